From an optimization exercise on the open Yosys and OpenROAD flow, aimed at small area, a short achievable clock period and few clock cycles; shortcuts taken in it are not production practice. Only simulation tests tie the RTL to the original design; equivalence was not proved. The runs stand in the order in which they began. Some may have run side by side, so a run need not build on the results above it, and the first need not be the original design. Some runs may be left out. An edit can pass the tests and still lose a function that they never use. Power is estimated from default activity; no workload was simulated.

File: design/flow/run.sh
#!/bin/bash
# synth_recipe.tcl (not shown) runs the flow's synth.tcl, then flattens the netlist and writes it again
# the make line also repeats each setting of config.mk as NAME=value (left out here)
make -C /OpenROAD-flow-scripts/flow DESIGN_CONFIG=/design/flow/config.mk WORK_HOME=/design/flow/orfs CLKGATE_MAP_FILE= SYNTH_SCRIPT=/design/flow/synth_recipe.tcl finish
File: design/flow/config.mk
export PLATFORM = sky130hd
export DESIGN_NAME = rbfc
export DESIGN_NICKNAME = rbfc
export VERILOG_FILES = /design/flow/design.v
export SDC_FILE = /design/flow/constraint.sdc
export NUM_CORES = 4
export LEC_CHECK = 0
export CAP_MARGIN = 20
export CORE_MARGIN = 2
export CORE_UTILIZATION = 25
export PLACE_DENSITY = 0.45
export SLEW_MARGIN = 20
File: design/flow/constraint.sdc
create_clock -name core_clock -period 15.0 [get_ports {clk}]
set_input_delay 3.0000 -clock core_clock [delete_from_list [all_inputs] [get_ports {clk}]]
set_output_delay 3.0000 -clock core_clock [all_outputs]
set_load 0.01 [all_outputs]
File: design/flow/design.v
module rbfc (
    input  wire        clk,
    input  wire        rst,         
    input  wire        bus_valid,
    input  wire        bus_write,
    input  wire [15:0] bus_addr,
    input  wire [1:0]  bus_size,    
    input  wire [31:0] bus_wdata,
    output reg         bus_rvalid,
    output reg         bus_err,
    output reg  [31:0] bus_rdata,
    output wire        irq
);
    localparam integer IN_CAP  = 64;
    localparam integer OUT_CAP = 72;
    localparam integer WCAP    = IN_CAP + 5;    
    localparam [7:0]   BASE    = 8'd252;        
    localparam [31:0] ID_VALUE = 32'h52424631;
    localparam [31:0] RSV_VALUE = 32'hFF0A0D00;
    localparam [31:0] CFG_VALUE = 32'h0000FC04;
    localparam [3:0] E_OK = 4'd0, E_SHORT = 4'd1, E_CSUM = 4'd2, E_BADOP = 4'd3,
                     E_LEN = 4'd4, E_OVF = 4'd5;
    localparam [3:0] S_IDLE     = 4'd0,
                     S_START    = 4'd1,
                     S_CRC      = 4'd2,    
                     S_FLOAD    = 4'd3,    
                     S_FDIV     = 4'd4,    
                     S_SUM      = 4'd5,    
                     S_SUMFIN   = 4'd6,
                     S_DDIG     = 4'd7,    
                     S_DMUL     = 4'd8,    
                     S_DCHK     = 4'd9,    
                     S_DCRC     = 4'd10,   
                     S_DFIN     = 4'd11;
    reg        irq_en;
    reg        busy, done, werr;
    reg [3:0]  errcode;
    reg [3:0]  last_op;
    reg [15:0] in_len;
    reg [15:0] out_len;
    reg [31:0] result, result1;
    reg [31:0] arg0, arg1, arg2;
    reg [7:0] in_buf  [0:IN_CAP-1];
    reg [7:0] out_buf [0:OUT_CAP-1];
    reg [7:0] work    [0:WCAP-1];
    assign irq = irq_en & done;
    wire [2:0] nbytes = (bus_size == 2'd0) ? 3'd1 : (bus_size == 2'd1) ? 3'd2 : 3'd4;
    wire misaligned = (bus_size == 2'd1 && bus_addr[0]) ||
                      (bus_size == 2'd2 && bus_addr[1:0] != 2'b00);
    wire size_ok  = (bus_size != 2'd3) && !misaligned;
    wire hit_reg  = (bus_addr < 16'h003C) && (bus_size == 2'd2) && (bus_addr[1:0] == 2'b00);
    wire hit_in   = (bus_addr >= 16'h4000) && (bus_addr < 16'h4000 + IN_CAP) && size_ok;
    wire hit_out  = (bus_addr >= 16'h8000) && (bus_addr < 16'h8000 + OUT_CAP) && size_ok;
    wire bus_ok   = hit_reg | hit_in | hit_out;
    wire [15:0] in_off  = bus_addr - 16'h4000;
    wire [15:0] out_off = bus_addr - 16'h8000;
    wire [5:0]  reg_idx = bus_addr[7:2];
    wire wr       = bus_valid & bus_write & bus_ok;
    wire wr_reg   = wr & hit_reg;
    wire wr_ctrl  = wr_reg & (reg_idx == 6'd1);
    wire wr_stat  = wr_reg & (reg_idx == 6'd2);
    wire wr_cmd   = wr_reg & (reg_idx == 6'd3);
    wire wr_inlen = wr_reg & (reg_idx == 6'd4);
    wire wr_arg0  = wr_reg & (reg_idx == 6'd8);
    wire wr_arg1  = wr_reg & (reg_idx == 6'd9);
    wire wr_arg2  = wr_reg & (reg_idx == 6'd10);
    wire wr_in    = wr & hit_in;
    wire locked_wr = wr_cmd | wr_inlen | wr_arg0 | wr_arg1 | wr_arg2 | wr_in;
    wire soft_rst = wr_ctrl & bus_wdata[1];
    wire issue    = wr_cmd & ~busy;
    reg [31:0] reg_rdata;
    always @(*) begin
        case (reg_idx)
            6'd0:  reg_rdata = ID_VALUE;
            6'd1:  reg_rdata = {31'd0, irq_en};
            6'd2:  reg_rdata = {23'd0, werr, errcode, 1'b0, (errcode != 4'd0), done, busy};
            6'd3:  reg_rdata = {28'd0, last_op};
            6'd4:  reg_rdata = {16'd0, in_len};
            6'd5:  reg_rdata = {16'd0, out_len};
            6'd6:  reg_rdata = result;
            6'd7:  reg_rdata = result1;
            6'd8:  reg_rdata = arg0;
            6'd9:  reg_rdata = arg1;
            6'd10: reg_rdata = arg2;
            6'd11: reg_rdata = RSV_VALUE;
            6'd12: reg_rdata = CFG_VALUE;
            6'd13: reg_rdata = IN_CAP;
            6'd14: reg_rdata = OUT_CAP;
            default: reg_rdata = 32'd0;
        endcase
    end
    reg [31:0] buf_rdata;
    integer j;
    always @(*) begin
        buf_rdata = 32'd0;
        for (j = 0; j < 4; j = j + 1) begin
            if (j < nbytes) begin
                if (hit_in)
                    buf_rdata[8*j +: 8] = in_buf[in_off[5:0] + j];
                else
                    buf_rdata[8*j +: 8] = out_buf[out_off[6:0] + j];
            end
        end
    end
    always @(posedge clk) begin
        if (rst) begin
            bus_rvalid <= 1'b0;
            bus_err    <= 1'b0;
            bus_rdata  <= 32'd0;
        end else begin
            bus_rvalid <= bus_valid;
            bus_err    <= bus_valid & ~bus_ok;
            if (bus_valid & ~bus_write & bus_ok)
                bus_rdata <= hit_reg ? reg_rdata : buf_rdata;
            else
                bus_rdata <= 32'd0;
        end
    end
    reg [3:0]  state;
    reg [15:0] idx;        
    reg [6:0]  top;        
    reg [6:0]  dpos;       
    reg [7:0]  rem;        
    reg [6:0]  vlen;       
    reg [31:0] crc;
    reg [31:0] sum;
    reg [7:0]  crc_in_byte;
    reg [31:0] crc_next;
    integer b;
    always @(*) begin
        crc_next = crc ^ {24'd0, crc_in_byte};
        for (b = 0; b < 8; b = b + 1)
            crc_next = crc_next[0] ? ((crc_next >> 1) ^ 32'hEDB88320) : (crc_next >> 1);
    end
    wire [15:0] div_cur = {rem, work[idx[6:0]]};
    wire [7:0]  div_q   = div_cur / BASE;
    wire [7:0]  div_r   = div_cur % BASE;
    wire [7:0]  mul_w   = work[top];
    wire [15:0] mul_cur = mul_w * BASE + rem;
    reg [7:0] sub_byte;
    always @(*) begin
        case (div_r)
            8'h00: sub_byte = 8'hFC;
            8'h0D: sub_byte = 8'hFD;
            8'h0A: sub_byte = 8'hFE;
            default: sub_byte = div_r;
        endcase
    end
    wire [7:0] in_byte = in_buf[idx[5:0]];
    wire in_reserved = (in_byte == 8'h00) || (in_byte == 8'h0D) ||
                       (in_byte == 8'h0A) || (in_byte == 8'hFF);
    reg [7:0] unsub_byte;
    always @(*) begin
        case (in_byte)
            8'hFC: unsub_byte = 8'h00;
            8'hFD: unsub_byte = 8'h0D;
            8'hFE: unsub_byte = 8'h0A;
            default: unsub_byte = in_byte;
        endcase
    end
    wire [6:0] d_src = vlen - 7'd2 - idx[6:0];
    wire [7:0] d_byte = work[d_src];
    wire [6:0] d_plen = vlen - 7'd5;
    always @(*) begin
        if (state == S_DCRC) crc_in_byte = d_byte;
        else                 crc_in_byte = in_byte;
    end
    wire in_len_bad = (in_len > IN_CAP);
    wire [15:0] last_idx = in_len - 16'd1;
    integer k;
    always @(posedge clk) begin
        if (rst | soft_rst) begin
            irq_en  <= 1'b0;
            busy    <= 1'b0;
            done    <= 1'b0;
            werr    <= 1'b0;
            errcode <= E_OK;
            last_op <= 4'd0;
            in_len  <= 16'd0;
            out_len <= 16'd0;
            result  <= 32'd0;
            result1 <= 32'd0;
            arg0    <= 32'd0;
            arg1    <= 32'd0;
            arg2    <= 32'd0;
            state   <= S_IDLE;
            idx     <= 16'd0;
            top     <= 7'd0;
            dpos    <= 7'd0;
            rem     <= 8'd0;
            vlen    <= 7'd0;
            crc     <= 32'd0;
            sum     <= 32'd0;
        end else begin
            if (wr_ctrl)
                irq_en <= bus_wdata[0];
            if (wr_stat) begin
                if (bus_wdata[1]) done <= 1'b0;
                if (bus_wdata[8]) werr <= 1'b0;
            end
            if (locked_wr & busy)
                werr <= 1'b1;
            if (!busy) begin
                if (wr_inlen) in_len <= bus_wdata[15:0];
                if (wr_arg0)  arg0 <= bus_wdata;
                if (wr_arg1)  arg1 <= bus_wdata;
                if (wr_arg2)  arg2 <= bus_wdata;
                if (wr_in) begin
                    for (k = 0; k < 4; k = k + 1)
                        if (k < nbytes)
                            in_buf[in_off[5:0] + k] <= bus_wdata[8*k +: 8];
                end
            end
            if (issue) begin
                last_op <= bus_wdata[3:0];
                done    <= 1'b0;
                errcode <= E_OK;
                busy    <= 1'b1;
                state   <= S_START;
            end
            case (state)
            S_IDLE: ;
            S_START: begin
                idx <= 16'd0;
                crc <= 32'hFFFFFFFF;
                case (last_op)
                4'h0: begin
                    state <= S_IDLE; busy <= 1'b0; done <= 1'b1; errcode <= E_OK;
                end
                4'h1, 4'h2: begin    
                    if (in_len_bad) begin
                        state <= S_IDLE; busy <= 1'b0; done <= 1'b1; errcode <= E_LEN;
                    end else if (in_len == 16'd0) begin
                        state <= (last_op == 4'h2) ? S_FLOAD : S_IDLE;
                        if (last_op == 4'h1) begin
                            busy <= 1'b0; done <= 1'b1; errcode <= E_OK;
                            result <= 32'd0; result1 <= 32'd0;
                        end
                    end else begin
                        state <= S_CRC;
                    end
                end
                4'h3: begin          
                    if (in_len_bad) begin
                        state <= S_IDLE; busy <= 1'b0; done <= 1'b1; errcode <= E_LEN;
                    end else if (in_len == 16'd0 || in_buf[last_idx[5:0]] != 8'h0D) begin
                        state <= S_IDLE; busy <= 1'b0; done <= 1'b1; errcode <= E_SHORT;
                        out_len <= 16'd0; result <= 32'd0; result1 <= 32'd0;
                    end else begin
                        vlen  <= 7'd0;
                        state <= S_DDIG;
                    end
                end
                4'h4: begin          
                    out_buf[0] <= arg0[31:24];
                    out_buf[1] <= arg0[23:16];
                    out_buf[2] <= arg0[15:8];
                    out_buf[3] <= arg0[7:0];
                    out_len <= 16'd4;
                    result  <= arg0;
                    result1 <= 32'd0;
                    state <= S_IDLE; busy <= 1'b0; done <= 1'b1; errcode <= E_OK;
                end
                4'h5: begin          
                    state <= S_IDLE; busy <= 1'b0; done <= 1'b1;
                    if (in_len_bad) begin
                        errcode <= E_LEN;
                    end else if (in_len < 16'd4) begin
                        errcode <= E_SHORT; result <= 32'd0; result1 <= 32'd0;
                    end else begin
                        errcode <= E_OK;
                        result  <= {in_buf[0], in_buf[1], in_buf[2], in_buf[3]};
                        result1 <= 32'd0;
                    end
                end
                4'h6, 4'h7: begin    
                    if (in_len_bad) begin
                        state <= S_IDLE; busy <= 1'b0; done <= 1'b1; errcode <= E_LEN;
                    end else begin
                        if (last_op == 4'h7)
                            sum <= {16'd0, arg0[31:16]} + {16'd0, arg0[15:0]} +
                                   {16'd0, arg1[31:16]} + {16'd0, arg1[15:0]} +
                                   {16'd0, arg2[31:16]} + {16'd0, arg2[15:0]};
                        else
                            sum <= 32'd0;
                        state <= (in_len == 16'd0) ? S_SUMFIN : S_SUM;
                    end
                end
                default: begin       
                    state <= S_IDLE; busy <= 1'b0; done <= 1'b1; errcode <= E_BADOP;
                end
                endcase
            end
            S_CRC: begin
                crc <= crc_next;
                if (last_op == 4'h2)
                    work[in_len[6:0] + 7'd3 - idx[6:0]] <= in_byte;
                if (idx == last_idx) begin
                    if (last_op == 4'h1) begin
                        state <= S_IDLE; busy <= 1'b0; done <= 1'b1; errcode <= E_OK;
                        result <= ~crc_next; result1 <= 32'd0;
                    end else begin
                        state <= S_FLOAD;
                    end
                end
                idx <= idx + 16'd1;
            end
            S_FLOAD: begin
                work[0] <= ~crc[7:0];
                work[1] <= ~crc[15:8];
                work[2] <= ~crc[23:16];
                work[3] <= ~crc[31:24];
                work[in_len[6:0] + 7'd4] <= 8'h01;
                top   <= in_len[6:0] + 7'd4;
                idx   <= {9'd0, in_len[6:0] + 7'd4};
                dpos  <= in_len[6:0] + 7'd4;
                rem   <= 8'd0;
                out_buf[in_len[6:0] + 7'd5] <= 8'h0D;
                state <= S_FDIV;
            end
            S_FDIV: begin
                work[idx[6:0]] <= div_q;
                rem <= div_r;
                if (idx[6:0] == top && div_q == 8'd0 && top != 7'd0)
                    top <= top - 7'd1;
                if (idx[6:0] == 7'd0) begin
                    out_buf[dpos] <= sub_byte;
                    dpos <= dpos - 7'd1;
                    rem  <= 8'd0;
                    if (top == 7'd0 && div_q == 8'd0) begin
                        state   <= S_IDLE; busy <= 1'b0; done <= 1'b1; errcode <= E_OK;
                        out_len <= {9'd0, in_len[6:0] + 7'd6};
                        result  <= ~crc;
                        result1 <= 32'd0;
                    end else begin
                        idx <= {9'd0, (idx[6:0] == top && div_q == 8'd0) ? top - 7'd1 : top};
                    end
                end else begin
                    idx <= idx - 16'd1;
                end
            end
            S_DDIG: begin
                if (idx == last_idx) begin
                    state <= S_DCHK;
                end else if (in_reserved) begin
                    idx <= idx + 16'd1;
                end else begin
                    rem   <= unsub_byte;
                    top   <= 7'd0;           
                    state <= S_DMUL;
                end
            end
            S_DMUL: begin
                if (top < vlen) begin
                    work[top] <= mul_cur[7:0];
                    rem <= mul_cur[15:8];
                    top <= top + 7'd1;
                end else begin
                    if (rem != 8'd0) begin
                        work[vlen] <= rem;
                        vlen <= vlen + 7'd1;
                    end
                    idx   <= idx + 16'd1;
                    state <= S_DDIG;
                end
            end
            S_DCHK: begin
                if (vlen < 7'd5) begin
                    state <= S_IDLE; busy <= 1'b0; done <= 1'b1; errcode <= E_SHORT;
                    out_len <= 16'd0; result <= 32'd0; result1 <= 32'd0;
                end else begin
                    idx <= 16'd0;
                    crc <= 32'hFFFFFFFF;
                    state <= (d_plen == 7'd0) ? S_DFIN : S_DCRC;
                end
            end
            S_DCRC: begin
                crc <= crc_next;
                out_buf[idx[6:0]] <= d_byte;
                if (idx[6:0] == d_plen - 7'd1)
                    state <= S_DFIN;
                idx <= idx + 16'd1;
            end
            S_DFIN: begin
                state <= S_IDLE; busy <= 1'b0; done <= 1'b1;
                result <= ~crc;
                if (~crc != {work[3], work[2], work[1], work[0]}) begin
                    errcode <= E_CSUM;
                    out_len <= 16'd0;
                    result1 <= {work[3], work[2], work[1], work[0]};
                end else if (d_plen > OUT_CAP) begin
                    errcode <= E_OVF;
                    out_len <= 16'd0; result <= 32'd0; result1 <= 32'd0;
                end else begin
                    errcode <= E_OK;
                    out_len <= {9'd0, d_plen};
                    result1 <= ~crc;
                end
            end
            S_SUM: begin
                sum <= sum + (idx[0] ? {24'd0, in_byte} : {16'd0, in_byte, 8'd0});
                if (idx == last_idx)
                    state <= S_SUMFIN;
                idx <= idx + 16'd1;
            end
            S_SUMFIN: begin : sumfin
                reg [31:0] f;
                f = {16'd0, sum[15:0]} + {16'd0, sum[31:16]};
                f = {16'd0, f[15:0]} + {16'd0, f[31:16]};
                state <= S_IDLE; busy <= 1'b0; done <= 1'b1; errcode <= E_OK;
                result  <= {16'd0, ~f[15:0]};
                result1 <= 32'd0;
            end
            default: state <= S_IDLE;
            endcase
        end
    end
endmodule
==> summary.txt, run 1 <==
status no timing/DRC/antenna violations; vias post-DR 125000; Post-CTS Hold Buffers 0; share of layout cells above drive strength 1 24.6%; syn avg cell area 11.8 sq um; crit share post-route 69.1%; leakage power 52.2 nW; post-synth top area share 33.1%; ys flop type edfxtp_1; # nets final 12500; Gates resized, CTS repair 0; fin worst setup slack 4630 ps; clk latency of the worst-skew pair 1030 ps; Post-CTS Setup Bufs 0; cell type with the largest total area after synthesis edfxtp_1; setup TNS 0 ps; Net Count, Synth 13000; r2r setup slk 4630 ps; CP max-delay cell a2111oi_2; Max Cap Viol 0; Layout Skew 78.8 ps; routed wire length 751 mm; area growth from synthesis to layout 12.1%; Buf/Inv on CP 4; Fmax achieved 96.5 MHz; Iter 0 DRT Violations 20200; CP Class flip-flop to flip-flop; synth top area cells edfxtp_1 (33%), mux4_2 (30%), nand2_1 (4.7%); Mapped Cells 12700; family with the most delay on the worst path compound AO/OA/AOI/OAI gates; input/output buffers 88; largest net degree at the start of global routing 130; Worst Path Required 15600 ps; Tmin final 10370 ps; Pre-antenna DRT Iters 6; Worst path depth 23; CTS clock-pin slew for the worst setup and hold paths 60 ps; crit-path max cell delay 1040 ps; Clock Tree Root clkbuf_16; vias per inst 6.11; Die W 781 microns; Layout Utilization 28.1%; first-pass GRT wire length 1020 mm; Rel. slew slack 9.54%; startpoint class of the critical path flip-flop; clk buf depth 4; Mapped Area 151000 sq um; Seq/Total Area, Yosys 37.8%; pwr dens 82.4 nW/um^2; initial antenna violation count 82; Hold WS 457 ps; WP data arrival 10960 ps; #FFs+latches synth 2020; worst slew pin tran 1360 ps; grt ovf 0; unrepaired setup endpoints after global routing no; Worst VDD drop 0.000105 V; Clock Sinks 2020; yosys warns 1; number of routed nets with antenna violations 0; DRC 0; HPWL Detailed 518 mm; vias in the first global route 117000; H-tree levels 4; num rows 285; EDFF count, synth 1664; io pins 89; All-Layer GR Usage 23.7%; chip height 781 microns; reg2reg path depth 23; CP Max Fanout 89; cts bufs inserted 240; count of cell types in the netlist 111; crit-path cells buf_4 > buf_12 > mux4_2 > o22ai_1 > o221ai_1 > nand3_1 > a221oi_2 > or2_1 > nor3b_2 > o22ai_1 > a211oi_2 > mux2i_1 > a21oi_1 > a31oi_1 > nor3_1 > a211oi_2 > o41ai_2 > buf_4 > a2111oi_2 > a21oi_2 > a211oi_2 > nor2b_4 > buf_4; HP Class flip-flop to flip-flop; Placer Congestion 0.987; FILL cells 61800; Fin. Hold Viols 0; dpl ws 4380 ps; die area 610000 sq um; final setup violating endpoints 0; fin. max-slew vios 0; core box area 602000 sq um; Initial Util 25.1%; CTS tree done; hold depth 2; drt wl/cell 36.6 microns; Synth async-reset ratio 0%; Worst setup EP type flip-flop
-- worst paths after layout --
path,from,to
max,flip-flop,out_buf[61][7]$_DFFE_PP_
min,arg1[16]$_SDFFE_PP0P_,arg1[16]$_SDFFE_PP0P_
max reg2reg,flip-flop,out_buf[61][7]$_DFFE_PP_
min reg2reg,arg1[16]$_SDFFE_PP0P_,arg1[16]$_SDFFE_PP0P_
-- registers in the layout, summed over array words and instances (netlist names), 4 cells and up, named ones only --
register,cells
result1,32
out_buf,576
crc,32
state,4
in_buf,512
arg0,32
out_len,7
work,576
errcode,4
in_len,16
dpos,7
idx,16
vlen,7
arg1,32
rem,8
arg2,32
last_op,4
result,32
bus_rdata,32
sum,32
top,7
-- report_power, final --
part	internal [W]	total (W)	leakage, nW	switching [W]
registers	0.00600	0.00600	18.7	0.0000000781
clock network	0.00355	0.00627	3.91	0.00271
logic	0.000552	0.00167	29.6	0.00111
-- worst register-to-register path, cell delays in order, from the launching register on --
cell and delay (ps):
dfxtp_4 700, buf_4 660, buf_12 560, mux4_2 470
o22ai_1 80, o221ai_1 420, nand3_1 540, a221oi_2 450
or2_1 370, nor3b_2 310, o22ai_1 130, a211oi_2 390
mux2i_1 520, a21oi_1 160, a31oi_1 400, nor3_1 120
a211oi_2 700, o41ai_2 190, buf_4 240, a2111oi_2 1040
a21oi_2 280, a211oi_2 730, nor2b_4 60, buf_4 390
-- metal layers --
layer | GRT usage (%) | vias to the layer above | routed length [microns]
met4 | 13.0 | 76 | 50500
met5 | 0.0313 | - | 530
li1 | - | 49400 | -
met3 | 7.50 | 1996 | 93300
met2 | 35.3 | 9251 | 325000
met1 | 30.5 | 64600 | 282000
-- cell families after synthesis --
kind of cell	after synthesis	synth area share [%]
compound gates	2770	10.7
buf+inv	1369	3.57
fa+ha+maj	226	2.31
simple gates	3565	10.4
xor+xnor	306	1.78
mux	2481	33.4
flops	2020	37.8
-- per-stage QoR --
| step | instances | area, sq um | power [W] |
|---|---|---|---|
| after floorplan | 12700 | 151000 | 0.00704 |
| final | 20500 | 169000 | 0.0139 |
| after detailed placement | 20000 | 161000 | 0.00771 |
| after CTS | 20500 | 169000 | 0.0139 |
| after global placement | 20000 | 161000 | 0.00771 |
| after global routing | 20500 | 169000 | 0.0142 |
-- cell usage after synthesis (all sizes together), types with 169 or more instances --
master,instances
a21oi,998
buf,292
clkbuf,905
dfxtp,356
edfxtp,1664
inv,169
mux2i,424
mux4,2040
nand2,1899
nand3,368
nor2,695
o21ai,1083
xnor2,218
-- final cells by class --
class	instances	area [sq um]	area share, %
clock inverter	158	1750	1.03
clock buffer	294	6360	3.76
timing repair buffer	449	3810	2.25
sequential	2020	57100	33.8
tap	8036	10100	5.94
antenna	29	72.6	0.0429
inverter	172	669	0.396
multi-input combinational	9348	89300	52.8
-- cells in the final DEF (no fill, tap or decap), drive strengths merged, types with 80 or more instances in the layout --
| cell type | n |
|---|---|
| ha | 135 |
| edfxtp | 1664 |
| mux2i | 424 |
| nand3 | 368 |
| a21oi | 998 |
| dfxtp | 356 |
| a211oi | 80 |
| fa | 88 |
| mux4 | 2040 |
| xor2 | 88 |
| nor3 | 128 |
| nor2 | 695 |
| buf | 400 |
| xnor2 | 218 |
| inv | 175 |
| o21ai | 1083 |
| a22oi | 83 |
| clkinv | 103 |
| clkbuf | 294 |
| nand2 | 1899 |
Testbench counts, summed over its fixed seeds: cycles 84,548.
==> run 2, diff against run 1 <==
==> design/flow/design.v (replaced) <==
module rbfc (
    input  wire        clk,
    input  wire        rst,         
    input  wire        bus_valid,
    input  wire        bus_write,
    input  wire [15:0] bus_addr,
    input  wire [1:0]  bus_size,    
    input  wire [31:0] bus_wdata,
    output reg         bus_rvalid,
    output reg         bus_err,
    output wire [31:0] bus_rdata,
    output wire        irq
);
    localparam integer IN_CAP  = 64;
    localparam integer OUT_CAP = 72;
    localparam integer NU      = 70;            
    localparam [31:0] ID_VALUE  = 32'h52424631;
    localparam [31:0] RSV_VALUE = 32'hFF0A0D00;
    localparam [31:0] CFG_VALUE = 32'h0000FC04;
    localparam [3:0] E_OK = 4'd0, E_SHORT = 4'd1, E_CSUM = 4'd2, E_BADOP = 4'd3,
                     E_LEN = 4'd4;
    localparam [3:0] S_IDLE = 4'd0,
                     S_FH   = 4'd1,    
                     S_FN   = 4'd2,    
                     S_DS   = 4'd3,    
                     S_DN   = 4'd4,    
                     S_DL   = 4'd5,    
                     S_DC   = 4'd6,    
                     S_CR   = 4'd7,    
                     S_NS   = 4'd8,    
                     S_NF   = 4'd9;    
    reg        irq_en;
    reg        busy, done, werr;
    reg [3:0]  errcode;
    reg [3:0]  last_op;
    reg [15:0] in_len;
    reg [6:0]  out_len;
    reg        out_frame;    
    reg [31:0] result, result1;
    reg [31:0] arg0, arg1, arg2;
    reg [8*IN_CAP-1:0] in_buf;    
    reg [9*NU-1:0] am;       
    assign irq = irq_en & done;
    reg [3:0]  state;
    reg [6:0]  nptr;         
    reg [6:0]  idx;          
    reg [7:0]  inb;          
    reg [1:0]  ac;           
    reg        started;      
    reg        ph;           
    reg [31:0] ew;           
    wire [2:0] nbytes = (bus_size == 2'd0) ? 3'd1 : (bus_size == 2'd1) ? 3'd2 : 3'd4;
    wire misaligned = (bus_size == 2'd1 && bus_addr[0]) ||
                      (bus_size == 2'd2 && bus_addr[1:0] != 2'b00);
    wire size_ok  = (bus_size != 2'd3) && !misaligned;
    wire in_region  = (bus_addr[15:6] == 10'h100);
    wire out_region = (bus_addr[15:7] == 9'h100) && (bus_addr[6:3] <= 4'd8);
    wire hit_reg  = (bus_addr < 16'h003C) && (bus_size == 2'd2) && (bus_addr[1:0] == 2'b00);
    wire hit_in   = in_region && size_ok;
    wire hit_out  = out_region && size_ok;
    wire bus_ok   = hit_reg | hit_in | hit_out;
    wire [5:0] reg_idx = bus_addr[7:2];
    wire wr       = bus_valid & bus_write & bus_ok;
    wire wr_reg   = wr & hit_reg;
    wire wr_ctrl  = wr_reg & (reg_idx == 6'd1);
    wire wr_stat  = wr_reg & (reg_idx == 6'd2);
    wire wr_cmd   = wr_reg & (reg_idx == 6'd3);
    wire wr_inlen = wr_reg & (reg_idx == 6'd4);
    wire wr_arg0  = wr_reg & (reg_idx == 6'd8);
    wire wr_arg1  = wr_reg & (reg_idx == 6'd9);
    wire wr_arg2  = wr_reg & (reg_idx == 6'd10);
    wire wr_in    = wr & hit_in;
    wire locked_wr = wr_cmd | wr_inlen | wr_arg0 | wr_arg1 | wr_arg2 | wr_in;
    wire soft_rst = wr_ctrl & bus_wdata[1];
    wire issue    = wr_cmd & ~busy;
    wire rd       = bus_valid & ~bus_write & bus_ok;
    wire stall    = bus_valid & in_region;
    wire [6:0]  eidx  = (state == S_IDLE) ? 7'd0 : idx;    
    wire [3:0]  in_ra = stall ? bus_addr[5:2] : eidx[5:2];
    reg  [31:0] in_word;
    integer iw;
    always @(*) begin
        in_word = 32'd0;
        for (iw = 0; iw < IN_CAP / 4; iw = iw + 1)
            if (in_ra == iw)
                in_word = in_buf[32*iw +: 32];
    end
    wire [4:0]  out_ra = busy ? idx[6:2] : bus_addr[6:2];
    reg  [31:0] out_word;
    integer ow;
    always @(*) begin
        out_word = 32'd0;
        for (ow = 0; ow < 69; ow = ow + 1)
            if (out_ra == ow / 4)
                out_word[8*(ow % 4) +: 8] = am[9*(ow + 1) +: 8];
    end
    reg [31:0] reg_rdata;
    always @(*) begin
        case (reg_idx)
            6'd0:  reg_rdata = ID_VALUE;
            6'd1:  reg_rdata = {31'd0, irq_en};
            6'd2:  reg_rdata = {23'd0, werr, errcode, 1'b0, (errcode != 4'd0), done, busy};
            6'd3:  reg_rdata = {28'd0, last_op};
            6'd4:  reg_rdata = {16'd0, in_len};
            6'd5:  reg_rdata = {25'd0, out_len};
            6'd6:  reg_rdata = result;
            6'd7:  reg_rdata = result1;
            6'd8:  reg_rdata = arg0;
            6'd9:  reg_rdata = arg1;
            6'd10: reg_rdata = arg2;
            6'd11: reg_rdata = RSV_VALUE;
            6'd12: reg_rdata = CFG_VALUE;
            6'd13: reg_rdata = IN_CAP;
            6'd14: reg_rdata = OUT_CAP;
            default: reg_rdata = 32'd0;
        endcase
    end
    wire [31:0] win_word = hit_in ? in_word : out_word;
    reg  [31:0] win_rdata;
    always @(*) begin
        case (bus_size)
            2'd0: win_rdata = {24'd0, win_word[8*bus_addr[1:0] +: 8]};
            2'd1: win_rdata = {16'd0, bus_addr[1] ? win_word[31:16] : win_word[15:0]};
            default: win_rdata = win_word;
        endcase
    end
    wire [6:0] lane0_idx = bus_addr[6:0];
    wire [6:0] lane1_idx = {bus_addr[6:1], 1'b1};
    wire [6:0] out_last  = out_len - 7'd1;
    reg  [3:0] term_q;
    reg        sub_q;
    reg  [31:0] raw_q;
    always @(posedge clk) begin
        if (rst) begin
            bus_rvalid <= 1'b0;
            bus_err    <= 1'b0;
            raw_q      <= 32'd0;
            term_q     <= 4'd0;
            sub_q      <= 1'b0;
        end else begin
            bus_rvalid <= bus_valid;
            bus_err    <= bus_valid & ~bus_ok;
            raw_q      <= rd ? (hit_reg ? reg_rdata : win_rdata) : 32'd0;
            sub_q      <= rd & hit_out & out_frame;
            term_q[0]  <= rd & hit_out & out_frame & (lane0_idx == out_last);
            term_q[1]  <= rd & hit_out & out_frame & (bus_size != 2'd0) & (lane1_idx == out_last);
            term_q[2]  <= rd & hit_out & out_frame & (bus_size == 2'd2) & ({bus_addr[6:2], 2'd2} == out_last);
            term_q[3]  <= rd & hit_out & out_frame & (bus_size == 2'd2) & ({bus_addr[6:2], 2'd3} == out_last);
        end
    end
    function [7:0] subst;
        input [7:0] d;
        begin
            case (d)
                8'h00: subst = 8'hFC;
                8'h0D: subst = 8'hFD;
                8'h0A: subst = 8'hFE;
                default: subst = d;
            endcase
        end
    endfunction
    genvar gl;
    generate
        for (gl = 0; gl < 4; gl = gl + 1) begin : lane
            assign bus_rdata[8*gl +: 8] = term_q[gl] ? 8'h0D :
                                          sub_q ? subst(raw_q[8*gl +: 8]) : raw_q[8*gl +: 8];
        end
    endgenerate
    function [31:0] crc_byte;
        input [31:0] c;
        input [7:0]  d;
        integer b;
        begin
            crc_byte = c ^ {24'd0, d};
            for (b = 0; b < 8; b = b + 1)
                crc_byte = crc_byte[0] ? ((crc_byte >> 1) ^ 32'hEDB88320) : (crc_byte >> 1);
        end
    endfunction
    reg  [31:0] crc_src;
    reg  [2:0]  crc_cnt;
    wire [31:0] crc1 = crc_byte(result, crc_src[7:0]);
    wire [31:0] crc2 = crc_byte(crc1, crc_src[15:8]);
    wire [31:0] crc3 = crc_byte(crc2, crc_src[23:16]);
    wire [31:0] crc4 = crc_byte(crc3, crc_src[31:24]);
    wire [31:0] crc_next = (crc_cnt == 3'd1) ? crc1 : (crc_cnt == 3'd2) ? crc2 :
                           (crc_cnt == 3'd3) ? crc3 : crc4;
    wire [6:0] n7       = in_len[6:0];
    wire       len_bad  = (in_len > IN_CAP);
    wire [6:0] rem_in   = n7 + 7'd4 - idx;      
    wire [6:0] rem_out  = out_len + 7'd4 - idx;  
    wire [7:0] in_sel_byte = in_word[8*eidx[1:0] +: 8];
    wire inb_rsv = (inb == 8'h00) || (inb == 8'h0D) || (inb == 8'h0A) || (inb == 8'hFF);
    reg [7:0] unsub;
    always @(*) begin
        case (inb)
            8'hFC: unsub = 8'h00;
            8'hFD: unsub = 8'h0D;
            8'hFE: unsub = 8'h0A;
            default: unsub = inb;
        endcase
    end
    wire [1:0] fcb  = nptr[1:0] - n7[1:0] - 2'd2;    
    wire [31:0] ncrc = ~result;
    wire [7:0] fcrc_byte = ncrc[8*(3 - fcb) +: 8];
    wire       f_payload = (nptr <= n7 + 7'd1);
    reg        a_en;        
    reg        a_horner;    
    reg        a_frame;     
    reg        a_load;      
    reg  [7:0] a_in;
    always @(*) begin
        a_en = 1'b0; a_horner = 1'b0; a_frame = 1'b0; a_load = 1'b0;
        a_in = inb;
        case (state)
            S_FH: begin a_en = 1'b1; a_horner = 1'b1; a_frame = 1'b1;
                        a_in = f_payload ? inb : fcrc_byte; end
            S_FN: begin a_en = 1'b1; a_frame = 1'b1; end
            S_DS: begin a_en = 1'b1; a_horner = ~inb_rsv && (idx != n7) && (started || unsub != 8'd0);
                        a_in = unsub; end
            S_DN: begin a_en = 1'b1; end
            S_DL: begin a_en = ph; a_load = 1'b1; a_in = ew[8*idx[1:0] +: 8]; end
            default: ;
        endcase
    end
    wire [NU-1:0]  oh;        
    wire [NU-1:0]  lt;        
    wire [4*NU-1:0] qv;       
    wire [9*NU-1:0] zv;       
    wire [NU-1:0]  okv;       
    genvar k;
    generate
        for (k = 0; k < NU; k = k + 1) begin : unit
            assign oh[k] = (nptr == k);
            assign lt[k] = (k < nptr);
            wire [8:0] cur = am[9*k +: 9];
            wire neg = cur[8] & cur[7];
            wire [8:0] pv;
            if (k == 0) begin : top
                assign pv = 9'd0;
            end else begin : mid
                assign pv = am[9*(k-1) +: 9];
            end
            wire pneg = pv[8] & pv[7];
            wire sel = oh[k] & (a_horner | a_load);
            wire [11:0] av = sel ? {4'b0000, a_in} : {{3{neg}}, cur};
            wire [9:0] bv = a_horner ? {pneg, pv} : 10'd0;
            wire sub = ~a_frame & a_horner;
            wire [9:0] yh = av[11:2] + (bv ^ {10{sub}}) + {9'd0, sub};
            wire [11:0] y = {yh, av[1:0]};
            wire fnorm = a_frame & ~a_horner;
            wire [3:0] q = {y[11:9], y[8] | (fnorm & (&y[7:2]))};
            wire [3:0] qin;
            if (k == NU-1) begin : last
                assign qin = 4'd0;
            end else begin : notlast
                wire gate = a_horner ? oh[k] : (a_load | oh[k+1]);
                assign qin = gate ? 4'd0 : qv[4*(k+1) +: 4];
            end
            wire [5:0] t = {a_frame ? q : 4'd0, 2'b00} + {{2{qin[3]}}, qin};
            wire [8:0] z0 = {1'b0, y[7:0]} + {{3{t[5]}}, t};
            wire [8:0] z = {z0[8] & ~fnorm, z0[7:0]};
            assign qv[4*k +: 4] = q;
            assign zv[9*k +: 9] = z;
            assign okv[k] = ~lt[k] | (a_frame ? (cur < 9'd252) : ~cur[8]);
        end
    endgenerate
    wire arr_ok = &okv;
    wire [31:0] ns_src;
    wire [31:0] in_be = {ew[7:0], ew[15:8], ew[23:16], ew[31:24]};
    wire [3:0]  in_mask;    
    assign in_mask[3] = (rem_in > 7'd0);
    assign in_mask[2] = (rem_in > 7'd1);
    assign in_mask[1] = (rem_in > 7'd2);
    assign in_mask[0] = (rem_in > 7'd3);
    wire [31:0] in_be_m = in_be & {{8{in_mask[3]}}, {8{in_mask[2]}}, {8{in_mask[1]}}, {8{in_mask[0]}}};
    assign ns_src = (ac == 2'd1) ? arg0 : (ac == 2'd2) ? arg1 : (ac == 2'd3) ? arg2 : in_be_m;
    wire [31:0] ns_sum = result + {16'd0, ns_src[31:16]} + {16'd0, ns_src[15:0]};
    wire [16:0] ns_f1  = {1'b0, result[15:0]} + {1'b0, result[31:16]};
    wire [15:0] ns_f2  = ns_f1[15:0] + {15'd0, ns_f1[16]};
    always @(*) begin
        crc_src = ew;
        crc_cnt = (rem_in >= 7'd4) ? 3'd4 : rem_in[2:0];
        case (state)
            S_FH: begin crc_src = {24'd0, inb}; crc_cnt = 3'd1; end
            S_DC: crc_cnt = (rem_out >= 7'd4) ? 3'd4 : rem_out[2:0];
            default: ;
        endcase
    end
    wire eng_go = ~stall;
    wire [31:0] x_next = {result1[23:0], 8'd0} - {result1[29:0], 2'b00} + {24'd0, unsub};
    integer i;
    always @(posedge clk) begin
        if (rst | soft_rst) begin
            irq_en  <= 1'b0;
            busy    <= 1'b0;
            done    <= 1'b0;
            werr    <= 1'b0;
            errcode <= E_OK;
            last_op <= 4'd0;
            in_len  <= 16'd0;
            out_len <= 7'd0;
            out_frame <= 1'b0;
            result  <= 32'd0;
            result1 <= 32'd0;
            arg0    <= 32'd0;
            arg1    <= 32'd0;
            arg2    <= 32'd0;
            state   <= S_IDLE;
            nptr    <= 7'd0;
            idx     <= 7'd0;
            ac      <= 2'd0;
        end else begin
            if (wr_ctrl)
                irq_en <= bus_wdata[0];
            if (wr_stat) begin
                if (bus_wdata[1]) done <= 1'b0;
                if (bus_wdata[8]) werr <= 1'b0;
            end
            if (locked_wr & busy)
                werr <= 1'b1;
            if (!busy) begin
                if (wr_inlen) in_len <= bus_wdata[15:0];
                if (wr_arg0)  arg0 <= bus_wdata;
                if (wr_arg1)  arg1 <= bus_wdata;
                if (wr_arg2)  arg2 <= bus_wdata;
            end
            if (issue) begin
                last_op <= bus_wdata[3:0];
                errcode <= E_OK;
                idx     <= 7'd0;
                ac      <= 2'd0;
                busy    <= 1'b0;
                done    <= 1'b1;
                case (bus_wdata[3:0])
                4'h0: ;
                4'h1: begin
                    if (len_bad) errcode <= E_LEN;
                    else if (n7 == 7'd0) begin
                        result <= 32'd0; result1 <= 32'd0;
                    end else begin
                        busy <= 1'b1; done <= 1'b0; state <= S_CR;
                        result <= 32'hFFFFFFFF;
                        idx <= 7'd4;     
                    end
                end
                4'h2: begin
                    if (len_bad) errcode <= E_LEN;
                    else begin
                        busy <= 1'b1; done <= 1'b0; state <= S_FH;
                        result <= 32'hFFFFFFFF;
                        nptr <= 7'd2;    
                        idx  <= 7'd1;    
                    end
                end
                4'h3: begin
                    if (len_bad) errcode <= E_LEN;
                    else if (n7 == 7'd0) begin
                        errcode <= E_SHORT; out_len <= 7'd0; out_frame <= 1'b0;
                        result <= 32'd0; result1 <= 32'd0;
                    end else begin
                        busy <= 1'b1; done <= 1'b0; state <= S_DS;
                        result1 <= 32'd0;
                        nptr <= 7'd0;
                        idx  <= 7'd1;
                        started <= 1'b0;
                    end
                end
                4'h4: begin
                    out_len <= 7'd4; out_frame <= 1'b0;
                    result <= arg0; result1 <= 32'd0;
                end
                4'h5: begin
                    if (len_bad) errcode <= E_LEN;
                    else if (n7 < 7'd4) begin
                        errcode <= E_SHORT; result <= 32'd0; result1 <= 32'd0;
                    end else begin
                        result  <= {in_buf[7:0], in_buf[15:8], in_buf[23:16], in_buf[31:24]};
                        result1 <= 32'd0;
                    end
                end
                4'h6, 4'h7: begin
                    if (len_bad) errcode <= E_LEN;
                    else if (n7 == 7'd0 && !bus_wdata[0]) begin
                        result <= 32'h0000FFFF; result1 <= 32'd0;
                    end else begin
                        busy <= 1'b1; done <= 1'b0; state <= S_NS;
                        result <= 32'd0;
                        idx <= 7'd4;     
                        ac <= bus_wdata[0] ? 2'd1 : 2'd0;
                    end
                end
                default: errcode <= E_BADOP;
                endcase
            end
            if (eng_go) begin
                if (!(state == S_NS && ac != 2'd0))
                    ew <= (state == S_DN || state == S_DL || state == S_DC) ? out_word : in_word;
                if (state == S_IDLE || state == S_FH || state == S_DS) begin
                    if (!(state == S_FH && !f_payload))
                        inb <= in_sel_byte;
                end
                case (state)
                S_IDLE: ;
                S_FH: begin
                    if (f_payload) begin
                        result <= crc_next;
                        idx <= idx + 7'd1;
                    end
                    nptr <= nptr + 7'd1;
                    if (nptr == n7 + 7'd5)
                        state <= S_FN;
                end
                S_FN: begin
                    if (arr_ok) begin
                        state <= S_IDLE; busy <= 1'b0; done <= 1'b1; errcode <= E_OK;
                        out_len <= n7 + 7'd6; out_frame <= 1'b1;
                        result <= ~result; result1 <= 32'd0;
                    end
                end
                S_DS: begin
                    idx <= idx + 7'd1;
                    if (a_horner) begin
                        started <= 1'b1;
                        nptr <= nptr + 7'd1;
                        result1 <= x_next;
                    end
                    if (idx == n7) begin
                        if (inb != 8'h0D || nptr == 7'd0) begin
                            state <= S_IDLE; busy <= 1'b0; done <= 1'b1; errcode <= E_SHORT;
                            out_len <= 7'd0; out_frame <= 1'b0;
                            result <= 32'd0; result1 <= 32'd0;
                        end else begin
                            state <= S_DN;
                            idx <= 7'd0;
                        end
                    end
                end
                S_DN: begin
                    idx <= 7'd0;
                    if (arr_ok) begin
                        if (nptr < 7'd5 || (am[7:0] == 8'd0 && nptr < 7'd6)) begin
                            state <= S_IDLE; busy <= 1'b0; done <= 1'b1; errcode <= E_SHORT;
                            out_len <= 7'd0; out_frame <= 1'b0;
                            result <= 32'd0; result1 <= 32'd0;
                        end else if (am[7:0] == 8'd0) begin
                            state <= S_DL;
                            out_len <= nptr - 7'd1;
                            nptr <= 7'd0;
                            idx <= 7'd0;
                            ph <= 1'b0;
                        end else begin
                            state <= S_DC;
                            out_len <= nptr - 7'd5;    
                            idx <= 7'd4;               
                            result <= 32'hFFFFFFFF;
                        end
                    end
                end
                S_DL: begin
                    ph <= ~ph;
                    if (ph) begin
                        nptr <= nptr + 7'd1;
                        idx <= idx + 7'd1;
                        if (nptr + 7'd1 == out_len) begin
                            state <= S_DN;
                            idx <= 7'd0;
                        end
                    end
                end
                S_DC: begin
                    idx <= idx + 7'd4;
                    if (out_len == 7'd0 || rem_out <= 7'd4) begin
                        state <= S_IDLE; busy <= 1'b0; done <= 1'b1;
                        out_frame <= 1'b0;
                        result <= (out_len == 7'd0) ? 32'd0 : ~crc_next;
                        if (((out_len == 7'd0) ? 32'd0 : ~crc_next) == result1) begin
                            errcode <= E_OK;
                            result1 <= result1;
                        end else begin
                            errcode <= E_CSUM;
                            out_len <= 7'd0;
                        end
                    end else
                        result <= crc_next;
                end
                S_CR: begin
                    idx <= idx + 7'd4;
                    if (rem_in <= 7'd4) begin
                        state <= S_IDLE; busy <= 1'b0; done <= 1'b1;
                        result <= ~crc_next; result1 <= 32'd0;
                    end else
                        result <= crc_next;
                end
                S_NS: begin
                    if (ac != 2'd0) begin
                        ac <= (ac == 2'd3) ? 2'd0 : ac + 2'd1;
                        if (ac == 2'd3 && n7 == 7'd0)
                            state <= S_NF;
                        result <= ns_sum;
                    end else begin
                        idx <= idx + 7'd4;
                        if (rem_in <= 7'd4)
                            state <= S_NF;
                        result <= ns_sum;
                    end
                end
                S_NF: begin
                    state <= S_IDLE; busy <= 1'b0; done <= 1'b1;
                    result <= {16'd0, ~ns_f2}; result1 <= 32'd0;
                end
                default: state <= S_IDLE;
                endcase
            end
        end
    end
    wire [7:0] wl0 = bus_wdata[7:0];
    wire [7:0] wl1 = (bus_size == 2'd0) ? bus_wdata[7:0] : bus_wdata[15:8];
    wire [7:0] wl2 = (bus_size == 2'd2) ? bus_wdata[23:16] : bus_wdata[7:0];
    wire [7:0] wl3 = (bus_size == 2'd2) ? bus_wdata[31:24] :
                     (bus_size == 2'd1) ? bus_wdata[15:8] : bus_wdata[7:0];
    wire in_we = wr_in & ~busy & ~(rst | soft_rst);
    wire [3:0] lane_we;
    assign lane_we[0] = (bus_size == 2'd2) | (bus_addr[1:0] == 2'd0);
    assign lane_we[1] = (bus_size == 2'd2) | (bus_size == 2'd1 && !bus_addr[1]) | (bus_addr[1:0] == 2'd1);
    assign lane_we[2] = (bus_size == 2'd2) | (bus_size == 2'd1 &&  bus_addr[1]) | (bus_addr[1:0] == 2'd2);
    assign lane_we[3] = (bus_size == 2'd2) | (bus_size == 2'd1 &&  bus_addr[1]) | (bus_addr[1:0] == 2'd3);
    genvar gw;
    generate
        for (gw = 0; gw < IN_CAP; gw = gw + 1) begin : inw
            always @(posedge clk)
                if (in_we && bus_addr[5:2] == gw / 4 && lane_we[gw % 4])
                    in_buf[8*gw +: 8] <= (gw % 4 == 0) ? wl0 : (gw % 4 == 1) ? wl1 :
                                  (gw % 4 == 2) ? wl2 : wl3;
        end
    endgenerate
    always @(posedge clk) begin
        if (issue && bus_wdata[3:0] == 4'h4) begin
            am[9*1 +: 9] <= {1'b0, arg0[31:24]};
            am[9*2 +: 9] <= {1'b0, arg0[23:16]};
            am[9*3 +: 9] <= {1'b0, arg0[15:8]};
            am[9*4 +: 9] <= {1'b0, arg0[7:0]};
        end else if (issue && bus_wdata[3:0] == 4'h2 && !len_bad) begin
            am[9*0 +: 9] <= 9'd0;
            am[9*1 +: 9] <= 9'd1;
        end else if (a_en & eng_go & ~(rst | soft_rst)) begin
            for (i = 0; i < NU; i = i + 1)
                if (!a_load || oh[i])
                    am[9*i +: 9] <= zv[9*i +: 9];
        end
    end
endmodule
--- a/design/flow/config.mk
+++ b/design/flow/config.mk
@@ -7,6 +7,6 @@
 export LEC_CHECK = 0
 export CAP_MARGIN = 20
 export CORE_MARGIN = 2
-export CORE_UTILIZATION = 25
-export PLACE_DENSITY = 0.45
+export CORE_UTILIZATION = 40
+export PLACE_DENSITY = 0.55
 export SLEW_MARGIN = 20
==> run 2 against run 1 <==
  * Die area is 37% lower
  * Non-clock buffer count grew 67
  * Global-route usage is 15 points higher
  * Clock skew rose by 56 ps
  * Critical path depth grew 17
  * Critical endpoint is now am[611]$_DFFE_PP_
  * Combinational power grew to 2.7 times the previous value
  * Area after synthesis rose by 1.0%
  * Still clean on timing, DRC and antenna
  * Worst setup slack worse by 730 ps
  * Cell area down 1.5%
  * Cell count up 13%
==> summary.txt, run 2 <==
Worst Path Required 15690 ps; setup TNS 0 ps; chip height 621 microns; CTS tree done; Largest Register am; Iter 0 DRT Violations 20200; leakage power 70.7 nW; CP max-delay cell nor4_1; Post-synth top cells nor2_1 (2024), nand2_1 (1780), a21oi_1 (1696); share of layout cells above drive strength 1 6.22%; Post-CTS Setup Bufs 0; register area 40600 sq um; worst slew pin tran 1380 ps; DRC 0; Max Cap Viol 0; initial antenna violation count 105; cell type with the largest total area after synthesis edfxtp_1; grt ovf 0; yosys warns 1; routed wire length 783 mm; Tmin final 11100 ps; # nets final 19700; Clock Sinks 1439; Mapped Cells 18100; Hold WS 460 ps; Layout Skew 135 ps; post-synth top area share 23.3%; Seq/Total Area, Yosys 26.7%; crit share post-route 74.0%; crit-path max cell delay 760 ps; commonest non-fill, non-tap cell in the layout nor2_1; vias post-DR 145000; area of the multi-input gates 105000 sq um; num rows 226; Pre-antenna DRT Iters 10; io pins 89; pwr dens 81.6 nW/um^2; Worst setup EP type flip-flop; syn avg cell area 8.42 sq um; clk buf depth 4; Fmax achieved 90.1 MHz; core box area 379000 sq um; cts bufs inserted 190; WP data arrival 11790 ps; HP Class flip-flop to flip-flop; area growth from synthesis to layout 9.35%; startpoint class of the critical path flip-flop; Worst VDD drop 0.000352 V; input/output buffers 88; fin. max-slew vios 0; CTS clock-pin slew for the worst setup and hold paths 60 ps; number of routed nets with antenna violations 0; first-pass GRT wire length 1080 mm; Post-CTS Hold Buffers 0; final setup violating endpoints 0; EDFF count, synth 1180; Largest register FFs 630; Clock Tree Root clkbuf_16; Placer Congestion 1.06; top-count cell post-synth nor2_1; #FFs+latches synth 1439; synth top area cells edfxtp_1 (23%), ha_1 (12%), xnor2_1 (8.4%); count of cell types in the netlist 101; Synth async-reset ratio 0%; Gates resized, CTS repair 0; clk latency of the worst-skew pair 1020 ps; HPWL Detailed 599 mm; ys flop type edfxtp_1; Rel. slew slack 7.35%; Die W 621 microns; H-tree levels 4; Mapped Area 152000 sq um; All-Layer GR Usage 39.1%; CP Max Fanout 63; drt wl/cell 33.8 microns; Net Count, Synth 19800; r2r setup slk 3900 ps; unrepaired setup endpoints after global routing no; Fin. Hold Viols 0; largest net degree at the start of global routing 180; FILL cells 37900; die area 386000 sq um; CP Class flip-flop to flip-flop; status no timing/DRC/antenna violations; commonest non-fill, non-tap cells in the layout nor2_1 (1988), nand2_1 (1771), a21oi_1 (1681), xnor2_1 (1464), ha_1 (1434); vias in the first global route 134000; vias per inst 6.28; Initial Util 40.2%
## run 2: cell type report
type	count	share of cell area, %
well taps	5016	3.77
diodes	69	0.104
multi-input cells	14800	63.2
repair buffers	516	2.58
clock buffers	230	3.01
clock inverters	117	0.689
flip-flops and latches	1439	24.4
inverters	1029	2.32
## run 2: where the power goes
part / internal [W] / total [W] / switching (W)
Sequential: 0.00432 / 0.00434 / 0.0000218
Clock: 0.00268 / 0.00479 / 0.00211
Combinational: 0.00146 / 0.00447 / 0.00300
## run 2: final timing paths
path              cells after the start                 endpoint               startpoint
setup / recovery                     40        am[611]$_DFFE_PP_   in_len[1]$_SDFFE_PP0P_
hold / removal                        2  last_op[0]$_SDFFE_PP0P_  last_op[0]$_SDFFE_PP0P_
setup reg to reg                     40        am[611]$_DFFE_PP_   in_len[1]$_SDFFE_PP0P_
hold reg to reg                       2  last_op[0]$_SDFFE_PP0P_  last_op[0]$_SDFFE_PP0P_
## run 2: cells by family after synthesis
| logic type | share of synthesized area, % |
|---|---|
| AO/OA/AOI/OAI | 20.5 |
| XOR/XNOR | 14.8 |
| adder cells (fa/ha/maj) | 14.8 |
| buffers and inverters | 4.74 |
| flip-flops | 26.7 |
| multiplexers | 2.20 |
| AND/OR/NAND/NOR | 16.4 |
## run 2: metrics by stage
stage	instances	power, W	worst slack [ps]	util [%]	instance area (sq um)
after floorplan	18100	0.00678	5490	-	152000
after global placement	22800	0.00863	4270	42.2	160000
after detailed placement	22800	0.00861	4240	42.2	160000
after CTS	23100	0.0134	4190	43.9	166000
after global routing	23100	0.0138	3470	43.9	166000
final	23200	0.0136	3900	43.9	167000
## run 2: per-layer routing
metal  GRT usage, %  vias to the layer above  routed length, microns
met5          0.861                        -                     675
met4           22.1                       38                   51800
met3           12.2                     1790                   96200
met2           55.5                     8671                  316000
met1           52.1                    70600                  319000
li1               -                    64300                       -
## run 2: worst max-delay path: cells and delay by family (launching register included)
kind	cells	cell delay, ps
AOI/OAI and AO/OA	17	3540
buffers and inverters	7	2370
and+or+nand+nor	7	1760
adders and majority gates	5	1530
xor gates and xnor gates	3	650
DFF	1	580
muxes	1	280
Testbench counts for the RTL of run 2, summed over its fixed seeds: cycles 8,895.
==> run 3, diff against run 2 <==
--- a/design/flow/design.v
+++ b/design/flow/design.v
@@ -43,8 +43,13 @@
     assign irq = irq_en & done;
     reg [3:0]  state;
     reg [6:0]  nptr;         
+    reg [NU-1:0] ohr;        
     reg [6:0]  idx;          
-    reg [7:0]  inb;          
+    reg [7:0]  fb;           
+    reg [7:0]  db;           
+    reg        dsd;          
+    reg        is0d;         
+    reg        dv;           
     reg [1:0]  ac;           
     reg        started;      
     reg        ph;           
@@ -61,20 +66,21 @@
     wire bus_ok   = hit_reg | hit_in | hit_out;
     wire [5:0] reg_idx = bus_addr[7:2];
     wire wr       = bus_valid & bus_write & bus_ok;
-    wire wr_reg   = wr & hit_reg;
-    wire wr_ctrl  = wr_reg & (reg_idx == 6'd1);
-    wire wr_stat  = wr_reg & (reg_idx == 6'd2);
-    wire wr_cmd   = wr_reg & (reg_idx == 6'd3);
-    wire wr_inlen = wr_reg & (reg_idx == 6'd4);
-    wire wr_arg0  = wr_reg & (reg_idx == 6'd8);
-    wire wr_arg1  = wr_reg & (reg_idx == 6'd9);
-    wire wr_arg2  = wr_reg & (reg_idx == 6'd10);
+    wire wr_word  = bus_valid & bus_write & (bus_size == 2'd2) &
+                    (bus_addr[15:6] == 10'd0) & (bus_addr[1:0] == 2'b00);
+    wire wr_ctrl  = wr_word & (bus_addr[5:2] == 4'd1);
+    wire wr_stat  = wr_word & (bus_addr[5:2] == 4'd2);
+    wire wr_cmd   = wr_word & (bus_addr[5:2] == 4'd3);
+    wire wr_inlen = wr_word & (bus_addr[5:2] == 4'd4);
+    wire wr_arg0  = wr_word & (bus_addr[5:2] == 4'd8);
+    wire wr_arg1  = wr_word & (bus_addr[5:2] == 4'd9);
+    wire wr_arg2  = wr_word & (bus_addr[5:2] == 4'd10);
     wire wr_in    = wr & hit_in;
     wire locked_wr = wr_cmd | wr_inlen | wr_arg0 | wr_arg1 | wr_arg2 | wr_in;
     wire soft_rst = wr_ctrl & bus_wdata[1];
     wire issue    = wr_cmd & ~busy;
     wire rd       = bus_valid & ~bus_write & bus_ok;
-    wire stall    = bus_valid & in_region;
+    wire stall    = bus_valid & bus_addr[14];
     wire [6:0]  eidx  = (state == S_IDLE) ? 7'd0 : idx;    
     wire [3:0]  in_ra = stall ? bus_addr[5:2] : eidx[5:2];
     reg  [31:0] in_word;
@@ -96,26 +102,26 @@
     end
     reg [31:0] reg_rdata;
     always @(*) begin
-        case (reg_idx)
-            6'd0:  reg_rdata = ID_VALUE;
-            6'd1:  reg_rdata = {31'd0, irq_en};
-            6'd2:  reg_rdata = {23'd0, werr, errcode, 1'b0, (errcode != 4'd0), done, busy};
-            6'd3:  reg_rdata = {28'd0, last_op};
-            6'd4:  reg_rdata = {16'd0, in_len};
-            6'd5:  reg_rdata = {25'd0, out_len};
-            6'd6:  reg_rdata = result;
-            6'd7:  reg_rdata = result1;
-            6'd8:  reg_rdata = arg0;
-            6'd9:  reg_rdata = arg1;
-            6'd10: reg_rdata = arg2;
-            6'd11: reg_rdata = RSV_VALUE;
-            6'd12: reg_rdata = CFG_VALUE;
-            6'd13: reg_rdata = IN_CAP;
-            6'd14: reg_rdata = OUT_CAP;
+        case (bus_addr[5:2])    
+            4'd0:  reg_rdata = ID_VALUE;
+            4'd1:  reg_rdata = {31'd0, irq_en};
+            4'd2:  reg_rdata = {23'd0, werr, errcode, 1'b0, (errcode != 4'd0), done, busy};
+            4'd3:  reg_rdata = {28'd0, last_op};
+            4'd4:  reg_rdata = {16'd0, in_len};
+            4'd5:  reg_rdata = {25'd0, out_len};
+            4'd6:  reg_rdata = result;
+            4'd7:  reg_rdata = result1;
+            4'd8:  reg_rdata = arg0;
+            4'd9:  reg_rdata = arg1;
+            4'd10: reg_rdata = arg2;
+            4'd11: reg_rdata = RSV_VALUE;
+            4'd12: reg_rdata = CFG_VALUE;
+            4'd13: reg_rdata = IN_CAP;
+            4'd14: reg_rdata = OUT_CAP;
             default: reg_rdata = 32'd0;
         endcase
     end
-    wire [31:0] win_word = hit_in ? in_word : out_word;
+    wire [31:0] win_word = bus_addr[14] ? in_word : out_word;
     reg  [31:0] win_rdata;
     always @(*) begin
         case (bus_size)
@@ -140,12 +146,12 @@
         end else begin
             bus_rvalid <= bus_valid;
             bus_err    <= bus_valid & ~bus_ok;
-            raw_q      <= rd ? (hit_reg ? reg_rdata : win_rdata) : 32'd0;
-            sub_q      <= rd & hit_out & out_frame;
-            term_q[0]  <= rd & hit_out & out_frame & (lane0_idx == out_last);
-            term_q[1]  <= rd & hit_out & out_frame & (bus_size != 2'd0) & (lane1_idx == out_last);
-            term_q[2]  <= rd & hit_out & out_frame & (bus_size == 2'd2) & ({bus_addr[6:2], 2'd2} == out_last);
-            term_q[3]  <= rd & hit_out & out_frame & (bus_size == 2'd2) & ({bus_addr[6:2], 2'd3} == out_last);
+            raw_q      <= (bus_addr[15:14] == 2'b00) ? reg_rdata : win_rdata;
+            sub_q      <= bus_addr[15] & out_frame;
+            term_q[0]  <= bus_addr[15] & out_frame & (lane0_idx == out_last);
+            term_q[1]  <= bus_addr[15] & out_frame & (bus_size != 2'd0) & (lane1_idx == out_last);
+            term_q[2]  <= bus_addr[15] & out_frame & (bus_size == 2'd2) & ({bus_addr[6:2], 2'd2} == out_last);
+            term_q[3]  <= bus_addr[15] & out_frame & (bus_size == 2'd2) & ({bus_addr[6:2], 2'd3} == out_last);
         end
     end
     function [7:0] subst;
@@ -189,17 +195,17 @@
     wire [6:0] rem_in   = n7 + 7'd4 - idx;      
     wire [6:0] rem_out  = out_len + 7'd4 - idx;  
     wire [7:0] in_sel_byte = in_word[8*eidx[1:0] +: 8];
-    wire inb_rsv = (inb == 8'h00) || (inb == 8'h0D) || (inb == 8'h0A) || (inb == 8'hFF);
+    wire fb_rsv = (fb == 8'h00) || (fb == 8'h0D) || (fb == 8'h0A) || (fb == 8'hFF);
     reg [7:0] unsub;
     always @(*) begin
-        case (inb)
+        case (fb)
             8'hFC: unsub = 8'h00;
             8'hFD: unsub = 8'h0D;
             8'hFE: unsub = 8'h0A;
-            default: unsub = inb;
+            default: unsub = fb;
         endcase
     end
-    wire [1:0] fcb  = nptr[1:0] - n7[1:0] - 2'd2;    
+    wire [1:0] fcb  = nptr[1:0] - n7[1:0] - 2'd1;    
     wire [31:0] ncrc = ~result;
     wire [7:0] fcrc_byte = ncrc[8*(3 - fcb) +: 8];
     wire       f_payload = (nptr <= n7 + 7'd1);
@@ -210,15 +216,13 @@
     reg  [7:0] a_in;
     always @(*) begin
         a_en = 1'b0; a_horner = 1'b0; a_frame = 1'b0; a_load = 1'b0;
-        a_in = inb;
+        a_in = (state == S_DS) ? db : fb;
         case (state)
-            S_FH: begin a_en = 1'b1; a_horner = 1'b1; a_frame = 1'b1;
-                        a_in = f_payload ? inb : fcrc_byte; end
+            S_FH: begin a_en = 1'b1; a_horner = 1'b1; a_frame = 1'b1; end
             S_FN: begin a_en = 1'b1; a_frame = 1'b1; end
-            S_DS: begin a_en = 1'b1; a_horner = ~inb_rsv && (idx != n7) && (started || unsub != 8'd0);
-                        a_in = unsub; end
+            S_DS: begin a_en = 1'b1; a_horner = dv & dsd; end
             S_DN: begin a_en = 1'b1; end
-            S_DL: begin a_en = ph; a_load = 1'b1; a_in = ew[8*idx[1:0] +: 8]; end
+            S_DL: begin a_en = ph; a_load = 1'b1; end
             default: ;
         endcase
     end
@@ -230,7 +234,7 @@
     genvar k;
     generate
         for (k = 0; k < NU; k = k + 1) begin : unit
-            assign oh[k] = (nptr == k);
+            assign oh[k] = ohr[k];
             assign lt[k] = (k < nptr);
             wire [8:0] cur = am[9*k +: 9];
             wire neg = cur[8] & cur[7];
@@ -281,13 +285,13 @@
         crc_src = ew;
         crc_cnt = (rem_in >= 7'd4) ? 3'd4 : rem_in[2:0];
         case (state)
-            S_FH: begin crc_src = {24'd0, inb}; crc_cnt = 3'd1; end
+            S_FH: begin crc_src = {24'd0, fb}; crc_cnt = 3'd1; end
             S_DC: crc_cnt = (rem_out >= 7'd4) ? 3'd4 : rem_out[2:0];
             default: ;
         endcase
     end
     wire eng_go = ~stall;
-    wire [31:0] x_next = {result1[23:0], 8'd0} - {result1[29:0], 2'b00} + {24'd0, unsub};
+    wire [31:0] x_next = {result1[23:0], 8'd0} - {result1[29:0], 2'b00} + {24'd0, db};
     integer i;
     always @(posedge clk) begin
         if (rst | soft_rst) begin
@@ -307,6 +311,7 @@
             arg2    <= 32'd0;
             state   <= S_IDLE;
             nptr    <= 7'd0;
+            ohr     <= {{(NU-1){1'b0}}, 1'b1};
             idx     <= 7'd0;
             ac      <= 2'd0;
         end else begin
@@ -349,6 +354,7 @@
                         busy <= 1'b1; done <= 1'b0; state <= S_FH;
                         result <= 32'hFFFFFFFF;
                         nptr <= 7'd2;    
+                        ohr  <= {{(NU-3){1'b0}}, 3'b100};
                         idx  <= 7'd1;    
                     end
                 end
@@ -361,6 +367,7 @@
                         busy <= 1'b1; done <= 1'b0; state <= S_DS;
                         result1 <= 32'd0;
                         nptr <= 7'd0;
+                        ohr  <= {{(NU-1){1'b0}}, 1'b1};
                         idx  <= 7'd1;
                         started <= 1'b0;
                     end
@@ -395,9 +402,24 @@
             if (eng_go) begin
                 if (!(state == S_NS && ac != 2'd0))
                     ew <= (state == S_DN || state == S_DL || state == S_DC) ? out_word : in_word;
-                if (state == S_IDLE || state == S_FH || state == S_DS) begin
-                    if (!(state == S_FH && !f_payload))
-                        inb <= in_sel_byte;
+                if (state == S_IDLE) begin
+                    fb   <= in_sel_byte;
+                    dv   <= 1'b0;
+                end else if (state == S_DS) begin
+                    fb   <= in_sel_byte;
+                    db   <= unsub;
+                    is0d <= (fb == 8'h0D);
+                    dsd  <= ~fb_rsv && (idx != n7) && (started || a_horner || fb != 8'hFC);
+                    dv   <= 1'b1;
+                end else if (state == S_FH) begin
+                    if (nptr <= n7)
+                        fb <= in_sel_byte;
+                    else if (nptr == n7 + 7'd1)
+                        fb <= ~crc_next[31:24];
+                    else
+                        fb <= fcrc_byte;
+                end else if (state == S_DL && !ph) begin
+                    fb <= out_word[8*idx[1:0] +: 8];
                 end
                 case (state)
                 S_IDLE: ;
@@ -407,6 +429,7 @@
                         idx <= idx + 7'd1;
                     end
                     nptr <= nptr + 7'd1;
+                    ohr  <= {ohr[NU-2:0], 1'b0};
                     if (nptr == n7 + 7'd5)
                         state <= S_FN;
                 end
@@ -422,10 +445,11 @@
                     if (a_horner) begin
                         started <= 1'b1;
                         nptr <= nptr + 7'd1;
+                        ohr  <= {ohr[NU-2:0], 1'b0};
                         result1 <= x_next;
                     end
-                    if (idx == n7) begin
-                        if (inb != 8'h0D || nptr == 7'd0) begin
+                    if (dv && idx == n7 + 7'd1) begin
+                        if (!is0d || nptr == 7'd0) begin
                             state <= S_IDLE; busy <= 1'b0; done <= 1'b1; errcode <= E_SHORT;
                             out_len <= 7'd0; out_frame <= 1'b0;
                             result <= 32'd0; result1 <= 32'd0;
@@ -446,6 +470,7 @@
                             state <= S_DL;
                             out_len <= nptr - 7'd1;
                             nptr <= 7'd0;
+                            ohr  <= {{(NU-1){1'b0}}, 1'b1};
                             idx <= 7'd0;
                             ph <= 1'b0;
                         end else begin
@@ -460,6 +485,7 @@
                     ph <= ~ph;
                     if (ph) begin
                         nptr <= nptr + 7'd1;
+                        ohr  <= {ohr[NU-2:0], 1'b0};
                         idx <= idx + 7'd1;
                         if (nptr + 7'd1 == out_len) begin
                             state <= S_DN;
@@ -511,6 +537,8 @@
                 default: state <= S_IDLE;
                 endcase
             end
+            if (issue && bus_wdata[3:0] == 4'h2 && n7 == 7'd0)
+                fb <= 8'h00;
         end
     end
     wire [7:0] wl0 = bus_wdata[7:0];
==> run 3 against run 2 <==
  * Still clean
  * Utilization decreased by 0.24 points
  * Total power up 25%
  * Cell count fell by 2.8%
  * Global-route usage decreased by 4.2 points
  * Clock skew decreased by 23 ps
  * Maximum frequency is 23% higher
  * Die area down 1.9%
  * Via count down 5.4%
  * Sequential power up 5.8%
  * Clock-buffer cell count up 17
  * Register-to-register slack better by 2000 ps
  * Clock power is 4% higher
  * Critical path type unchanged
  * Critical endpoint is now am[305]$_DFFE_PP_
  * Largest cell class unchanged
  * Highest routed layer unchanged
==> summary.txt, run 3 <==
status no timing/DRC/antenna violations; H-tree levels 4; CTS tree done; post-synth top area share 23.9%; input/output buffers 88; chip height 615 microns; grt ovf 0; Mapped Area 150000 sq um; Seq/Total Area, Yosys 28.3%; Top Metal Used met5; Max Cap Viol 0; Largest Register am; Tmin final 9060 ps; setup TNS 0 ps; Layout Cells excl Fill 22500; worst slew pin tran 1420 ps; Post-CTS Setup Bufs 0; Post-CTS Hold Buffers 0; family with the most delay on the worst path compound AO/OA/AOI/OAI gates; commonest non-fill, non-tap cells in the layout nor2_1 (2330), a21oi_1 (1775), xnor2_1 (1750), nand2_1 (1617), ha_1 (1440); # nets final 19100; initial antenna violation count 60; DP Cell Count 22200; num rows 224; unrepaired setup endpoints after global routing no; Fin. Hold Viols 0; HPWL Detailed 506 mm; CTS clock-pin slew for the worst setup and hold paths 60 ps; met1 wire length 272 mm; EDFF count, synth 1191; hold depth 2; Gates resized, CTS repair 0; vias per inst 6.10; clk buf depth 4; CP max-delay cell buf_4; HP Start last_op[1]$_SDFFE_PP0P_; Iter 0 DRT Violations 18400; CP dominant cell by count a21oi_1; Worst VDD drop 0.000403 V; die area 379000 sq um; share of layout cells above drive strength 1 5.06%; top-count cell post-synth nor2_1; CP Max Fanout 54; drt wl/cell 30.4 microns; Buf/Inv on CP 3; Worst Path Required 15660 ps; Pre-antenna DRT Iters 7; count of cell types in the netlist 108; area growth from synthesis to layout 8.79%; Clock Sinks 1520; syn avg cell area 8.44 sq um; startpoint of the worst-slack reg-to-reg timing path state[0]$_SDFF_PP0_; met2 wire len 288 mm; DRC 0; cell type with the largest total area after synthesis edfxtp_1; met3 wire length 72.2 mm; HP Class flip-flop to flip-flop; hold path endpoint last_op[1]$_SDFFE_PP0P_; largest net degree at the start of global routing 134; startpoint class of the critical path flip-flop; Layout Skew 113 ps; Mapped Cells 17700; Worst setup EP type flip-flop; vias in the first global route 130000; number of routed nets with antenna violations 0; pwr dens 105 nW/um^2; Rel. slew slack 5.63%; Synth async-reset ratio 0%; fin. max-slew vios 0; reg2reg path depth 30; Placer Congestion 1.07; first-pass GRT wire length 964 mm; cts bufs inserted 196; routed wire length 685 mm; ys flop type edfxtp_1; commonest non-fill, non-tap cell in the layout nor2_1; leakage power 68.8 nW; final setup violating endpoints 0; CP Class flip-flop to flip-flop; r2r setup slk 5940 ps; core box area 372000 sq um; crit-path max cell delay 820 ps; Die W 615 microns; FILL cells 37300; synth top area cells edfxtp_1 (24%), ha_1 (12%), xnor2_1 (10%); All-Layer GR Usage 35.0%; Largest register FFs 630; Post-synth top cells nor2_1 (2369), a21oi_1 (1779), xnor2_1 (1750); Initial Util 40.2%; vias post-DR 138000; WP data arrival 9710 ps; io pins 89; Fmax achieved 110 MHz; clk latency of the worst-skew pair 990 ps; yosys warns 1; Net Count, Synth 19500; #FFs+latches synth 1520; reg2reg end am[305]$_DFFE_PP_; Clock Tree Root clkbuf_16; crit share post-route 60.4%
[run 3: changes by cell type after synthesis, moves of 83 or more]
cell and change:
a21oi_1 +83, nor3_1 -103, o21bai_1 +114, xnor2_1 +285, and3_1 -86, nand2b_1 -100, nand2_1 -156, inv_1 -195
a211oi_1 -124, nor2_1 +345, or2_2 -124
[run 3: final cells by class]
class	instances	area [sq um]	area share (%)
clock buffer	247	5250	3.23
multi-input combinational	14400	101000	62.1
clock inverter	110	1190	0.730
inverter	833	3130	1.92
sequential	1520	42400	26.0
antenna	19	47.5	0.0292
timing repair buffer	403	3400	2.09
tap	4972	6220	3.82
[run 3: power by group]
group / switching, W / internal, W
combinational: 0.00466 / 0.00282
clock: 0.00214 / 0.00282
sequential: 0.0000517 / 0.00453
[run 3: per-stage QoR]
stage | total power (W) | area (sq um) | utilization [%] | hold WS [ps] | worst slack (ps)
finish | 0.0170 | 163000 | 43.7 | 467 | 5940
global route | 0.0173 | 163000 | 43.7 | 488 | 5490
CTS | 0.0167 | 163000 | 43.7 | 471 | 6230
detailed placement | 0.0118 | 156000 | 42.0 | 460 | 5650
global placement | 0.0118 | 156000 | 41.9 | 456 | 5640
floorplan | 0.00920 | 150000 | - | 426 | 7010
[run 3: kinds of logic after synthesis]
kind of cell | count (synthesis) | synth area share, %
compound gates | 4950 | 20.4
xor+xnor | 2440 | 15.2
flops | 1520 | 28.3
buf+inv | 1775 | 4.52
fa+ha+maj | 1671 | 15.1
mux | 193 | 1.49
simple gates | 5177 | 14.9
[run 3: how the worst max path moves through the flow]
stage	start	end	slack, ps	depth (start not counted)
5_1_grt	in_len[2]$_SDFFE_PP0P_	result[27]$_SDFF_PP0_	5490	40
3_5_place_dp	bus_addr[4]	fb[4]$_SDFFCE_PP0P_	5650	21
3_3_place_gp	bus_addr[4]	raw_q[15]$_SDFF_PP0_	5640	20
4_1_cts	state[0]$_SDFF_PP0_	am[305]$_DFFE_PP_	6230	30
6_report	state[0]$_SDFF_PP0_	am[305]$_DFFE_PP_	5940	30
2_1_floorplan	state[3]$_SDFF_PP0_	am[404]$_DFFE_PP_	7010	35
[run 3: layer usage]
layer  vias to the layer above  GRT usage, %
met5                         -             0
met4                        34          22.7
met3                      1855          7.94
met2                      7523          52.3
met1                     66200          45.2
li1                      61900             -
[run 3: worst reg2reg max path, delay by kind of cell (launching register included)]
family | cells | cell delay [ps]
DFF | 1 | 310
xor gates and xnor gates | 4 | 810
and+or+nand+nor | 6 | 1950
AOI/OAI and AO/OA | 14 | 2800
buffers and inverters | 3 | 1930
adders and majority gates | 3 | 940
Testbench counts for the RTL of run 3, summed over its fixed seeds: cycles 8,957.
==> run 4, diff against run 3 <==
--- a/design/flow/design.v
+++ b/design/flow/design.v
@@ -135,6 +135,7 @@
     wire [6:0] out_last  = out_len - 7'd1;
     reg  [3:0] term_q;
     reg        sub_q;
+    reg        rdok_q;       
     reg  [31:0] raw_q;
     always @(posedge clk) begin
         if (rst) begin
@@ -143,11 +144,13 @@
             raw_q      <= 32'd0;
             term_q     <= 4'd0;
             sub_q      <= 1'b0;
+            rdok_q     <= 1'b0;
         end else begin
             bus_rvalid <= bus_valid;
             bus_err    <= bus_valid & ~bus_ok;
             raw_q      <= (bus_addr[15:14] == 2'b00) ? reg_rdata : win_rdata;
             sub_q      <= bus_addr[15] & out_frame;
+            rdok_q     <= rd;
             term_q[0]  <= bus_addr[15] & out_frame & (lane0_idx == out_last);
             term_q[1]  <= bus_addr[15] & out_frame & (bus_size != 2'd0) & (lane1_idx == out_last);
             term_q[2]  <= bus_addr[15] & out_frame & (bus_size == 2'd2) & ({bus_addr[6:2], 2'd2} == out_last);
@@ -168,7 +171,7 @@
     genvar gl;
     generate
         for (gl = 0; gl < 4; gl = gl + 1) begin : lane
-            assign bus_rdata[8*gl +: 8] = term_q[gl] ? 8'h0D :
+            assign bus_rdata[8*gl +: 8] = ~{8{rdok_q}} ? 8'h00 : term_q[gl] ? 8'h0D :
                                           sub_q ? subst(raw_q[8*gl +: 8]) : raw_q[8*gl +: 8];
         end
     endgenerate
--- a/design/flow/config.mk
+++ b/design/flow/config.mk
@@ -7,6 +7,6 @@
 export LEC_CHECK = 0
 export CAP_MARGIN = 20
 export CORE_MARGIN = 2
-export CORE_UTILIZATION = 40
-export PLACE_DENSITY = 0.55
+export CORE_UTILIZATION = 55
+export PLACE_DENSITY = 0.7
 export SLEW_MARGIN = 20
==> run 4 against run 3 <==
  * Clock-buffer cell count down 1
  * Global-route usage up 13 points
  * Worst setup slack got worse by 390 ps
  * Critical path depth up 4
  * Cell area fell by 0.34%
  * Non-clock buffer count grew 45
  * Utilization up 16 points
  * Critical path type unchanged
  * Critical endpoint is now am[35]$_SDFFE_PP0P_
==> summary.txt, run 4 <==
Combinational Power Share 44.1%; Worst VDD drop 0.000529 V; register area 42400 sq um; vias per inst 6.67; fin. max-slew vios 0; GR Util met2 68.0%; Buf/Inv on CP 5; count of cell types in the netlist 103; Worst setup EP type flip-flop; WP data arrival 10260 ps; CP Class flip-flop to flip-flop; grt ovf 0; post-route design area 162000 sq um; DP Cell Count 20900; unrepaired setup endpoints after global routing no; Placer Congestion 1.11; clk buf depth 4; Gates resized, CTS repair 0; clock power share 28.8%; CTS clock-pin slew for the worst setup and hold paths 70 ps; largest net degree at the start of global routing 131; cell type with the largest total area after synthesis edfxtp_1; post-synth top area share 23.7%; Psw 0.00679 W; Max Cap Viol 0; number of routed nets with antenna violations 0; crit share post-route 63.0%; fin worst setup slack 5550 ps; leakage power 69.7 nW; Worst Path Required 15810 ps; clk latency of the worst-skew pair 1000 ps; cts bufs inserted 190; chip height 527 microns; area of the multi-input gates 102000 sq um; routed wire length 689 mm; syn avg cell area 8.42 sq um; family with the most delay on the worst path compound AO/OA/AOI/OAI gates; dpl ws 5460 ps; Post-synth top cells nor2_1 (2546), a21oi_1 (2019), xnor2_1 (1699); vias post-DR 142000; FILL cells 24500; Pre-antenna DRT Iters 10; DP Area 156000 sq um; Net Count, Synth 19600; Post-CTS Setup Bufs 0; Seq/Total Area, Yosys 28.1%; HP Class flip-flop to flip-flop; input/output buffers 88; die area 278000 sq um; Rel. slew slack 5.60%; top-count cell post-synth nor2_1; drt wl/cell 32.3 microns; ys flop type edfxtp_1; Fin. Hold Viols 0; pwr dens 105 nW/um^2; startpoint class of the critical path flip-flop; area growth from synthesis to layout 7.57%; io pins 89; vias in the first global route 132000; met1 Resource Use GR 61.1%; Synth async-reset ratio 0%; setup TNS 0 ps; Largest Register am; Clock Tree Root clkbuf_16; CTS tree done; Clock Sinks 1521; HPWL Detailed 513 mm; initial antenna violation count 90; Mapped Area 151000 sq um; num rows 192; GR Util met3 14.9%; Fmax achieved 106 MHz; Tmin final 9450 ps; Reg power frac 27.0%; yosys warns 1; worst slew pin tran 1400 ps; Layout Skew 169 ps; crit-path max cell delay 880 ps; final setup violating endpoints 0; CP Max Fanout 31; All-Layer GR Usage 48.0%; internal power 0.0102 W; Top Usage Layer GRT met2; Iter 0 DRT Violations 20400; Largest register FFs 630; core box area 273000 sq um; Net Sw Frac 40.0%; CP max-delay cell a21oi_4; share of layout cells above drive strength 1 4.91%; commonest non-fill, non-tap cell in the layout nor2_1; Initial Util 55.2%; # nets final 19300; Mapped Cells 17900; #FFs+latches synth 1521; Layout Cells excl Fill 21300; first-pass GRT wire length 965 mm; commonest non-fill, non-tap cells in the layout nor2_1 (2523), a21oi_1 (2013), xnor2_1 (1699), ha_1 (1441), nand2_1 (1392); Die W 527 microns; H-tree levels 4; synth top area cells edfxtp_1 (24%), ha_1 (12%), xnor2_1 (9.9%); DRC 0; EDFF count, synth 1191; status no timing/DRC/antenna violations; Post-CTS Hold Buffers 0
run 4: cell types whose count changed after synthesis, sizes merged, moves of 30 or more:
cell / before / now
nor2: 2369 / 2546
xnor2: 1769 / 1710
a21o: 469 / 499
nand2: 1624 / 1399
o21ai: 1029 / 882
nor3: 166 / 125
and2: 153 / 183
a21oi: 1781 / 2022
clkbuf: 806 / 866
xnor3: 65 / 96
run 4: worst paths after layout:
check,endpoint,slack (ps),startpoint,cells past startpoint
min reg2reg,sub_q$_SDFF_PP0_,450,out_frame$_SDFF_PP0_,2
max reg2reg,am[35]$_SDFFE_PP0P_,5550,state[0]$_SDFF_PP0_,34
max,am[35]$_SDFFE_PP0P_,5550,state[0]$_SDFF_PP0_,34
min,sub_q$_SDFF_PP0_,450,out_frame$_SDFF_PP0_,2
run 4: metal layers:
metal / vias up / wire (microns)
met3: 2438 / 92400
met4: 54 / 62700
met1: 67600 / 257000
li1: 62500 / -
met2: 9657 / 276000
met5: - / 430
run 4: worst register-to-register path, delay by kind of cell, from the launching register on:
kind / cells / cell delay [ps]
DFF: 1 / 310
xor gates and xnor gates: 4 / 630
buffers and inverters: 5 / 2400
adders and majority gates: 3 / 1000
and+or+nand+nor: 7 / 1810
AOI/OAI and AO/OA: 15 / 3240
run 4: cells by family after synthesis:
| kind of cell | after synthesis | synth area share (%) |
|---|---|---|
| flops | 1521 | 28.1 |
| xor+xnor | 2421 | 15.2 |
| mux | 171 | 1.28 |
| buf+inv | 1843 | 4.64 |
| compound gates | 5064 | 20.7 |
| simple gates | 5199 | 15.0 |
| fa+ha+maj | 1674 | 15.0 |
run 4: power by group through the flow:
stage	combinational, W	sequential, W	clock [W]
2_1_floorplan	0.00461	0.00463	0
3_3_place_gp	0.00697	0.00467	0
3_5_place_dp	0.00701	0.00467	0
4_1_cts	0.00706	0.00458	0.00486
5_1_grt	0.00751	0.00458	0.00501
6_report	0.00749	0.00458	0.00489
run 4: area by class of cell:
cell class                      count  area share [%]
Antenna cell                       46          0.0710
Clock buffer                      246            3.16
Clock inverter                    106           0.761
Inverter                          836            1.94
Multi-Input combinational cell  14500            62.9
Sequential cell                  1521            26.1
Tap cell                         3589            2.77
Timing Repair Buffer              448            2.31
run 4: stage by stage:
stage                     utilization (%)  total power [W]  hold WS, ps
after floorplan                         -          0.00924          423
after global placement               57.0           0.0116          446
after detailed placement             57.0           0.0117          450
after CTS                            59.3           0.0165          451
after global routing                 59.3           0.0171          468
final                                59.4           0.0170          454
Testbench counts for the RTL of run 4, summed over its fixed seeds: cycles 8,957.
==> run 5, diff against run 4 <==
--- a/design/flow/design.v
+++ b/design/flow/design.v
@@ -51,6 +51,7 @@
     reg        is0d;         
     reg        dv;           
     reg [1:0]  ac;           
+    reg [6:0]  rem;          
     reg        started;      
     reg        ph;           
     reg [31:0] ew;           
@@ -195,8 +196,6 @@
                            (crc_cnt == 3'd3) ? crc3 : crc4;
     wire [6:0] n7       = in_len[6:0];
     wire       len_bad  = (in_len > IN_CAP);
-    wire [6:0] rem_in   = n7 + 7'd4 - idx;      
-    wire [6:0] rem_out  = out_len + 7'd4 - idx;  
     wire [7:0] in_sel_byte = in_word[8*eidx[1:0] +: 8];
     wire fb_rsv = (fb == 8'h00) || (fb == 8'h0D) || (fb == 8'h0A) || (fb == 8'hFF);
     reg [7:0] unsub;
@@ -275,10 +274,10 @@
     wire [31:0] ns_src;
     wire [31:0] in_be = {ew[7:0], ew[15:8], ew[23:16], ew[31:24]};
     wire [3:0]  in_mask;    
-    assign in_mask[3] = (rem_in > 7'd0);
-    assign in_mask[2] = (rem_in > 7'd1);
-    assign in_mask[1] = (rem_in > 7'd2);
-    assign in_mask[0] = (rem_in > 7'd3);
+    assign in_mask[3] = (rem > 7'd0);
+    assign in_mask[2] = (rem > 7'd1);
+    assign in_mask[1] = (rem > 7'd2);
+    assign in_mask[0] = (rem > 7'd3);
     wire [31:0] in_be_m = in_be & {{8{in_mask[3]}}, {8{in_mask[2]}}, {8{in_mask[1]}}, {8{in_mask[0]}}};
     assign ns_src = (ac == 2'd1) ? arg0 : (ac == 2'd2) ? arg1 : (ac == 2'd3) ? arg2 : in_be_m;
     wire [31:0] ns_sum = result + {16'd0, ns_src[31:16]} + {16'd0, ns_src[15:0]};
@@ -286,10 +285,9 @@
     wire [15:0] ns_f2  = ns_f1[15:0] + {15'd0, ns_f1[16]};
     always @(*) begin
         crc_src = ew;
-        crc_cnt = (rem_in >= 7'd4) ? 3'd4 : rem_in[2:0];
+        crc_cnt = (rem >= 7'd4) ? 3'd4 : rem[2:0];
         case (state)
             S_FH: begin crc_src = {24'd0, fb}; crc_cnt = 3'd1; end
-            S_DC: crc_cnt = (rem_out >= 7'd4) ? 3'd4 : rem_out[2:0];
             default: ;
         endcase
     end
@@ -348,6 +346,7 @@
                     end else begin
                         busy <= 1'b1; done <= 1'b0; state <= S_CR;
                         result <= 32'hFFFFFFFF;
+                        rem <= n7;
                         idx <= 7'd4;     
                     end
                 end
@@ -395,6 +394,7 @@
                     end else begin
                         busy <= 1'b1; done <= 1'b0; state <= S_NS;
                         result <= 32'd0;
+                        rem <= n7;
                         idx <= 7'd4;     
                         ac <= bus_wdata[0] ? 2'd1 : 2'd0;
                     end
@@ -479,6 +479,7 @@
                         end else begin
                             state <= S_DC;
                             out_len <= nptr - 7'd5;    
+                            rem <= nptr - 7'd5;
                             idx <= 7'd4;               
                             result <= 32'hFFFFFFFF;
                         end
@@ -498,11 +499,12 @@
                 end
                 S_DC: begin
                     idx <= idx + 7'd4;
-                    if (out_len == 7'd0 || rem_out <= 7'd4) begin
+                    rem <= rem - 7'd4;
+                    if (rem <= 7'd4) begin
                         state <= S_IDLE; busy <= 1'b0; done <= 1'b1;
                         out_frame <= 1'b0;
-                        result <= (out_len == 7'd0) ? 32'd0 : ~crc_next;
-                        if (((out_len == 7'd0) ? 32'd0 : ~crc_next) == result1) begin
+                        result <= (rem == 7'd0) ? 32'd0 : ~crc_next;
+                        if (((rem == 7'd0) ? 32'd0 : ~crc_next) == result1) begin
                             errcode <= E_OK;
                             result1 <= result1;
                         end else begin
@@ -514,7 +516,8 @@
                 end
                 S_CR: begin
                     idx <= idx + 7'd4;
-                    if (rem_in <= 7'd4) begin
+                    rem <= rem - 7'd4;
+                    if (rem <= 7'd4) begin
                         state <= S_IDLE; busy <= 1'b0; done <= 1'b1;
                         result <= ~crc_next; result1 <= 32'd0;
                     end else
@@ -528,7 +531,8 @@
                         result <= ns_sum;
                     end else begin
                         idx <= idx + 7'd4;
-                        if (rem_in <= 7'd4)
+                        rem <= rem - 7'd4;
+                        if (rem <= 7'd4)
                             state <= S_NF;
                         result <= ns_sum;
                     end
--- a/design/flow/config.mk
+++ b/design/flow/config.mk
@@ -7,6 +7,6 @@
 export LEC_CHECK = 0
 export CAP_MARGIN = 20
 export CORE_MARGIN = 2
-export CORE_UTILIZATION = 55
-export PLACE_DENSITY = 0.7
+export CORE_UTILIZATION = 40
+export PLACE_DENSITY = 0.55
 export SLEW_MARGIN = 20
==> run 5 against run 4 <==
  * Now fails the layout checks on max-slew violations
  * Critical path depth decreased by 14
  * Hold slack gained 12 ps
  * Synthesized cell count fell by 1.7%
  * Clock power is 2% higher
  * Sequential power about the same
  * First-iteration DRC count fell by 5.5%
==> summary.txt, run 5 <==
startpoint class of the critical path primary input; Initial Util 40.1%; CTS clock-pin slew for the worst setup and hold paths 60 ps; CP Max Fanout 28; num rows 224; Post-CTS Hold Buffers 0; CP Class primary input to flip-flop; synth top area cells edfxtp_1 (24%), ha_1 (12%), xnor2_1 (10%); internal power 0.0101 W; All-Layer GR Usage 35.3%; core box area 372000 sq um; reg2reg path depth 29; # nets final 19000; Layout Skew 182 ps; number of routed nets with antenna violations 0; yosys warns 1; vias post-DR 137000; routed wire length 692 mm; drt wl/cell 30.8 microns; cts bufs inserted 201; area growth from synthesis to layout 9.17%; Clock Sinks 1528; Max Cap Viol 0; Post-CTS Setup Bufs 0; Mapped Area 149000 sq um; count of cell types in the netlist 102; final setup violating endpoints 0; Die W 614 microns; top-count cell post-synth nor2_1; pwr dens 102 nW/um^2; startpoint of the worst-slack reg-to-reg timing path state[2]$_SDFF_PP0_; Combinational Power Share 42.4%; Mapped Cells 17600; EDFF count, synth 1198; Placer Congestion 1.15; grt ovf 0; Net Count, Synth 19300; Rel. slew slack -12.6%; die area 378000 sq um; Post-synth top cells nor2_1 (2205), xnor2_1 (1724), a21oi_1 (1680); Pre-antenna DRT Iters 12; commonest non-fill, non-tap cells in the layout nor2_1 (2163), xnor2_1 (1724), a21oi_1 (1669), nand2_1 (1619), ha_1 (1421); clk latency of the worst-skew pair 1060 ps; r2r setup slk 6030 ps; Tmin final 9340 ps; Critical Path Start bus_addr[2]; hold path endpoint last_op[0]$_SDFFE_PP0P_; Net Sw Frac 39.2%; Seq/Total Area, Yosys 28.6%; Iter 0 DRT Violations 19300; HP Start last_op[0]$_SDFFE_PP0P_; input/output buffers 88; reg2reg end am[80]$_DFFE_PP_; DRC 0; Layout Utilization 43.8%; first-pass GRT wire length 968 mm; DP Area 156000 sq um; hold depth 2; largest net degree at the start of global routing 122; unrepaired setup endpoints after global routing no; post-route design area 163000 sq um; Reg power frac 27.6%; Worst VDD drop 0.000439 V; vias per inst 6.11; cell type with the largest total area after synthesis edfxtp_1; Gates resized, CTS repair 0; Synth async-reset ratio 0%; WP data arrival 10020 ps; syn avg cell area 8.48 sq um; leakage power 69.0 nW; crit share post-route 62.2%; H-tree levels 4; commonest non-fill, non-tap cell in the layout nor2_1; Largest register FFs 630; initial antenna violation count 69; share of layout cells above drive strength 1 5.34%; vias in the first global route 128000; Largest Register am; fin. max-slew vios 39; setup TNS 0 ps; Worst Path Required 15680 ps; Power, Total 0.0166 W; HPWL Detailed 511 mm; Psw 0.00653 W; #FFs+latches synth 1528; HP Class flip-flop to flip-flop; clock power share 30.0%; clk buf depth 4; Fin. Hold Viols 0; io pins 89; Fmax achieved 107 MHz; status failed layout checks; ys flop type edfxtp_1; Clock Tree Root clkbuf_16; Hold WS 465 ps; Blocking Checks max-slew violations; chip height 614 microns; worst slew pin tran 1690 ps; post-synth top area share 24.1%; CTS tree done; Worst setup EP type flip-flop
==> run 5: cell count changes after synthesis, moves of 24 or more <==
| cell | delta |
|---|---|
| nor2_1 | -341 |
| a21oi_1 | -339 |
| nand2_1 | +227 |
| o21ai_0 | +194 |
| clkbuf_1 | -98 |
| a22oi_1 | +95 |
| a31oi_1 | -36 |
| xnor3_1 | -36 |
| xor2_1 | +34 |
| and3_1 | +29 |
| nor2b_1 | -29 |
| buf_2 | +26 |
| xnor2_1 | +25 |
| a21o_1 | -24 |
==> run 5: cell type report <==
type / instances / area (sq um)
timing repair buffer: 455 / 3820
multi-input combinational: 14300 / 100000
clock inverter: 103 / 978
fill: 37000 / 209000
sequential: 1528 / 42600
antenna: 36 / 90.1
inverter: 836 / 3140
clock buffer: 265 / 5520
tap: 4972 / 6220
==> run 5: cell families (layout without fill, tap and decap cells) <==
family                     after synthesis  count (layout)  share of synthesized area (%)
buffers and inverters                 1784            1659                           4.56
xor gates and xnor gates              2443            2443                           15.1
DFF                                   1528            1528                           28.6
and+or+nand+nor                       5048            5048                           14.8
muxes                                  169             169                           1.27
AOI/OAI and AO/OA                     4966            4966                           20.7
other                                    0              36                              0
adders and majority gates             1651            1651                           15.0
==> run 5: power groups by stage <==
stage                     clock network [W]  registers (W)  logic, W
after floorplan                           0        0.00465   0.00417
after global placement                    0        0.00468   0.00657
after detailed placement                  0        0.00468   0.00650
after CTS                           0.00502        0.00459   0.00654
after global routing                0.00517        0.00459   0.00720
final                               0.00499        0.00460   0.00706
==> run 5: stage by stage <==
step                      worst slack, ps  std cells
after detailed placement             5370      22100
after global routing                 5470      22400
after CTS                            6210      22400
after floorplan                      6510      17600
after global placement               5370      22100
final                                5660      22500
==> run 5: worst max-delay path by stage <==
stage                                endpoint  slack, ps
after floorplan           am[35]$_SDFFE_PP0P_       6510
after global placement    fb[7]$_SDFFCE_PP0P_       5370
after detailed placement  raw_q[9]$_SDFF_PP0_       5370
after CTS                 am[17]$_SDFFE_PN0P_       6210
after global routing      am[44]$_SDFFE_PP0P_       5470
final                     fb[7]$_SDFFCE_PP0P_       5660
==> run 5: critical path, cell delays in order <==
cell and delay (ps):
clkdlybuf4s50_1 460, buf_4 330, clkinv_1 380, o21ai_4 930
nor3b_2 80, buf_4 290, a222oi_1 1040, a31oi_1 380
a21oi_1 360, a21oi_1 180, a211o_1 270, o21ai_0 130
nand3_1 200, o21ai_0 150, nand3_1 230, o21ai_0 280
a31oi_1 410, mux4_2 590, a21oi_1 160, nor2_1 50
==> run 5: routing by layer <==
| metal | share of wire (%) | track usage, % | vias up | wire (microns) |
|---|---|---|---|---|
| li1 | - | - | 61600 | - |
| met1 | 40 | 46.2 | 66100 | 277000 |
| met2 | 41 | 50.8 | 7825 | 281000 |
| met3 | 13 | 11.6 | 1772 | 86500 |
| met4 | 6.9 | 20.1 | 50 | 47700 |
| met5 | 0.050 | 0 | - | 348 |
Testbench counts for the RTL of run 5, summed over its fixed seeds: cycles 8,957.

==> what the ideal ports hide <==
In the flow no input, the clock included, has a driving cell. The finished layouts below were timed again as built, in two steps.
Step 1 assumes that a clkbuf_16 drives the clock port and a buf_2 every other input.
Step 2, shift: input delay + t, output delay - t, t = (earliest + latest rising clock arrival at the registers) / 2. This alone moves slack from input paths to output paths.
Three values: ideal ports, drivers, drivers and shift; two values: the first two.
run | t, ns | setup slack, ns | worst slew at a driven data input, ns | pins driven straight from the clock port
run 1 | 1.131 | 4.633 / 4.633 / 3.953 | 0.15 | 1
run 2 | 1.087 | 3.903 / 3.903 / 3.903 | 0.07 | 1
run 3 | 1.050 | 5.943 / 5.943 / 5.147 | 0.06 | 1
run 4 | 1.028 | 5.552 / 5.552 / 4.936 | 0.08 | 1
run 5 | 1.072 | 5.663 / 5.745 / 4.673 | 0.17 | 1
The setup slack of run 5, which loses most, moves by +0.082 ns with the drivers and by -0.990 ns with both steps.
